Source: an optimization exercise on an open RTL-to-GDS flow (aim: small area and a short achievable clock period). Production flows keep margins and buffers that such runs may drop. The RTL was checked by simulation tests, not by an equivalence proof against the original design. Runs are listed by start time; runs that overlapped did not see each other's results, and the first one shown may already differ from the original design. The series may have gaps, and a smaller design here may also do less where the tests do not look. Power figures rest on the tool's default switching activity, not on a simulated workload.

==> flow/run.sh <==
#!/bin/bash
# synth_recipe.tcl (not shown) runs the flow's synth.tcl, then flattens the netlist and writes it again
# the make line also repeats each setting of config.mk as NAME=value (left out here)
make -C /OpenROAD-flow-scripts/flow DESIGN_CONFIG=/design/flow/config.mk WORK_HOME=/design/flow/orfs CLKGATE_MAP_FILE= SYNTH_SCRIPT=/design/flow/synth_recipe.tcl finish
==> flow/constraint.sdc <==
create_clock -name core_clock -period 10.0 [get_ports {clk}]
set_input_delay 2.0000 -clock core_clock [delete_from_list [all_inputs] [get_ports {clk}]]
set_output_delay 2.0000 -clock core_clock [all_outputs]
set_load 0.01 [all_outputs]
==> flow/config.mk <==
export PLATFORM = sky130hd
export DESIGN_NAME = mremu_duart_ic
export DESIGN_NICKNAME = mremu_duart_ic
export VERILOG_FILES = /design/flow/design.v
export SDC_FILE = /design/flow/constraint.sdc
export NUM_CORES = 4
export LEC_CHECK = 0
export CAP_MARGIN = 20
export CORE_MARGIN = 2
export CORE_UTILIZATION = 45
export SLEW_MARGIN = 20
export SYNTH_MEMORY_MAX_BITS = 8192
==> flow/design.v <==
module duart_chan (
    input  wire       clk,
    input  wire       rst,         
    input  wire       rd_mr,       
    input  wire       rd_rhr,      
    input  wire       wr_mr,       
    input  wire       wr_csr,      
    input  wire       wr_cr,       
    input  wire [7:0] wdata,
    input  wire       rx_valid,    
    input  wire [7:0] rx_data,
    output wire [7:0] mr_rdata,    
    output wire [7:0] rhr_rdata,   
    output wire [7:0] status,      
    output wire [1:0] poll,        
    output wire       tx_en_o
);
    localparam CAP = 255;
    reg        rx_en;
    reg        tx_en;
    reg        mr_ptr;
    reg  [7:0] mr0, mr1;
    reg  [7:0] csr;
    reg  [7:0] mem [0:CAP-1];
    reg  [7:0] rd_ptr;
    reg  [7:0] wr_ptr;
    reg  [8:0] count;
    wire empty = (count == 9'd0);
    assign mr_rdata  = mr_ptr ? mr1 : mr0;
    assign rhr_rdata = empty ? 8'h00 : mem[rd_ptr];
    assign status    = {4'b0000, tx_en, tx_en, (count > 9'd2), !empty};
    assign poll      = {!empty, tx_en};
    assign tx_en_o   = tx_en;
    wire [3:0] cmd = wdata[7:4];
    reg rx_en_cmd, tx_en_cmd;
    always @(*) begin
        rx_en_cmd = rx_en;
        if (wdata[0])      rx_en_cmd = 1'b1;
        else if (wdata[1]) rx_en_cmd = 1'b0;
        tx_en_cmd = tx_en;
        if (wdata[2])      tx_en_cmd = 1'b1;
        else if (wdata[3]) tx_en_cmd = 1'b0;
    end
    wire fifo_clear = wr_cr && (cmd == 4'h2);
    wire rx_en_after = fifo_clear ? 1'b0 : (wr_cr ? rx_en_cmd : rx_en);
    wire       do_pop      = rd_rhr && !empty && !fifo_clear;
    wire [8:0] count_after = fifo_clear ? 9'd0 : (count - {8'd0, do_pop});
    wire       do_push     = rx_valid && rx_en_after && (count_after != CAP);
    wire [7:0] rd_ptr_inc = (rd_ptr == CAP-1) ? 8'd0 : rd_ptr + 8'd1;
    wire [7:0] wr_ptr_inc = (wr_ptr == CAP-1) ? 8'd0 : wr_ptr + 8'd1;
    wire [7:0] wr_ptr_base = fifo_clear ? 8'd0 : wr_ptr;
    wire [7:0] wr_ptr_base_inc = fifo_clear ? 8'd1 : wr_ptr_inc;
    always @(posedge clk) begin
        if (do_push)
            mem[wr_ptr_base] <= rx_data;
    end
    always @(posedge clk) begin
        if (rst) begin
            rd_ptr <= 8'd0;
            wr_ptr <= 8'd0;
            count  <= 9'd0;
        end else begin
            if (fifo_clear)
                rd_ptr <= 8'd0;
            else if (do_pop)
                rd_ptr <= rd_ptr_inc;
            wr_ptr <= do_push ? wr_ptr_base_inc : wr_ptr_base;
            count  <= count_after + {8'd0, do_push};
        end
    end
    always @(posedge clk) begin
        if (rst) begin
            rx_en  <= 1'b0;
            tx_en  <= 1'b0;
            mr_ptr <= 1'b0;
            mr0    <= 8'h00;
            mr1    <= 8'h00;
            csr    <= 8'h00;
        end else begin
            rx_en <= rx_en_after;
            if (wr_cr)
                tx_en <= tx_en_cmd;
            if (wr_mr) begin
                if (mr_ptr) mr1 <= wdata;
                else        mr0 <= wdata;
            end
            if (wr_csr)
                csr <= wdata;
            if (wr_cr && cmd == 4'h1)
                mr_ptr <= 1'b0;
            else if (rd_mr || wr_mr)
                mr_ptr <= 1'b1;
        end
    end
endmodule
module duart_timer (
    input  wire        clk,
    input  wire        rst,        
    input  wire [2:0]  mode,       
    input  wire [15:0] ctr,        
    input  wire        start,      
    input  wire        stop,       
    input  wire        eval,       
    output wire        fire        
);
    reg        started;
    reg        ack;
    reg [21:0] interval;
    reg [21:0] rem_cur;
    reg [21:0] rem_next;
    wire at_cur  = (rem_cur == 22'd0);
    wire at_next = (rem_next == 22'd0);
    assign fire = started && (at_next || (at_cur && !ack));
    wire advance = eval && started && at_next;
    wire        mode_ok = (mode == 3'b110) || (mode == 3'b111);
    wire [21:0] new_interval = (mode == 3'b111) ? {1'b0, ctr, 5'b00000}
                                                : {5'b00000, ctr, 1'b0};
    wire        start_ok = mode_ok && (ctr != 16'd0);
    wire [21:0] rem_cur_dec  = at_cur  ? 22'd0 : rem_cur  - 22'd1;
    wire [21:0] rem_next_dec = at_next ? 22'd0 : rem_next - 22'd1;
    always @(posedge clk) begin
        if (rst) begin
            started  <= 1'b0;
            ack      <= 1'b0;
            interval <= 22'd0;
            rem_cur  <= 22'd0;
            rem_next <= 22'd0;
        end else if (start) begin
            if (start_ok) begin
                started  <= 1'b1;
                ack      <= 1'b0;
                interval <= new_interval;
                rem_cur  <= new_interval - 22'd1;
                rem_next <= {new_interval[20:0], 1'b0} - 22'd1;
            end else begin
                started  <= 1'b0;
                rem_cur  <= rem_cur_dec;
                rem_next <= rem_next_dec;
            end
        end else begin
            if (advance) begin
                rem_cur  <= 22'd0;
                rem_next <= interval - 22'd1;
                ack      <= stop;
            end else begin
                rem_cur  <= rem_cur_dec;
                rem_next <= rem_next_dec;
                if (stop)
                    ack <= 1'b1;
            end
        end
    end
endmodule
module irq_ctrl (
    input  wire        clk,
    input  wire        rst,
    input  wire        cfg_valid,
    input  wire [2:0]  cfg_op,      
    input  wire [3:0]  cfg_level,
    input  wire [2:0]  cfg_src,
    output reg         cfg_ok,
    input  wire        duart_irq,   
    input  wire [7:1]  ext_irq,     
    output reg  [2:0]  poll_level,  
    output wire        duart_polled,
    output wire        duart_present,
    input  wire [3:0]  vec_level,
    input  wire [7:0]  duart_vec,
    input  wire [55:0] ext_vec,     
    output reg  [7:0]  vec_out
);
    localparam OP_ADD    = 3'd0;
    localparam OP_REM_L  = 3'd1;
    localparam OP_REM_S  = 3'd2;
    localparam OP_EN_L   = 3'd3;
    localparam OP_EN_S   = 3'd4;
    localparam OP_DIS_L  = 3'd5;
    localparam OP_DIS_S  = 3'd6;
    localparam [2:0] SRC_DUART = 3'd0;
    reg [7:1] present;
    reg [7:1] enabled;
    reg [2:0] src [1:7];
    integer l;
    wire [7:0]  src_irq = {ext_irq, duart_irq};
    wire [63:0] src_vec = {ext_vec, duart_vec};
    reg [7:1] req;
    reg [7:1] bound_duart;
    always @(*) begin
        poll_level = 3'd0;
        for (l = 1; l <= 7; l = l + 1) begin
            bound_duart[l] = present[l] && (src[l] == SRC_DUART);
            req[l] = src_irq[src[l]];
            if (present[l] && enabled[l] && req[l])
                poll_level = l[2:0];
        end
    end
    assign duart_polled  = |(bound_duart & enabled);
    assign duart_present = |bound_duart;
    always @(*) begin
        vec_out = 8'h0F;
        for (l = 1; l <= 7; l = l + 1) begin
            if (vec_level == l[3:0] && present[l] && enabled[l])
                vec_out = src_vec[8*src[l] +: 8];
        end
    end
    reg [3:0] found;       
    reg       by_src;
    always @(*) begin
        by_src = (cfg_op == OP_REM_S) || (cfg_op == OP_EN_S) || (cfg_op == OP_DIS_S);
        found  = 4'd0;
        if (by_src) begin
            for (l = 7; l >= 1; l = l - 1)
                if (present[l] && src[l] == cfg_src)
                    found = l[3:0];
        end else begin
            if (cfg_level >= 4'd1 && cfg_level <= 4'd7 && present[cfg_level[2:0]])
                found = cfg_level;
        end
    end
    always @(*) begin
        if (cfg_op == OP_ADD)
            cfg_ok = (cfg_level >= 4'd1) && (cfg_level <= 4'd7) && !present[cfg_level[2:0]];
        else if (cfg_op == 3'd7)
            cfg_ok = 1'b0;
        else
            cfg_ok = (found != 4'd0);
    end
    always @(posedge clk) begin
        if (rst) begin
            present <= 7'b0001000;    
            enabled <= 7'b0001000;
            for (l = 1; l <= 7; l = l + 1)
                src[l] <= SRC_DUART;
        end else if (cfg_valid && cfg_ok) begin
            case (cfg_op)
                OP_ADD: begin
                    present[cfg_level[2:0]] <= 1'b1;
                    enabled[cfg_level[2:0]] <= 1'b1;
                    src[cfg_level[2:0]]     <= cfg_src;
                end
                OP_REM_L, OP_REM_S:
                    present[found[2:0]] <= 1'b0;
                OP_EN_L, OP_EN_S:
                    enabled[found[2:0]] <= 1'b1;
                OP_DIS_L, OP_DIS_S:
                    enabled[found[2:0]] <= 1'b0;
                default: ;
            endcase
        end
    end
endmodule
module mremu_duart_ic (
    input  wire        clk,
    input  wire        rst,
    input  wire        op_valid,
    input  wire [3:0]  op_code,
    input  wire [3:0]  op_addr,
    input  wire [7:0]  op_data,
    input  wire [2:0]  op_src,
    output reg         rd_valid,
    output reg  [7:0]  rd_data,
    output reg  [2:0]  ipl,
    input  wire        rx_a_valid,
    input  wire [7:0]  rx_a_data,
    input  wire        rx_b_valid,
    input  wire [7:0]  rx_b_data,
    input  wire        ip_we,
    input  wire [7:0]  ip_data,
    input  wire [7:1]  ext_irq,
    input  wire [55:0] ext_vec,
    output reg         tx_valid,
    output reg         tx_chan,
    output reg  [7:0]  tx_data,
    output wire [7:0]  op_pins
);
    localparam OP_READ   = 4'd0;
    localparam OP_WRITE  = 4'd1;
    localparam OP_POLL   = 4'd2;
    localparam OP_VECTOR = 4'd3;
    localparam OP_RESET  = 4'd11;
    wire is_read   = op_valid && (op_code == OP_READ);
    wire is_write  = op_valid && (op_code == OP_WRITE);
    wire is_poll   = op_valid && (op_code == OP_POLL);
    wire is_vector = op_valid && (op_code == OP_VECTOR);
    wire is_cfg    = op_valid && (op_code >= 4'd4) && (op_code <= 4'd10);
    wire is_icrst  = op_valid && (op_code == OP_RESET);
    reg        standby;
    reg  [7:0] ivr;
    reg  [7:0] imr;
    reg  [7:0] acr;
    reg [15:0] ctr;
    reg  [7:0] opr;
    reg  [5:0] ip_value;
    reg  [5:0] ip_changes;
    assign op_pins = ~opr;
    wire duart_present;
    wire duart_rst = rst || (is_icrst && duart_present);
    wire rd = is_read  && !standby;
    wire wr = is_write && !standby;
    wire [3:0] ra = op_addr;
    wire wake = is_write && standby && (ra == 4'h2 || ra == 4'hA) && (op_data[7:4] == 4'hD);
    wire [7:0] mr_a, rhr_a, sr_a, mr_b, rhr_b, sr_b;
    wire [1:0] poll_a, poll_b;
    wire       tx_en_a, tx_en_b;
    duart_chan u_chan_a (
        .clk(clk), .rst(duart_rst),
        .rd_mr(rd && ra == 4'h0), .rd_rhr(rd && ra == 4'h3),
        .wr_mr(wr && ra == 4'h0), .wr_csr(wr && ra == 4'h1), .wr_cr(wr && ra == 4'h2),
        .wdata(op_data),
        .rx_valid(rx_a_valid), .rx_data(rx_a_data),
        .mr_rdata(mr_a), .rhr_rdata(rhr_a), .status(sr_a), .poll(poll_a), .tx_en_o(tx_en_a)
    );
    duart_chan u_chan_b (
        .clk(clk), .rst(duart_rst),
        .rd_mr(rd && ra == 4'h8), .rd_rhr(rd && ra == 4'hB),
        .wr_mr(wr && ra == 4'h8), .wr_csr(wr && ra == 4'h9), .wr_cr(wr && ra == 4'hA),
        .wdata(op_data),
        .rx_valid(rx_b_valid), .rx_data(rx_b_data),
        .mr_rdata(mr_b), .rhr_rdata(rhr_b), .status(sr_b), .poll(poll_b), .tx_en_o(tx_en_b)
    );
    wire duart_polled;
    wire timer_fire;
    wire isr_read  = rd && (ra == 4'h2 || ra == 4'h5);
    wire timer_eval = isr_read || (is_poll && duart_polled && !standby);
    duart_timer u_timer (
        .clk(clk), .rst(duart_rst),
        .mode(acr[6:4]), .ctr(ctr),
        .start(rd && ra == 4'hE), .stop(rd && ra == 4'hF),
        .eval(timer_eval),
        .fire(timer_fire)
    );
    wire [7:0] isr = {|(ip_changes[3:0] & acr[3:0]), 1'b0, poll_b, timer_fire, 1'b0, poll_a};
    wire       duart_irq = !standby && ((isr & imr) != 8'h00);
    wire [2:0] poll_level;
    wire [7:0] vec_out;
    wire       cfg_ok;
    irq_ctrl u_ic (
        .clk(clk), .rst(rst),
        .cfg_valid(is_cfg), .cfg_op(op_code[2:0] - 3'd4), .cfg_level(op_addr), .cfg_src(op_src),
        .cfg_ok(cfg_ok),
        .duart_irq(duart_irq), .ext_irq(ext_irq),
        .poll_level(poll_level), .duart_polled(duart_polled), .duart_present(duart_present),
        .vec_level(op_addr), .duart_vec(ivr), .ext_vec(ext_vec),
        .vec_out(vec_out)
    );
    reg [7:0] bus_rdata;
    always @(*) begin
        case (ra)
            4'h0: bus_rdata = mr_a;
            4'h1: bus_rdata = sr_a;
            4'h2: bus_rdata = isr & imr;
            4'h3: bus_rdata = rhr_a;
            4'h4: bus_rdata = {ip_changes[3:0], ip_value[3:0]};
            4'h5: bus_rdata = isr;
            4'h6: bus_rdata = ctr[15:8];
            4'h7: bus_rdata = ctr[7:0];
            4'h8: bus_rdata = mr_b;
            4'h9: bus_rdata = sr_b;
            4'hB: bus_rdata = rhr_b;
            4'hC: bus_rdata = ivr;
            4'hD: bus_rdata = {2'b00, ip_value};
            default: bus_rdata = 8'h00;
        endcase
        if (standby)
            bus_rdata = 8'h00;
    end
    reg [7:0] result;
    always @(*) begin
        result = 8'h00;
        if (is_read)   result = bus_rdata;
        if (is_poll)   result = {5'b00000, poll_level};
        if (is_vector) result = vec_out;
        if (is_cfg)    result = {7'b0000000, cfg_ok};
    end
    wire cr_write = wr && (ra == 4'h2 || ra == 4'hA);
    always @(posedge clk) begin
        if (rst) begin
            standby <= 1'b0;
            ip_value <= 6'd0;
        end else begin
            if (wake)
                standby <= 1'b0;
            else if (cr_write && op_data[7:4] == 4'hC)
                standby <= 1'b1;
            if (ip_we)
                ip_value <= ip_data[5:0];
        end
    end
    always @(posedge clk) begin
        if (duart_rst) begin
            ivr <= 8'h0F;
            imr <= 8'h00;
            acr <= 8'h00;
            ctr <= 16'h0000;
            opr <= 8'h00;
        end else if (wr) begin
            case (ra)
                4'h4: acr <= op_data;
                4'h5: imr <= op_data;
                4'h6: ctr[15:8] <= op_data;
                4'h7: ctr[7:0] <= op_data;
                4'hC: ivr <= op_data;
                4'hE: opr <= opr | op_data;
                4'hF: opr <= opr & ~op_data;
                default: ;
            endcase
        end
    end
    always @(posedge clk) begin
        if (rst)
            ip_changes <= 6'd0;
        else if (ip_we)
            ip_changes <= ip_value ^ ip_data[5:0];
        else if (duart_rst || (rd && ra == 4'h4))
            ip_changes <= 6'd0;
    end
    always @(posedge clk) begin
        if (rst) begin
            rd_valid <= 1'b0;
            rd_data  <= 8'h00;
            ipl      <= 3'd0;
            tx_valid <= 1'b0;
            tx_chan  <= 1'b0;
            tx_data  <= 8'h00;
        end else begin
            rd_valid <= op_valid;
            rd_data  <= result;
            if (is_poll)
                ipl <= poll_level;
            tx_valid <= 1'b0;
            if (wr && ra == 4'h3 && tx_en_a) begin
                tx_valid <= 1'b1;
                tx_chan  <= 1'b0;
                tx_data  <= op_data;
            end
            if (wr && ra == 4'hB && tx_en_b) begin
                tx_valid <= 1'b1;
                tx_chan  <= 1'b1;
                tx_data  <= op_data;
            end
        end
    end
endmodule
==> metrics.csv, run 1 <==
metric;value;unit
grt_pass1_wl;671000;um
skew;0.0938;ns
cts-resized-gates;0;
stdcell_area;199000;um^2
fmax;131;MHz
core-area;393000;um^2
clk_latency;1.02;ns
postCtsSetupRepairBufs;0;
first_iter_violations;10842;
clock_sinks;4363;
hold_viol_final;0;
utilization;50.8;%
syn_area;178000;um^2
track_usage;23.1;%
crit_path_start_kind;input port;
synth_commonest_cells;4101 x edfxtp_1, 1311 x mux4_2, 810 x nor2_1, 335 x nand2_1, 293 x clkbuf_1;
yosysMostFrequentCell;edfxtp_1;
first_pass_iters;8;
synth_edf_count;4101;
routed_via_density;6.13;
drive_gt1_share;23.6;%
grt-ovfl-total;0;
cap_violations;0;
io_pins;142;
clk_path_buf_depth;4;
max-vdd-ir-drop;0.153;mV
setup_tns;0;ns
required;10.60;ns
fin_ws;2.37;ns
htree_levels;5;
num_vias;91931;
yosys.area.top_type;edfxtp_1;
grt_setup_unrepaired;no;
ctsHoldBuffers;0;
avgRoutedWirePerCell;31.0;um
ant_nets;0;
grt_max_degree;147;
drc_errors;0;
critPathKind;input port to flip-flop;
p_leak;59.9;nW
grt_pass1_vias;91779;
start_util;45.2;%
avgSynthCellArea;19.4;um^2
critPathArrivalTime;8.23;ns
routed_wl;465000;um
cp-end-kind;flip-flop;
clk_root_buffer_cell;clkbuf_16;
synthArstFlopShare;0;%
drv_slew;0;
port_buffers;139;
ys_ff_latch;4363;
fp.dieArea;400000;um^2
status;timing/DRC/antenna clean;
fin_crit_sh;76.3;%
dp_hpwl;288000;um
ys_types;99;
setup_violations;0;
power_density;189;nW/um^2
period_needed;7.63;ns
die_w;632;um
ys_seq_area_share;72.3;%
worst_pin_slew;1.12;ns
synth_top_area_share;69.3;%
clk_pin_slew;0.06;ns
hold_class;flip-flop to flip-flop;
crit_fanout;21;
nets;9546;
synth_cells;9165;
gp_congestion;0.891;
total_power;37.7;mW
place_ws;1.49;ns
fp.dieH;632;um
synth.area.top_cells;edfxtp_1 69%, mux4_2 17%, dfxtp_1 3.0%;
ys_warn_count;4;
cts_tree;done;
grt_antenna_before_repair;22;
numCtsBuffers;439;
relSlewSlack;25.0;%
syn_to_final_growth;12.3;%
synthFlopType;edfxtp_1;
place_area;185000;um^2
syn_nets;9314;
core.rowCount;230;
## worst max-delay path, cell delays in order
cell	delay (ns)
clkdlybuf4s50_1	0.48
buf_4	0.25
ha_1	0.50
nand3_1	0.37
nor2_1	0.20
buf_4	0.28
ha_1	0.25
ha_1	0.24
nor3b_1	0.39
nor2b_1	0.13
a32oi_1	0.28
nor3_1	0.10
nand4_1	0.11
nand4_2	0.39
nor3b_1	0.58
nand2_1	0.58
buf_12	0.38
nor2_1	0.67
## worst paths after layout
kind,from,endpoint,slack (ns),cells past startpoint
worst min register to register,u_chan_a.rx_en,u_chan_a.rx_en,0.46,2
worst max-delay path,op_addr[0],u_chan_b.mem[99][2],2.37,18
worst min-delay path,u_chan_a.rx_en,u_chan_a.rx_en,0.46,2
worst max register to register,u_chan_a.count[4],u_chan_a.mem[210][3],3.62,16
## through the flow
stage	cells	hold WS (ns)
2_1_floorplan	9165	0.437
3_3_place_gp	14176	0.447
3_5_place_dp	14176	0.459
4_1_cts	14981	0.467
5_1_grt	14987	0.489
6_report	14992	0.464
## kinds of logic after synthesis
| kind of cell | synth area share [%] |
|---|---|
| compound gates | 2.73 |
| xor+xnor | 0.633 |
| fa+ha+maj | 0.261 |
| buf+inv | 1.62 |
| flops | 72.3 |
| mux | 18.1 |
| simple gates | 4.37 |
## cells in the final DEF (no fill, tap or decap), types with 79 or more instances in the layout
cell type and count:
nor3_1 80, buf_4 206, dfxtp_1 249, clkinv_1 83, nand2_1 331, clkinv_2 79, edfxtp_1 4101, clkdlybuf4s50_1 122
a21oi_1 188, clkbuf_1 95, clkbuf_16 443, o21ai_0 130, nand3_1 114, mux2i_1 226, nor2_1 805, mux4_2 1311
## per-layer routing
layer / global-route usage [%] / up-vias / wire length, um
li1: - / 38176 / -
met5: 0 / - / 71
met3: 3.78 / 727 / 35300
met2: 36.7 / 4024 / 223000
met4: 7.47 / 10 / 16100
met1: 32.7 / 48994 / 191000
## state kept, by name, indices dropped and copies added (netlist names), 16 cells and up, named ones only
register and flops:
u_timer.interval 20, u_ic.src 21, u_chan_b.mem 2040, u_timer.rem_next 22, ctr 16, u_chan_a.mem 2040
u_timer.rem_cur 22
## cell type report
cell class                      count  area, um^2
Antenna cell                       11        27.5
Clock buffer                      545       11500
Clock inverter                    260        2800
Fill cell                       31174      193000
Inverter                           60         230
Multi-Input combinational cell   4167       46500
Sequential cell                  4363      128000
Tap cell                         5220        6530
Timing Repair Buffer              366        3380
## report_power, final
group | switching, mW | internal, mW | total (mW)
registers | 0.0720 | 20.0 | 20.1
logic | 0.821 | 0.408 | 1.23
clock network | 6.96 | 9.43 | 16.4
total | 7.85 | 29.9 | 37.7
==> inputs of run 2 (changes only) <==
--- a/flow/design.v
+++ b/flow/design.v
@@ -21,14 +21,18 @@
     reg        mr_ptr;
     reg  [7:0] mr0, mr1;
     reg  [7:0] csr;
-    reg  [7:0] mem [0:CAP-1];
     reg  [7:0] rd_ptr;
     reg  [7:0] wr_ptr;
-    reg  [8:0] count;
-    wire empty = (count == 9'd0);
+    reg  [7:0] count;
+    reg  [2:0] phase;
+    reg  [7:0] head [0:7];
+    reg  [7:0] hv;                
+    reg  [7:0] stg  [0:7];
+    reg  [7:0] sv;                
+    wire empty = (count == 8'd0);
     assign mr_rdata  = mr_ptr ? mr1 : mr0;
-    assign rhr_rdata = empty ? 8'h00 : mem[rd_ptr];
-    assign status    = {4'b0000, tx_en, tx_en, (count > 9'd2), !empty};
+    assign rhr_rdata = empty ? 8'h00 : head[rd_ptr[2:0]];
+    assign status    = {4'b0000, tx_en, tx_en, (count > 8'd2), !empty};
     assign poll      = {!empty, tx_en};
     assign tx_en_o   = tx_en;
     wire [3:0] cmd = wdata[7:4];
@@ -44,28 +48,74 @@
     wire fifo_clear = wr_cr && (cmd == 4'h2);
     wire rx_en_after = fifo_clear ? 1'b0 : (wr_cr ? rx_en_cmd : rx_en);
     wire       do_pop      = rd_rhr && !empty && !fifo_clear;
-    wire [8:0] count_after = fifo_clear ? 9'd0 : (count - {8'd0, do_pop});
+    wire [7:0] count_after = fifo_clear ? 8'd0 : (count - {7'd0, do_pop});
     wire       do_push     = rx_valid && rx_en_after && (count_after != CAP);
-    wire [7:0] rd_ptr_inc = (rd_ptr == CAP-1) ? 8'd0 : rd_ptr + 8'd1;
-    wire [7:0] wr_ptr_inc = (wr_ptr == CAP-1) ? 8'd0 : wr_ptr + 8'd1;
-    wire [7:0] wr_ptr_base = fifo_clear ? 8'd0 : wr_ptr;
-    wire [7:0] wr_ptr_base_inc = fifo_clear ? 8'd1 : wr_ptr_inc;
-    always @(posedge clk) begin
-        if (do_push)
-            mem[wr_ptr_base] <= rx_data;
-    end
+    wire [7:0] wr_base     = fifo_clear ? 8'd0 : wr_ptr;
+    wire       push_head   = do_push && (count_after < 8'd8);
+    wire       push_stg    = do_push && !(count_after < 8'd8);
+    wire [2:0] r         = phase;
+    wire       flush     = sv[r];
+    wire [4:0] flush_row = (r < wr_ptr[2:0]) ? wr_ptr[7:3] : wr_ptr[7:3] - 5'd1;
+    wire [7:0] stg_out   = stg[r];
+    wire [2:0] rl       = rd_ptr[2:0];
+    wire [4:0] ref_row  = (r > rl) ? rd_ptr[7:3] : rd_ptr[7:3] + 5'd1;
+    wire [2:0] ref_off  = r - rl;
+    wire       ref_en   = !fifo_clear &&
+                          ((r == rl) ? (do_pop && count > 8'd8)
+                                     : (!hv[r] && {5'd0, ref_off} < count));
+    wire [7:0] ins_out [0:31];
+    genvar a;
+    generate
+        for (a = 0; a < 32; a = a + 1) begin : g_lane
+            reg [63:0] sh;
+            assign ins_out[a] = (flush && flush_row == a) ? stg_out : sh[7:0];
+            always @(posedge clk)
+                sh <= {ins_out[a], sh[63:8]};
+        end
+    endgenerate
+    wire [7:0] ref_data = ins_out[ref_row];
+    integer i;
     always @(posedge clk) begin
         if (rst) begin
             rd_ptr <= 8'd0;
             wr_ptr <= 8'd0;
-            count  <= 9'd0;
+            count  <= 8'd0;
+            phase  <= 3'd0;
+            hv     <= 8'd0;
+            sv     <= 8'd0;
         end else begin
+            phase <= phase + 3'd1;
             if (fifo_clear)
                 rd_ptr <= 8'd0;
             else if (do_pop)
-                rd_ptr <= rd_ptr_inc;
-            wr_ptr <= do_push ? wr_ptr_base_inc : wr_ptr_base;
-            count  <= count_after + {8'd0, do_push};
+                rd_ptr <= rd_ptr + 8'd1;
+            wr_ptr <= wr_base + {7'd0, do_push};
+            count  <= count_after + {7'd0, do_push};
+            if (fifo_clear) begin
+                hv <= 8'd0;
+                sv <= 8'd0;
+            end else begin
+                if (do_pop)
+                    hv[rl] <= 1'b0;
+                if (ref_en)
+                    hv[r] <= 1'b1;
+                if (flush)
+                    sv[r] <= 1'b0;
+            end
+            if (push_head)
+                hv[wr_base[2:0]] <= 1'b1;
+            if (push_stg)
+                sv[wr_base[2:0]] <= 1'b1;
+        end
+    end
+    always @(posedge clk) begin
+        for (i = 0; i < 8; i = i + 1) begin
+            if (push_head && wr_base[2:0] == i)
+                head[i] <= rx_data;
+            else if (ref_en && r == i)
+                head[i] <= ref_data;
+            if (push_stg && wr_base[2:0] == i)
+                stg[i] <= rx_data;
         end
     end
     always @(posedge clk) begin
==> metrics.csv, run 2 <==
metric;value;unit
crit_fanout;14;
cts-resized-gates;0;
setup_violations;0;
total_power;37.4;mW
required;10.78;ns
start_util;45.2;%
mostFrequentLayoutCell;dfxtp_1;
numCtsBuffers;422;
avgSynthCellArea;13.5;um^2
period_needed;7.33;ns
syn_nets;9649;
critPathKind;input port to flip-flop;
clk_latency;0.99;ns
clk_root_buffer_cell;clkbuf_16;
grt_setup_unrepaired;no;
setup_tns;0;ns
ys_seq_area_share;75.2;%
drive_gt1_share;14.3;%
gp_congestion;0.914;
routed_via_density;5.23;
syn_to_final_growth;16.1;%
clock_sinks;4655;
yosys.area.top_type;dfxtp_1;
synth_cells;9438;
avgRoutedWirePerCell;23.1;um
cp-end-kind;flip-flop;
ctsHoldBuffers;0;
layout_common_cells;4378 x dfxtp_1, 696 x nand2_1, 429 x clkbuf_16;
clk_pin_slew;0.07;ns
reg.largest.list;u_chan_a.g_lane.sh: 2048 flops, u_chan_b.g_lane.sh: 2048 flops;
die_w;537;um
track_usage;21.7;%
cts_tree;done;
synth_top_area_share;68.6;%
grt_antenna_before_repair;14;
grt-ovfl-total;0;
yosysMostFrequentCell;dfxtp_1;
final_cells;13839;
crit_path_start_kind;input port;
ys_warn_count;6;
clk_path_buf_depth;4;
stdcell_area;148000;um^2
fin_crit_sh;73.3;%
core-area;282000;um^2
htree_levels;5;
hold_class;flip-flop to flip-flop;
synth.area.top_cells;dfxtp_1 69%, edfxtp_1 6.5%, mux2_2 2.8%;
synth_commonest_cells;4378 x dfxtp_1, 696 x nand2_1, 404 x nor2_1, 392 x o21ai_0, 330 x clkbuf_1;
num_vias;72437;
grt_pass1_wl;468000;um
fp.dieArea;288000;um^2
hold_viol_final;0;
fp.dieH;537;um
postCtsSetupRepairBufs;0;
first_pass_iters;8;
p_leak;57.4;nW
status;timing/DRC/antenna clean;
synthArstFlopShare;0;%
skew;0.112;ns
place_inst;13050;
drv_slew;0;
ys_ff_latch;4655;
synth_edf_count;277;
max-vdd-ir-drop;0.187;mV
relSlewSlack;19.9;%
grt_max_degree;99;
ys_types;113;
cap_violations;0;
first_iter_violations;6935;
ant_nets;0;
critPathArrivalTime;8.11;ns
syn_area;128000;um^2
io_pins;142;
grt_pass1_vias;71069;
core.rowCount;195;
synthFlopType;dfxtp_1;
power_density;252;nW/um^2
worst_hold_slack;0.213;ns
place_area;134000;um^2
fmax;136;MHz
drc_errors;0;
worst_pin_slew;1.19;ns
nets;9942;
port_buffers;139;
routed_wl;320000;um
dp_hpwl;206000;um
## run 2: changes by cell type in the layout (fill, tap and decap cells not counted), sizes merged, moves of 80 or more
cell,delta
dfxtp,+4116
nand3,+147
edfxtp,-3824
mux2i,-80
nor2,-395
o21ai,+312
nand2,+362
o31ai,+85
mux4,-1182
mux2,+290
a21oi,+137
## run 2: routing by layer
| metal | track usage, % | part of all wire [%] | routed length [um] | vias to the layer above |
|---|---|---|---|---|
| met5 | 0 | 0.0034 | 11 | - |
| met4 | 8.04 | 3.7 | 11700 | 2 |
| met3 | 3.95 | 7.1 | 22800 | 711 |
| met2 | 33.5 | 44 | 141000 | 2784 |
| met1 | 30.5 | 45 | 145000 | 35428 |
| li1 | - | - | - | 33512 |
## run 2: logic make-up after synthesis
family	synth area share [%]
flops	75.2
buf+inv	1.67
compound gates	7.80
simple gates	7.11
mux	6.25
xor+xnor	1.04
fa+ha+maj	0.982
## run 2: power breakdown
group / internal (mW) / switching (mW) / total (mW)
Combinational: 0.609 / 1.25 / 1.86
Clock: 9.67 / 6.94 / 16.6
Sequential: 18.9 / 0.105 / 19.0
Total: 29.1 / 8.30 / 37.4
## run 2: final timing paths
check | slack [ns] | cells past startpoint | startpoint | end
worst min register to register | 0.21 | 0 | u_chan_a.g_lane[16].sh[46] | u_chan_a.g_lane[16].sh[38]
worst max-delay path | 2.67 | 24 | op_addr[0] | flip-flop
worst max register to register | 3.27 | 12 | u_chan_a.phase[2] | u_chan_a.head[4][6]
worst min-delay path | 0.21 | 0 | u_chan_a.g_lane[16].sh[46] | u_chan_a.g_lane[16].sh[38]
## run 2: through the flow
step	setup slack, ns	util, %
after floorplan	2.93	-
after global placement	1.67	47.3
after detailed placement	1.83	47.3
after CTS	2.81	52.5
after global routing	2.20	52.5
final	2.67	52.5
## run 2: layout make-up
class,instances,area (um^2)
diodes,5,12.5
clock buffers,590,12200
clock inverters,194,2530
fillers,23309,134000
inverters,118,443
multi-input cells,4237,29900
flip-flops and latches,4655,96000
well taps,3743,4680
repair buffers,297,2570
## run 2: worst max-delay path, cell delays in order
cell	delay, ns
clkdlybuf4s50_1	0.48
buf_4	0.22
inv_1	0.17
ha_1	0.27
xnor2_2	0.40
mux2_2	0.39
a221oi_1	0.42
nor4_2	0.14
a21boi_0	0.23
or2_2	0.21
ha_1	0.27
inv_1	0.10
xnor2_1	0.25
nand3_1	0.16
inv_1	0.08
ha_1	0.25
nand4b_1	0.19
nor3_1	0.16
a31oi_1	0.09
nor4_1	0.48
nand2_1	0.36
or4_1	0.57
a31oi_1	0.15
a211oi_1	0.07
==> inputs of run 3 (changes only) <==
--- a/flow/design.v
+++ b/flow/design.v
@@ -15,7 +15,6 @@
     output wire [1:0] poll,        
     output wire       tx_en_o
 );
-    localparam CAP = 255;
     reg        rx_en;
     reg        tx_en;
     reg        mr_ptr;
@@ -23,12 +22,12 @@
     reg  [7:0] csr;
     reg  [7:0] rd_ptr;
     reg  [7:0] wr_ptr;
-    reg  [7:0] count;
     reg  [2:0] phase;
     reg  [7:0] head [0:7];
     reg  [7:0] hv;                
     reg  [7:0] stg  [0:7];
     reg  [7:0] sv;                
+    wire [7:0] count = wr_ptr - rd_ptr;
     wire empty = (count == 8'd0);
     assign mr_rdata  = mr_ptr ? mr1 : mr0;
     assign rhr_rdata = empty ? 8'h00 : head[rd_ptr[2:0]];
@@ -47,12 +46,19 @@
     end
     wire fifo_clear = wr_cr && (cmd == 4'h2);
     wire rx_en_after = fifo_clear ? 1'b0 : (wr_cr ? rx_en_cmd : rx_en);
-    wire       do_pop      = rd_rhr && !empty && !fifo_clear;
-    wire [7:0] count_after = fifo_clear ? 8'd0 : (count - {7'd0, do_pop});
-    wire       do_push     = rx_valid && rx_en_after && (count_after != CAP);
-    wire [7:0] wr_base     = fifo_clear ? 8'd0 : wr_ptr;
-    wire       push_head   = do_push && (count_after < 8'd8);
-    wire       push_stg    = do_push && !(count_after < 8'd8);
+    wire c_lt8  = (count < 8'd8);
+    wire c_eq8  = (count == 8'd8);
+    wire c_gt8  = (count > 8'd8);
+    wire c_full = (count == 8'd255);
+    wire       do_pop    = rd_rhr && !empty;      
+    wire       rx_ok     = rx_valid && rx_en_after;
+    wire       push_head = rx_ok && (fifo_clear || c_lt8 || (c_eq8 && rd_rhr));
+    wire       push_stg  = rx_ok && !fifo_clear &&
+                           (rd_rhr ? c_gt8 : (!c_lt8 && !c_full));
+    wire       do_push   = push_head || push_stg;
+    wire [2:0] wr_slot   = fifo_clear ? 3'd0 : wr_ptr[2:0];
+    wire [7:0] wr_inc    = wr_ptr + 8'd1;
+    wire [7:0] rd_inc    = rd_ptr + 8'd1;
     wire [2:0] r         = phase;
     wire       flush     = sv[r];
     wire [4:0] flush_row = (r < wr_ptr[2:0]) ? wr_ptr[7:3] : wr_ptr[7:3] - 5'd1;
@@ -60,9 +66,9 @@
     wire [2:0] rl       = rd_ptr[2:0];
     wire [4:0] ref_row  = (r > rl) ? rd_ptr[7:3] : rd_ptr[7:3] + 5'd1;
     wire [2:0] ref_off  = r - rl;
-    wire       ref_en   = !fifo_clear &&
-                          ((r == rl) ? (do_pop && count > 8'd8)
-                                     : (!hv[r] && {5'd0, ref_off} < count));
+    wire       ref_pop  = (r == rl) && c_gt8;              
+    wire       ref_idle = (r != rl) && !hv[r] && ({5'd0, ref_off} < count);
+    wire       ref_en   = !fifo_clear && (ref_idle || (ref_pop && do_pop));
     wire [7:0] ins_out [0:31];
     genvar a;
     generate
@@ -79,42 +85,43 @@
         if (rst) begin
             rd_ptr <= 8'd0;
             wr_ptr <= 8'd0;
-            count  <= 8'd0;
             phase  <= 3'd0;
             hv     <= 8'd0;
             sv     <= 8'd0;
         end else begin
             phase <= phase + 3'd1;
-            if (fifo_clear)
-                rd_ptr <= 8'd0;
-            else if (do_pop)
-                rd_ptr <= rd_ptr + 8'd1;
-            wr_ptr <= wr_base + {7'd0, do_push};
-            count  <= count_after + {7'd0, do_push};
             if (fifo_clear) begin
-                hv <= 8'd0;
-                sv <= 8'd0;
+                rd_ptr <= 8'd0;
+                wr_ptr <= {7'd0, do_push};
             end else begin
                 if (do_pop)
-                    hv[rl] <= 1'b0;
-                if (ref_en)
-                    hv[r] <= 1'b1;
-                if (flush)
-                    sv[r] <= 1'b0;
+                    rd_ptr <= rd_inc;
+                if (do_push)
+                    wr_ptr <= wr_inc;
+            end
+            for (i = 0; i < 8; i = i + 1) begin
+                if (fifo_clear)
+                    hv[i] <= 1'b0;
+                else if (do_pop && rl == i)
+                    hv[i] <= 1'b0;
+                if (ref_en && r == i)
+                    hv[i] <= 1'b1;
+                if (push_head && wr_slot == i)
+                    hv[i] <= 1'b1;
+                if (fifo_clear || (flush && r == i))
+                    sv[i] <= 1'b0;
+                if (push_stg && wr_ptr[2:0] == i)
+                    sv[i] <= 1'b1;
             end
-            if (push_head)
-                hv[wr_base[2:0]] <= 1'b1;
-            if (push_stg)
-                sv[wr_base[2:0]] <= 1'b1;
         end
     end
     always @(posedge clk) begin
         for (i = 0; i < 8; i = i + 1) begin
-            if (push_head && wr_base[2:0] == i)
+            if (push_head && wr_slot == i)
                 head[i] <= rx_data;
             else if (ref_en && r == i)
                 head[i] <= ref_data;
-            if (push_stg && wr_base[2:0] == i)
+            if (push_stg && wr_ptr[2:0] == i)
                 stg[i] <= rx_data;
         end
     end
@@ -156,9 +163,8 @@
     reg        started;
     reg        ack;
     reg [21:0] interval;
-    reg [21:0] rem_cur;
     reg [21:0] rem_next;
-    wire at_cur  = (rem_cur == 22'd0);
+    wire at_cur  = (rem_next <= interval);
     wire at_next = (rem_next == 22'd0);
     assign fire = started && (at_next || (at_cur && !ack));
     wire advance = eval && started && at_next;
@@ -166,34 +172,28 @@
     wire [21:0] new_interval = (mode == 3'b111) ? {1'b0, ctr, 5'b00000}
                                                 : {5'b00000, ctr, 1'b0};
     wire        start_ok = mode_ok && (ctr != 16'd0);
-    wire [21:0] rem_cur_dec  = at_cur  ? 22'd0 : rem_cur  - 22'd1;
     wire [21:0] rem_next_dec = at_next ? 22'd0 : rem_next - 22'd1;
     always @(posedge clk) begin
         if (rst) begin
             started  <= 1'b0;
             ack      <= 1'b0;
             interval <= 22'd0;
-            rem_cur  <= 22'd0;
             rem_next <= 22'd0;
         end else if (start) begin
             if (start_ok) begin
                 started  <= 1'b1;
                 ack      <= 1'b0;
                 interval <= new_interval;
-                rem_cur  <= new_interval - 22'd1;
                 rem_next <= {new_interval[20:0], 1'b0} - 22'd1;
             end else begin
                 started  <= 1'b0;
-                rem_cur  <= rem_cur_dec;
                 rem_next <= rem_next_dec;
             end
         end else begin
             if (advance) begin
-                rem_cur  <= 22'd0;
                 rem_next <= interval - 22'd1;
                 ack      <= stop;
             end else begin
-                rem_cur  <= rem_cur_dec;
                 rem_next <= rem_next_dec;
                 if (stop)
                     ack <= 1'b1;
@@ -204,98 +204,106 @@
 module irq_ctrl (
     input  wire        clk,
     input  wire        rst,
-    input  wire        cfg_valid,
-    input  wire [2:0]  cfg_op,      
+    input  wire        cfg_valid,   
+    input  wire [3:0]  cfg_code,    
     input  wire [3:0]  cfg_level,
     input  wire [2:0]  cfg_src,
-    output reg         cfg_ok,
+    output wire        cfg_ok,
     input  wire        duart_irq,   
     input  wire [7:1]  ext_irq,     
-    output reg  [2:0]  poll_level,  
+    output wire [2:0]  poll_level,  
     output wire        duart_polled,
     output wire        duart_present,
     input  wire [3:0]  vec_level,
     input  wire [7:0]  duart_vec,
     input  wire [55:0] ext_vec,     
-    output reg  [7:0]  vec_out
+    output wire [7:0]  vec_out
 );
-    localparam OP_ADD    = 3'd0;
-    localparam OP_REM_L  = 3'd1;
-    localparam OP_REM_S  = 3'd2;
-    localparam OP_EN_L   = 3'd3;
-    localparam OP_EN_S   = 3'd4;
-    localparam OP_DIS_L  = 3'd5;
-    localparam OP_DIS_S  = 3'd6;
     localparam [2:0] SRC_DUART = 3'd0;
     reg [7:1] present;
     reg [7:1] enabled;
     reg [2:0] src [1:7];
+    wire [7:1] active = present & enabled;
     integer l;
     wire [7:0]  src_irq = {ext_irq, duart_irq};
     wire [63:0] src_vec = {ext_vec, duart_vec};
     reg [7:1] req;
     reg [7:1] bound_duart;
     always @(*) begin
-        poll_level = 3'd0;
         for (l = 1; l <= 7; l = l + 1) begin
             bound_duart[l] = present[l] && (src[l] == SRC_DUART);
-            req[l] = src_irq[src[l]];
-            if (present[l] && enabled[l] && req[l])
-                poll_level = l[2:0];
+            req[l] = active[l] && src_irq[src[l]];
         end
     end
+    assign poll_level[2] = |req[7:4];
+    assign poll_level[1] = req[7] | req[6] | (~req[5] & ~req[4] & (req[3] | req[2]));
+    assign poll_level[0] = req[7] | (~req[6] & (req[5] | (~req[4] & (req[3] | (~req[2] & req[1])))));
     assign duart_polled  = |(bound_duart & enabled);
     assign duart_present = |bound_duart;
-    always @(*) begin
-        vec_out = 8'h0F;
-        for (l = 1; l <= 7; l = l + 1) begin
-            if (vec_level == l[3:0] && present[l] && enabled[l])
-                vec_out = src_vec[8*src[l] +: 8];
+    wire [7:1] vlvl;
+    wire [7:1] clvl;
+    genvar g;
+    generate
+        for (g = 1; g <= 7; g = g + 1) begin : g_lvl
+            assign vlvl[g] = (vec_level == g);
+            assign clvl[g] = (cfg_level == g);
         end
-    end
-    reg [3:0] found;       
-    reg       by_src;
+    endgenerate
+    wire [7:1] vsel = vlvl & active;
+    reg  [7:0] src_sel;      
     always @(*) begin
-        by_src = (cfg_op == OP_REM_S) || (cfg_op == OP_EN_S) || (cfg_op == OP_DIS_S);
-        found  = 4'd0;
-        if (by_src) begin
-            for (l = 7; l >= 1; l = l - 1)
-                if (present[l] && src[l] == cfg_src)
-                    found = l[3:0];
-        end else begin
-            if (cfg_level >= 4'd1 && cfg_level <= 4'd7 && present[cfg_level[2:0]])
-                found = cfg_level;
-        end
+        src_sel = 8'd0;
+        for (l = 1; l <= 7; l = l + 1)
+            src_sel = src_sel | ({8{vsel[l]}} & (8'd1 << src[l]));
     end
+    reg [7:0] vec_or;
+    integer s;
     always @(*) begin
-        if (cfg_op == OP_ADD)
-            cfg_ok = (cfg_level >= 4'd1) && (cfg_level <= 4'd7) && !present[cfg_level[2:0]];
-        else if (cfg_op == 3'd7)
-            cfg_ok = 1'b0;
-        else
-            cfg_ok = (found != 4'd0);
-    end
+        vec_or = 8'h00;
+        for (s = 0; s < 8; s = s + 1)
+            vec_or = vec_or | ({8{src_sel[s]}} & src_vec[8*s +: 8]);
+    end
+    assign vec_out = (|vsel) ? vec_or : 8'h0F;
+    wire op_add = (cfg_code == 4'd4);
+    wire by_src = !cfg_code[0];                  
+    wire op_rem = (cfg_code == 4'd5) || (cfg_code == 4'd6);
+    wire op_en  = (cfg_code == 4'd7) || (cfg_code == 4'd8);
+    wire op_dis = (cfg_code == 4'd9) || (cfg_code == 4'd10);
+    reg [7:1] msrc;
+    always @(*)
+        for (l = 1; l <= 7; l = l + 1)
+            msrc[l] = present[l] && (src[l] == cfg_src);
+    wire [7:1] fsrc;
+    assign fsrc[1] = msrc[1];
+    generate
+        for (g = 2; g <= 7; g = g + 1) begin : g_first
+            assign fsrc[g] = msrc[g] && !(|msrc[g-1:1]);
+        end
+    endgenerate
+    wire [7:1] flvl  = clvl & present;
+    wire [7:1] found = by_src ? fsrc : flvl;
+    wire [7:1] addv  = clvl & ~present;
+    assign cfg_ok = op_add ? (|addv) : (by_src ? (|msrc) : (|flvl));
     always @(posedge clk) begin
         if (rst) begin
             present <= 7'b0001000;    
             enabled <= 7'b0001000;
             for (l = 1; l <= 7; l = l + 1)
                 src[l] <= SRC_DUART;
-        end else if (cfg_valid && cfg_ok) begin
-            case (cfg_op)
-                OP_ADD: begin
-                    present[cfg_level[2:0]] <= 1'b1;
-                    enabled[cfg_level[2:0]] <= 1'b1;
-                    src[cfg_level[2:0]]     <= cfg_src;
+        end else if (cfg_valid) begin
+            for (l = 1; l <= 7; l = l + 1) begin
+                if (op_add && addv[l]) begin
+                    present[l] <= 1'b1;
+                    enabled[l] <= 1'b1;
+                    src[l]     <= cfg_src;
                 end
-                OP_REM_L, OP_REM_S:
-                    present[found[2:0]] <= 1'b0;
-                OP_EN_L, OP_EN_S:
-                    enabled[found[2:0]] <= 1'b1;
-                OP_DIS_L, OP_DIS_S:
-                    enabled[found[2:0]] <= 1'b0;
-                default: ;
-            endcase
+                if (op_rem && found[l])
+                    present[l] <= 1'b0;
+                if (op_en && found[l])
+                    enabled[l] <= 1'b1;
+                if (op_dis && found[l])
+                    enabled[l] <= 1'b0;
+            end
         end
     end
 endmodule
@@ -386,7 +394,7 @@
     wire       cfg_ok;
     irq_ctrl u_ic (
         .clk(clk), .rst(rst),
-        .cfg_valid(is_cfg), .cfg_op(op_code[2:0] - 3'd4), .cfg_level(op_addr), .cfg_src(op_src),
+        .cfg_valid(is_cfg), .cfg_code(op_code), .cfg_level(op_addr), .cfg_src(op_src),
         .cfg_ok(cfg_ok),
         .duart_irq(duart_irq), .ext_irq(ext_irq),
         .poll_level(poll_level), .duart_polled(duart_polled), .duart_present(duart_present),
@@ -416,11 +424,14 @@
     end
     reg [7:0] result;
     always @(*) begin
-        result = 8'h00;
-        if (is_read)   result = bus_rdata;
-        if (is_poll)   result = {5'b00000, poll_level};
-        if (is_vector) result = vec_out;
-        if (is_cfg)    result = {7'b0000000, cfg_ok};
+        case (op_code)
+            OP_READ:   result = bus_rdata;
+            OP_POLL:   result = {5'b00000, poll_level};
+            OP_VECTOR: result = vec_out;
+            4'd4, 4'd5, 4'd6, 4'd7, 4'd8, 4'd9, 4'd10:
+                       result = {7'b0000000, cfg_ok};
+            default:   result = 8'h00;
+        endcase
     end
     wire cr_write = wr && (ra == 4'h2 || ra == 4'hA);
     always @(posedge clk) begin
--- a/flow/config.mk
+++ b/flow/config.mk
@@ -5,8 +5,11 @@
 export SDC_FILE = /design/flow/constraint.sdc
 export NUM_CORES = 4
 export LEC_CHECK = 0
+export ABC_AREA = 1
 export CAP_MARGIN = 20
 export CORE_MARGIN = 2
-export CORE_UTILIZATION = 45
+export CORE_UTILIZATION = 60
+export SETUP_SLACK_MARGIN = 5
 export SLEW_MARGIN = 20
 export SYNTH_MEMORY_MAX_BITS = 8192
+export TNS_END_PERCENT = 100
==> metrics.csv, run 3 <==
metric;value;unit
critPathKind;input port to flip-flop;
start_util;60.3;%
core-area;202000;um^2
relSlewSlack;21.2;%
first_pass_iters;8;
ys_types;66;
core.rowCount;165;
reg.largest.list;u_chan_a.g_lane.sh: 2048 flops, u_chan_b.g_lane.sh: 2048 flops;
crit_fanout;10;
fin_crit_sh;49.0;%
mostFrequentLayoutCell;dfxtp_1;
numCtsBuffers;422;
setup_violations;0;
layout_common_cells;4357 x dfxtp_1, 2490 x nand2_1, 500 x inv_1;
grt_pass1_wl;405000;um
utilization;69.8;%
clk_path_buf_depth;4;
ys_ff_latch;4617;
max-vdd-ir-drop;0.202;mV
period_needed;4.90;ns
fp.dieH;455;um
setup_tns;0;ns
pwr-share-clk;43.0;%
p_sw_share;21.3;%
first_iter_violations;5606;
dp_hpwl;173000;um
clk_pin_slew;0.06;ns
grt_max_degree;83;
die_w;455;um
seq_power_share;53.1;%
hold_viol_final;0;
critPathArrivalTime;5.66;ns
required;10.75;ns
ys_warn_count;7;
htree_levels;5;
drv_slew;0;
p_int;29.1;mW
synth_commonest_cells;4361 x dfxtp_1, 2514 x nand2_1, 511 x inv_1, 470 x nand3_1, 455 x nor2_1;
drc_errors;0;
p_switching;7.87;mW
syn_nets;10588;
grt_antenna_before_repair;1;
synth_cells;10379;
ctsHoldBuffers;0;
clk_latency;0.98;ns
avgSynthCellArea;11.7;um^2
synthArstFlopShare;0;%
grt_pass1_vias;68529;
avgRoutedWirePerCell;19.4;um
yosysMostFrequentCell;dfxtp_1;
syn_area;122000;um^2
cts_tree;done;
worst_pin_slew;1.17;ns
gp_congestion;0.912;
synth_top_area_share;71.7;%
grt-ovfl-total;0;
status;timing/DRC/antenna clean;
routed_via_density;5.09;
clk_root_buffer_cell;clkbuf_16;
fp.dieArea;207000;um^2
port_buffers;139;
crit_path_start_kind;input port;
cp-end-kind;flip-flop;
skew;0.104;ns
fmax;204;MHz
num_vias;70161;
ys_seq_area_share;78.0;%
power_density;262;nW/um^2
synth.area.top_cells;dfxtp_1 72%, nand2_1 7.7%, edfxtp_1 6.3%;
ant_nets;0;
clock_sinks;4617;
syn_to_final_growth;15.7;%
hold_class;flip-flop to flip-flop;
synthFlopType;dfxtp_1;
combPwrFrac;3.9;%
yosys.area.top_type;dfxtp_1;
track_usage;25.6;%
cap_violations;0;
synth_edf_count;256;
grt_setup_unrepaired;yes;
p_leak;58.4;nW
nets;10999;
drive_gt1_share;9.30;%
io_pins;142;
routed_wl;268000;um
run 3: cell count changes after synthesis, moves of 79 or more:
cell      delta
nand2_1   +1818
inv_1      +398
mux2_2     -307
nand3_1    +204
clkbuf_1   -189
mux2i_1    -142
mux4_2     -129
o31ai_1     -79
run 3: metrics by stage:
stage	hold slack (ns)	power [mW]	cells	cell area, um^2	setup slack (ns)
6_report	0.246	37.0	13789	141000	5.10
5_1_grt	0.229	38.1	13789	141000	4.97
4_1_cts	0.230	37.2	13777	141000	4.98
3_5_place_dp	0.312	21.4	13012	126000	3.33
3_3_place_gp	0.309	21.3	13012	126000	3.38
2_1_floorplan	0.310	20.7	10379	122000	5.59
run 3: final timing paths:
kind	end	start	slack (ns)	cells past startpoint
max reg2reg	u_chan_b.head[5][4]	u_chan_b.rd_ptr[2]	5.18	17
max	rd_data[0]	op_addr[0]	5.10	15
min reg2reg	u_chan_a.g_lane[12].sh[49]	u_chan_a.g_lane[12].sh[57]	0.25	0
min	u_chan_a.g_lane[12].sh[49]	u_chan_a.g_lane[12].sh[57]	0.25	0
run 3: power by group through the flow:
stage | Clock (mW) | Sequential (mW) | Combinational [mW]
6_report | 15.9 | 19.6 | 1.45
4_1_cts | 16.2 | 19.6 | 1.43
5_1_grt | 16.9 | 19.7 | 1.57
2_1_floorplan | 0 | 19.9 | 0.823
3_5_place_dp | 0 | 20.0 | 1.38
3_3_place_gp | 0 | 20.0 | 1.37
run 3: routing by layer:
metal / vias to the layer above / track usage, % / share of wire, %
met3: 538 / 3.54 / 4.6
met1: 33402 / 35.4 / 46
met2: 1882 / 41.0 / 46
met4: 0 / 10.3 / 3.8
li1: 34339 / - / -
met5: - / 0 / 0
run 3: layout make-up:
type	instances	area (um^2)
Tap cell	2672	3340
Inverter	554	2120
Timing Repair Buffer	224	2130
Multi-Input combinational cell	4971	24400
Clock buffer	597	12200
Fill cell	14274	61000
Clock inverter	152	1710
Sequential cell	4617	95000
Antenna cell	2	5.00
run 3: what timing repair did:
item | in CTS | in global routing
pin swaps | 13 | 10
setup endpoints to repair | 339 | 276
gates resized for setup | 88 | 60
cloned | 1 | 0
setup buffers | 15 | 8
run 3: critical path: stages:
cell and delay, ns:
clkdlybuf4s50_1 0.59, nand2_2 0.37, inv_1 0.14, nand2_1 0.39, nor2_1 0.16, nand2_1 0.18
o22ai_1 0.18, nor3_1 0.18, o2111ai_1 0.49, nand2_1 0.18, nand4_1 0.11, o31ai_1 0.41
nand2_1 0.09, nor2_1 0.10, a21oi_1 0.07
run 3: logic make-up (layout without fill, tap and decap cells):
family | Yosys count | after routing | share of synthesized area [%]
fa+ha+maj | 97 | 97 | 1.02
other cells | 0 | 2 | 0
compound gates | 1000 | 1000 | 4.77
simple gates | 3795 | 3795 | 13.0
xor+xnor | 66 | 66 | 0.533
flops | 4617 | 4617 | 78.0
mux | 13 | 13 | 0.117
buf+inv | 791 | 1527 | 2.56
==> inputs of run 4 (changes only) <==
--- a/flow/design.v
+++ b/flow/design.v
@@ -22,16 +22,20 @@
     reg  [7:0] csr;
     reg  [7:0] rd_ptr;
     reg  [7:0] wr_ptr;
+    reg  [7:0] count;
     reg  [2:0] phase;
     reg  [7:0] head [0:7];
     reg  [7:0] hv;                
     reg  [7:0] stg  [0:7];
     reg  [7:0] sv;                
-    wire [7:0] count = wr_ptr - rd_ptr;
-    wire empty = (count == 8'd0);
+    reg        fl_q;              
+    reg  [4:0] fl_row;            
+    reg  [4:0] rf_row;            
+    reg  [7:0] win;               
+    reg  empty, c_lt8, c_eq8, c_gt8, c_full, c_gt2;
     assign mr_rdata  = mr_ptr ? mr1 : mr0;
     assign rhr_rdata = empty ? 8'h00 : head[rd_ptr[2:0]];
-    assign status    = {4'b0000, tx_en, tx_en, (count > 8'd2), !empty};
+    assign status    = {4'b0000, tx_en, tx_en, c_gt2, !empty};
     assign poll      = {!empty, tx_en};
     assign tx_en_o   = tx_en;
     wire [3:0] cmd = wdata[7:4];
@@ -46,74 +50,107 @@
     end
     wire fifo_clear = wr_cr && (cmd == 4'h2);
     wire rx_en_after = fifo_clear ? 1'b0 : (wr_cr ? rx_en_cmd : rx_en);
-    wire c_lt8  = (count < 8'd8);
-    wire c_eq8  = (count == 8'd8);
-    wire c_gt8  = (count > 8'd8);
-    wire c_full = (count == 8'd255);
-    wire       do_pop    = rd_rhr && !empty;      
+    wire       do_pop    = rd_rhr && !empty;
     wire       rx_ok     = rx_valid && rx_en_after;
-    wire       push_head = rx_ok && (fifo_clear || c_lt8 || (c_eq8 && rd_rhr));
-    wire       push_stg  = rx_ok && !fifo_clear &&
-                           (rd_rhr ? c_gt8 : (!c_lt8 && !c_full));
+    wire       push_head = rx_ok && (c_lt8 || (c_eq8 && rd_rhr));
+    wire       push_stg  = rx_ok && (rd_rhr ? c_gt8 : (!c_lt8 && !c_full));
     wire       do_push   = push_head || push_stg;
-    wire [2:0] wr_slot   = fifo_clear ? 3'd0 : wr_ptr[2:0];
-    wire [7:0] wr_inc    = wr_ptr + 8'd1;
-    wire [7:0] rd_inc    = rd_ptr + 8'd1;
-    wire [2:0] r         = phase;
-    wire       flush     = sv[r];
-    wire [4:0] flush_row = (r < wr_ptr[2:0]) ? wr_ptr[7:3] : wr_ptr[7:3] - 5'd1;
-    wire [7:0] stg_out   = stg[r];
+    wire [2:0] wr_slot   = wr_ptr[2:0];
+    reg  [7:0] count_inc, count_dec;
+    integer k;
+    always @(*) begin
+        for (k = 0; k < 8; k = k + 1) begin
+            count_inc[k] = count[k] ^ ((count & ((8'd1 << k) - 8'd1)) == ((8'd1 << k) - 8'd1));
+            count_dec[k] = count[k] ^ ((count & ((8'd1 << k) - 8'd1)) == 8'd0);
+        end
+    end
+    wire [5:0] flags_inc = {1'b0, count < 8'd7, count == 8'd7, count > 8'd7,
+                            count == 8'd254, count > 8'd1};
+    wire [5:0] flags_dec = {count == 8'd1, count < 8'd9, count == 8'd9, count > 8'd9,
+                            1'b0, count > 8'd3};
+    wire [7:0] wr_inc = wr_ptr + 8'd1;
+    wire [7:0] rd_inc = rd_ptr + 8'd1;
+    wire [2:0] r       = phase;
+    wire [7:0] stg_out = stg[r];
     wire [2:0] rl       = rd_ptr[2:0];
-    wire [4:0] ref_row  = (r > rl) ? rd_ptr[7:3] : rd_ptr[7:3] + 5'd1;
-    wire [2:0] ref_off  = r - rl;
     wire       ref_pop  = (r == rl) && c_gt8;              
-    wire       ref_idle = (r != rl) && !hv[r] && ({5'd0, ref_off} < count);
+    wire       ref_idle = (r != rl) && !hv[r] && win[r];
     wire       ref_en   = !fifo_clear && (ref_idle || (ref_pop && do_pop));
-    wire [7:0] ins_out [0:31];
+    wire       bypass   = fl_q && (fl_row == rf_row);
+    wire [2:0] r1        = phase + 3'd1;
+    wire       stg_r1    = push_stg && (wr_slot == r1);
+    wire [4:0] pend_row  = (r1 < wr_ptr[2:0]) ? wr_ptr[7:3] : wr_ptr[7:3] - 5'd1;
+    wire [4:0] rf_row0   = (r1 > rd_ptr[2:0]) ? rd_ptr[7:3] : rd_ptr[7:3] + 5'd1;
+    wire [4:0] rf_row1   = (r1 > rd_inc[2:0]) ? rd_inc[7:3] : rd_inc[7:3] + 5'd1;
+    wire [4:0] rf_rowc   = (r1 != 3'd0) ? 5'd0 : 5'd1;
+    wire [7:0] lane_out [0:31];
     genvar a;
     generate
         for (a = 0; a < 32; a = a + 1) begin : g_lane
             reg [63:0] sh;
-            assign ins_out[a] = (flush && flush_row == a) ? stg_out : sh[7:0];
+            wire ins = fl_q && (fl_row == a);
+            assign lane_out[a] = sh[7:0];
             always @(posedge clk)
-                sh <= {ins_out[a], sh[63:8]};
+                sh <= {ins ? stg_out : sh[7:0], sh[63:8]};
         end
     endgenerate
-    wire [7:0] ref_data = ins_out[ref_row];
+    wire [7:0] ref_data = bypass ? stg_out : lane_out[rf_row];
     integer i;
     always @(posedge clk) begin
         if (rst) begin
             rd_ptr <= 8'd0;
             wr_ptr <= 8'd0;
+            count  <= 8'd0;
+            {empty, c_lt8, c_eq8, c_gt8, c_full, c_gt2} <= 6'b110000;
+            win    <= 8'd0;
             phase  <= 3'd0;
             hv     <= 8'd0;
             sv     <= 8'd0;
+            fl_q   <= 1'b0;
         end else begin
-            phase <= phase + 3'd1;
+            phase <= r1;
             if (fifo_clear) begin
                 rd_ptr <= 8'd0;
-                wr_ptr <= {7'd0, do_push};
+                wr_ptr <= 8'd0;
+                count  <= 8'd0;
+                {empty, c_lt8, c_eq8, c_gt8, c_full, c_gt2} <= 6'b110000;
             end else begin
                 if (do_pop)
                     rd_ptr <= rd_inc;
                 if (do_push)
                     wr_ptr <= wr_inc;
+                if (do_pop) begin
+                    if (!do_push) begin
+                        count <= count_dec;
+                        {empty, c_lt8, c_eq8, c_gt8, c_full, c_gt2} <= flags_dec;
+                    end
+                end else if (do_push) begin
+                    count <= count_inc;
+                    {empty, c_lt8, c_eq8, c_gt8, c_full, c_gt2} <= flags_inc;
+                end
             end
             for (i = 0; i < 8; i = i + 1) begin
-                if (fifo_clear)
-                    hv[i] <= 1'b0;
-                else if (do_pop && rl == i)
+                if (fifo_clear || (do_pop && rl == i))
                     hv[i] <= 1'b0;
                 if (ref_en && r == i)
                     hv[i] <= 1'b1;
                 if (push_head && wr_slot == i)
                     hv[i] <= 1'b1;
-                if (fifo_clear || (flush && r == i))
+                if (fifo_clear || (fl_q && r == i))
                     sv[i] <= 1'b0;
-                if (push_stg && wr_ptr[2:0] == i)
+                if (push_stg && wr_slot == i)
                     sv[i] <= 1'b1;
+                if (fifo_clear)
+                    win[i] <= 1'b0;
+                else if (do_pop && rl == i)
+                    win[i] <= c_gt8;
+                if (push_head && wr_slot == i)
+                    win[i] <= 1'b1;
             end
+            fl_q <= !fifo_clear && (stg_r1 || sv[r1]);
         end
+        fl_row <= stg_r1 ? wr_ptr[7:3] : pend_row;
+        rf_row <= fifo_clear ? rf_rowc : (do_pop ? rf_row1 : rf_row0);
     end
     always @(posedge clk) begin
         for (i = 0; i < 8; i = i + 1) begin
@@ -121,7 +158,7 @@
                 head[i] <= rx_data;
             else if (ref_en && r == i)
                 head[i] <= ref_data;
-            if (push_stg && wr_ptr[2:0] == i)
+            if (push_stg && wr_slot == i)
                 stg[i] <= rx_data;
         end
     end
@@ -340,17 +377,18 @@
     wire is_write  = op_valid && (op_code == OP_WRITE);
     wire is_poll   = op_valid && (op_code == OP_POLL);
     wire is_vector = op_valid && (op_code == OP_VECTOR);
-    wire is_cfg    = op_valid && (op_code >= 4'd4) && (op_code <= 4'd10);
+    wire is_cfg    = op_valid && (op_code[3] ? (!op_code[2] && !(op_code[1] && op_code[0]))
+                                             : op_code[2]);
     wire is_icrst  = op_valid && (op_code == OP_RESET);
     reg        standby;
     reg  [7:0] ivr;
     reg  [7:0] imr;
     reg  [7:0] acr;
     reg [15:0] ctr;
-    reg  [7:0] opr;
+    reg  [7:0] opr_n;      
     reg  [5:0] ip_value;
     reg  [5:0] ip_changes;
-    assign op_pins = ~opr;
+    assign op_pins = opr_n;
     wire duart_present;
     wire duart_rst = rst || (is_icrst && duart_present);
     wire rd = is_read  && !standby;
@@ -453,7 +491,7 @@
             imr <= 8'h00;
             acr <= 8'h00;
             ctr <= 16'h0000;
-            opr <= 8'h00;
+            opr_n <= 8'hFF;
         end else if (wr) begin
             case (ra)
                 4'h4: acr <= op_data;
@@ -461,8 +499,8 @@
                 4'h6: ctr[15:8] <= op_data;
                 4'h7: ctr[7:0] <= op_data;
                 4'hC: ivr <= op_data;
-                4'hE: opr <= opr | op_data;
-                4'hF: opr <= opr & ~op_data;
+                4'hE: opr_n <= opr_n & ~op_data;
+                4'hF: opr_n <= opr_n | op_data;
                 default: ;
             endcase
         end
==> flow/flow/run.sh (new file) <==
#!/bin/bash
# Layout flow: the standard ORFS flow (standard.sh, unchanged synthesis)
# with three changes to how the layout is made:
#  - timing repair aims at a 6.6 ns setup margin, i.e. below the 10 ns period
#    that the constraints require (which are left as they are);
#  - the clock tree uses clkbuf_16 throughout, with sink clusters of up to 30
#    flip-flops within 60 um;
#  - the port buffers (every input and output still gets one) are buf_2.
# Make's full output goes to flow.log here; each ORFS step also writes its
# own log under orfs/logs/.
set -euo pipefail
CTS="-sink_clustering_enable -repair_clock_nets"
CTS="$CTS -root_buf sky130_fd_sc_hd__clkbuf_16 -tree_buf sky130_fd_sc_hd__clkbuf_16"
CTS="$CTS -sink_clustering_buffer sky130_fd_sc_hd__clkbuf_16 -buf_list {sky130_fd_sc_hd__clkbuf_16}"
CTS="$CTS -sink_clustering_size 30 -sink_clustering_max_diameter 60"
bash standard.sh \
  SETUP_SLACK_MARGIN=6.6 \
  "BUFFER_PORTS_ARGS=-buffer_cell sky130_fd_sc_hd__buf_2" \
  "CTS_ARGS=$CTS" \
  finish > flow.log 2>&1
==> flow/standard.sh (new file) <==
#!/bin/bash
# synth_recipe.tcl (not shown) runs the flow's synth.tcl, then flattens the netlist and writes it again
# the make line also repeats each setting of config.mk as NAME=value (left out here)
make -C /OpenROAD-flow-scripts/flow DESIGN_CONFIG=/design/flow/config.mk WORK_HOME=/design/flow/orfs CLKGATE_MAP_FILE= SYNTH_SCRIPT=/design/flow/synth_recipe.tcl "${@:-finish}"
--- a/flow/config.mk
+++ b/flow/config.mk
@@ -9,7 +9,6 @@
 export CAP_MARGIN = 20
 export CORE_MARGIN = 2
 export CORE_UTILIZATION = 60
-export SETUP_SLACK_MARGIN = 5
 export SLEW_MARGIN = 20
 export SYNTH_MEMORY_MAX_BITS = 8192
 export TNS_END_PERCENT = 100
removed: flow/run.sh
==> metrics.csv, run 4 <==
metric;value;unit
power_density;234;nW/um^2
reg.largest.list;u_chan_a.g_lane.sh: 2048 flops, u_chan_b.g_lane.sh: 2048 flops;
num_vias;69796;
cap_violations;0;
p_switching;7.59;mW
min_to;u_chan_a.g_lane[18].sh[37];
seqCellArea;96300;um^2
r2r-start;u_chan_b.rf_row[4];
clk_pin_slew;0.10;ns
numCtsBuffers;210;
crit_fanout;5;
ff2ff_path_depth;12;
worst_pin_slew;1.09;ns
skew;0.0462;ns
first_pass_iters;6;
routed_via_density;5.22;
setup_violations;0;
hold_depth;0;
fmax;284;MHz
layout_common_cells;4407 x dfxtp_1, 1655 x nand2_1, 660 x inv_1;
syn_nets;10373;
ys_ff_latch;4683;
critPathArrivalTime;4.29;ns
ys_warn_count;7;
gp_congestion;0.942;
ys_types;72;
fp.dieH;456;um
drc_errors;0;
total_power;32.5;mW
hold_class;flip-flop to flip-flop;
status;timing/DRC/antenna clean;
routed_wl;272000;um
clk_root_buffer_cell;clkbuf_16;
avgSynthCellArea;12.1;um^2
drive_gt1_share;11.7;%
dp_hpwl;180000;um
seq_power_share;62.5;%
combPwrFrac;6.3;%
ant_nets;0;
pwr-share-clk;31.2;%
track_usage;25.3;%
drv_slew;0;
grt_pass1_vias;66665;
cts_tree;done;
relSlewSlack;25.5;%
setup_tns;0;ns
final_cells;13379;
first_iter_violations;5767;
required;10.77;ns
hold_viol_final;0;
p_sw_share;23.3;%
grt-ovfl-total;0;
synthFlopType;dfxtp_1;
clk_latency;0.88;ns
core.rowCount;166;
cp-end-kind;flip-flop;
htree_levels;4;
grt_setup_unrepaired;yes;
critPathKind;input port to flip-flop;
critPathLaunch;op_addr[3];
crit_path_start_kind;input port;
min_from;u_chan_a.g_lane[18].sh[45];
start_util;60.2;%
yosysMostFrequentCell;dfxtp_1;
fin_crit_sh;35.2;%
fp.dieArea;208000;um^2
ys_seq_area_share;78.5;%
syn_area;123000;um^2
syn_to_final_growth;13.1;%
multi_input_area;25300;um^2
grt_pass1_wl;404000;um
worst_hold_slack;0.302;ns
port_buffers;139;
place_inst;12799;
synth_top_area_share;72.2;%
mostFrequentLayoutCell;dfxtp_1;
clk_path_buf_depth;3;
grt_max_degree;70;
max-vdd-ir-drop;0.190;mV
synthArstFlopShare;0;%
core-area;204000;um^2
yosys.area.top_type;dfxtp_1;
r2r_slack;6.59;ns
die_w;456;um
synth_edf_count;256;
p_leak;55.8;nW
p_int;24.9;mW
synth_cells;10174;
avgRoutedWirePerCell;20.3;um
synth.area.top_cells;dfxtp_1 72%, edfxtp_1 6.3%, nand2_1 5.3%;
clock_sinks;4683;
period_needed;3.52;ns
synth_commonest_cells;4427 x dfxtp_1, 1735 x nand2_1, 760 x o21ai_0, 698 x inv_1, 429 x nor2_1;
io_pins;142;
nets;10776;
worstReg2RegEnd;u_chan_b.head[6][1];
num-fill-cells;14999;
grt_antenna_before_repair;9;
[run 4: changes by cell type after synthesis, sizes merged, moves of 35 or more]
cell    before   now
o22ai       47    99
o21a        16    87
buf         96    61
a221oi      46    92
inv        538   718
dfxtp     4361  4427
nand4      128    86
o21ai      449   798
nand3      492   253
clkbuf     141   194
a21oi      274   332
nand2     2552  1751
nor2       490   454
[run 4: worst max-delay path by stage]
stage / to / slack, ns / cells after the start
after global placement: u_chan_b.count[5] / 4.62 / 20
after CTS: rd_data[0] / 6.49 / 14
after global routing: u_chan_a.fl_row[3] / 6.43 / 20
after detailed placement: u_chan_b.count[7] / 4.57 / 20
after floorplan: u_chan_a.head[4][0] / 6.01 / 14
final: u_chan_a.fl_row[4] / 6.48 / 21
[run 4: logic make-up after synthesis]
| logic type | after synthesis | synth area share, % |
|---|---|---|
| compound gates | 1658 | 8.00 |
| xor+xnor | 66 | 0.471 |
| fa+ha+maj | 87 | 0.887 |
| buf+inv | 983 | 3.06 |
| flops | 4683 | 78.5 |
| mux | 4 | 0.0336 |
| simple gates | 2693 | 9.07 |
[run 4: metal layers]
metal	track usage, %	vias to the layer above	routed length (um)
met5	0	-	25
met4	8.37	4	8820
met3	3.18	488	12800
met2	40.4	1789	125000
met1	36.0	33492	126000
li1	-	34023	-
[run 4: per-stage QoR]
step	util [%]	cell area, um^2	setup WS, ns
final	68.1	139000	6.48
after global routing	68.1	139000	6.43
after CTS	66.9	137000	6.49
after detailed placement	62.4	127000	4.57
after global placement	62.4	127000	4.62
after floorplan	-	124000	6.01
[run 4: power groups by stage]
stage	combinational (mW)	sequential (mW)	clock, mW
6_report	2.04	20.3	10.2
4_1_cts	1.94	20.3	10.3
3_5_place_dp	1.81	20.7	0
2_1_floorplan	1.09	20.6	0
3_3_place_gp	1.79	20.7	0
5_1_grt	2.21	20.4	11.0
[run 4: layout make-up]
type                    count  share of cell area (%)
clock inverters           103                   0.988
repair inverters            5                  0.0270
diodes                      8                  0.0144
clock buffers             215                    3.88
inverters                 728                    2.18
repair buffers            434                    2.86
well taps                2688                    2.42
multi-input cells        4515                    18.2
flip-flops and latches   4683                    69.4
[run 4: timing repair]
action / CTS / global route
setup buffers: 120 / 116
endpoints found under the setup margin: 1001 / 514
hold buffers: 0 / 0
gates resized for setup: 251 / 277
gates cloned: 10 / 8
pin swaps: 73 / 100
[run 4: worst max-delay path: stages]
cell and delay (ns):
buf_8 0.11, clkinvlp_4 0.10, buf_12 0.12, nand2_8 0.05, nor2_4 0.22, buf_6 0.13
buf_6 0.10, nand2_8 0.05, inv_8 0.06, nand2_4 0.04, a22oi_2 0.21, nor2_4 0.09
buf_12 0.14, nand2_8 0.08, buf_12 0.13, clkinv_8 0.05, nand4_1 0.16, nand2_4 0.12
nor2_4 0.13, nand3_2 0.07, xnor2_1 0.12
==> inputs of run 5 (changes only) <==
--- a/flow/design.v
+++ b/flow/design.v
@@ -20,8 +20,8 @@
     reg        mr_ptr;
     reg  [7:0] mr0, mr1;
     reg  [7:0] csr;
-    reg  [7:0] rd_ptr;
-    reg  [7:0] wr_ptr;
+    reg  [8:0] rd_ptr;            
+    reg  [8:0] wr_ptr;            
     reg  [7:0] count;
     reg  [2:0] phase;
     reg  [7:0] head [0:7];
@@ -30,7 +30,9 @@
     reg  [7:0] sv;                
     reg        fl_q;              
     reg  [4:0] fl_row;            
+    reg        fl_lap;
     reg  [4:0] rf_row;            
+    reg        rf_lap;
     reg  [7:0] win;               
     reg  empty, c_lt8, c_eq8, c_gt8, c_full, c_gt2;
     assign mr_rdata  = mr_ptr ? mr1 : mr0;
@@ -68,25 +70,32 @@
                             count == 8'd254, count > 8'd1};
     wire [5:0] flags_dec = {count == 8'd1, count < 8'd9, count == 8'd9, count > 8'd9,
                             1'b0, count > 8'd3};
-    wire [7:0] wr_inc = wr_ptr + 8'd1;
-    wire [7:0] rd_inc = rd_ptr + 8'd1;
+    wire [5:0] wr_lane      = wr_ptr[8:3];
+    wire [5:0] rd_lane      = rd_ptr[8:3];
+    wire [5:0] wr_lane_next = (wr_lane[4:0] == 5'd30) ? {!wr_lane[5], 5'd0} : wr_lane + 6'd1;
+    wire [5:0] wr_lane_prev = (wr_lane[4:0] == 5'd0) ? {!wr_lane[5], 5'd30} : wr_lane - 6'd1;
+    wire [5:0] rd_lane_next = (rd_lane[4:0] == 5'd30) ? {!rd_lane[5], 5'd0} : rd_lane + 6'd1;
+    wire [8:0] wr_inc = (wr_ptr[2:0] == 3'd7) ? {wr_lane_next, 3'd0} : {wr_lane, wr_ptr[2:0] + 3'd1};
+    wire [8:0] rd_inc = (rd_ptr[2:0] == 3'd7) ? {rd_lane_next, 3'd0} : {rd_lane, rd_ptr[2:0] + 3'd1};
+    wire [5:0] rdi_lane      = rd_inc[8:3];
+    wire [5:0] rdi_lane_next = (rdi_lane[4:0] == 5'd30) ? {!rdi_lane[5], 5'd0} : rdi_lane + 6'd1;
     wire [2:0] r       = phase;
     wire [7:0] stg_out = stg[r];
     wire [2:0] rl       = rd_ptr[2:0];
     wire       ref_pop  = (r == rl) && c_gt8;              
     wire       ref_idle = (r != rl) && !hv[r] && win[r];
     wire       ref_en   = !fifo_clear && (ref_idle || (ref_pop && do_pop));
-    wire       bypass   = fl_q && (fl_row == rf_row);
+    wire       bypass   = fl_q && (fl_row == rf_row) && (fl_lap == rf_lap);
     wire [2:0] r1        = phase + 3'd1;
     wire       stg_r1    = push_stg && (wr_slot == r1);
-    wire [4:0] pend_row  = (r1 < wr_ptr[2:0]) ? wr_ptr[7:3] : wr_ptr[7:3] - 5'd1;
-    wire [4:0] rf_row0   = (r1 > rd_ptr[2:0]) ? rd_ptr[7:3] : rd_ptr[7:3] + 5'd1;
-    wire [4:0] rf_row1   = (r1 > rd_inc[2:0]) ? rd_inc[7:3] : rd_inc[7:3] + 5'd1;
-    wire [4:0] rf_rowc   = (r1 != 3'd0) ? 5'd0 : 5'd1;
-    wire [7:0] lane_out [0:31];
+    wire [5:0] pend_row  = (r1 < wr_ptr[2:0]) ? wr_lane : wr_lane_prev;
+    wire [5:0] rf_row0   = (r1 > rd_ptr[2:0]) ? rd_lane : rd_lane_next;
+    wire [5:0] rf_row1   = (r1 > rd_inc[2:0]) ? rdi_lane : rdi_lane_next;
+    wire [5:0] rf_rowc   = (r1 != 3'd0) ? 6'd0 : 6'd1;
+    wire [7:0] lane_out [0:30];
     genvar a;
     generate
-        for (a = 0; a < 32; a = a + 1) begin : g_lane
+        for (a = 0; a < 31; a = a + 1) begin : g_lane
             reg [63:0] sh;
             wire ins = fl_q && (fl_row == a);
             assign lane_out[a] = sh[7:0];
@@ -98,8 +107,8 @@
     integer i;
     always @(posedge clk) begin
         if (rst) begin
-            rd_ptr <= 8'd0;
-            wr_ptr <= 8'd0;
+            rd_ptr <= 9'd0;
+            wr_ptr <= 9'd0;
             count  <= 8'd0;
             {empty, c_lt8, c_eq8, c_gt8, c_full, c_gt2} <= 6'b110000;
             win    <= 8'd0;
@@ -110,8 +119,8 @@
         end else begin
             phase <= r1;
             if (fifo_clear) begin
-                rd_ptr <= 8'd0;
-                wr_ptr <= 8'd0;
+                rd_ptr <= 9'd0;
+                wr_ptr <= 9'd0;
                 count  <= 8'd0;
                 {empty, c_lt8, c_eq8, c_gt8, c_full, c_gt2} <= 6'b110000;
             end else begin
@@ -149,8 +158,8 @@
             end
             fl_q <= !fifo_clear && (stg_r1 || sv[r1]);
         end
-        fl_row <= stg_r1 ? wr_ptr[7:3] : pend_row;
-        rf_row <= fifo_clear ? rf_rowc : (do_pop ? rf_row1 : rf_row0);
+        {fl_lap, fl_row} <= stg_r1 ? wr_lane : pend_row;
+        {rf_lap, rf_row} <= fifo_clear ? rf_rowc : (do_pop ? rf_row1 : rf_row0);
     end
     always @(posedge clk) begin
         for (i = 0; i < 8; i = i + 1) begin
@@ -199,44 +208,46 @@
 );
     reg        started;
     reg        ack;
-    reg [21:0] interval;
-    reg [21:0] rem_next;
-    wire at_cur  = (rem_next <= interval);
-    wire at_next = (rem_next == 22'd0);
+    reg [15:0] ctr_l;
+    reg        div16;
+    reg [21:0] q;
+    wire [21:0] interval = div16 ? {1'b0, ctr_l, 5'b00000} : {5'b00000, ctr_l, 1'b0};
+    wire at_next = (q[21:1] == 21'd0);
+    wire at_cur  = (q[21:1] <= interval[21:1]);
     assign fire = started && (at_next || (at_cur && !ack));
     wire advance = eval && started && at_next;
-    wire        mode_ok = (mode == 3'b110) || (mode == 3'b111);
-    wire [21:0] new_interval = (mode == 3'b111) ? {1'b0, ctr, 5'b00000}
-                                                : {5'b00000, ctr, 1'b0};
+    wire        mode_ok  = (mode == 3'b110) || (mode == 3'b111);
     wire        start_ok = mode_ok && (ctr != 16'd0);
-    wire [21:0] rem_next_dec = at_next ? 22'd0 : rem_next - 22'd1;
+    wire [21:0] new_q    = mode[0] ? {ctr, 6'b000000} : {4'b0000, ctr, 2'b00};
+    wire [21:0] q_dec = at_next ? q : q - 22'd1;
     always @(posedge clk) begin
         if (rst) begin
-            started  <= 1'b0;
-            ack      <= 1'b0;
-            interval <= 22'd0;
-            rem_next <= 22'd0;
+            started <= 1'b0;
+            ack     <= 1'b0;
         end else if (start) begin
             if (start_ok) begin
-                started  <= 1'b1;
-                ack      <= 1'b0;
-                interval <= new_interval;
-                rem_next <= {new_interval[20:0], 1'b0} - 22'd1;
+                started <= 1'b1;
+                ack     <= 1'b0;
             end else begin
-                started  <= 1'b0;
-                rem_next <= rem_next_dec;
+                started <= 1'b0;
             end
         end else begin
-            if (advance) begin
-                rem_next <= interval - 22'd1;
-                ack      <= stop;
-            end else begin
-                rem_next <= rem_next_dec;
-                if (stop)
-                    ack <= 1'b1;
-            end
+            if (advance)
+                ack <= stop;
+            else if (stop)
+                ack <= 1'b1;
         end
     end
+    always @(posedge clk) begin
+        if (!rst && start && start_ok) begin
+            ctr_l <= ctr;
+            div16 <= mode[0];
+            q     <= new_q;
+        end else if (!rst && !start && advance)
+            q <= interval;
+        else
+            q <= q_dec;
+    end
 endmodule
 module irq_ctrl (
     input  wire        clk,
==> metrics.csv, run 5 <==
metric;value;unit
fmax;277;MHz
cts_tree;done;
io_pins;142;
routed_wl;272000;um
cp-end-kind;flip-flop;
required;10.61;ns
fin_crit_sh;36.1;%
nets;10569;
syn_nets;10103;
min_from;u_chan_b.g_lane[4].sh[45];
crit_fanout;7;
hold_depth;0;
fp.dieArea;204000;um^2
grt-ovfl-total;0;
crit_path_start_kind;input port;
ant_nets;0;
setup_tns;0;ns
avgSynthCellArea;12.2;um^2
ctsHoldBuffers;0;
relSlewSlack;5.44;%
core-area;200000;um^2
period_needed;3.61;ns
drv_slew;0;
cap_violations;0;
hold_viol_final;0;
mostFrequentLayoutCell;dfxtp_1;
routed_via_density;5.25;
grt_max_degree;51;
ff2ff_path_depth;11;
gp_congestion;0.923;
r2r_slack;6.60;ns
ys_seq_area_share;78.3;%
syn_area;120000;um^2
die_w;452;um
synth_edf_count;295;
setup_violations;0;
status;timing/DRC/antenna clean;
layout_common_cells;4235 x dfxtp_1, 1328 x nand2_1, 746 x inv_1;
r2r-start;u_chan_b.rd_ptr[0];
grt_antenna_before_repair;10;
drive_gt1_share;14.0;%
port_buffers;139;
grt_pass1_wl;395000;um
worst_pin_slew;1.41;ns
grt_setup_unrepaired;yes;
synthArstFlopShare;0;%
critPathKind;input port to flip-flop;
clk_root_buffer_cell;clkbuf_16;
min_to;u_chan_b.g_lane[4].sh[37];
ys_types;74;
num-fill-cells;14411;
synth_cells;9900;
yosysMostFrequentCell;dfxtp_1;
ys_ff_latch;4560;
p_leak;55.9;nW
yosys.area.top_type;dfxtp_1;
stdcell_area;137000;um^2
start_util;60.3;%
synth_top_area_share;70.9;%
clk_pin_slew;0.10;ns
clock_sinks;4560;
skew;0.0352;ns
synth.area.top_cells;dfxtp_1 71%, edfxtp_1 7.4%, nand2_1 4.6%;
synth_commonest_cells;4265 x dfxtp_1, 1472 x nand2_1, 802 x inv_1, 639 x o21ai_0, 486 x nor2_1;
drc_errors;0;
clk_latency;0.88;ns
hold_class;flip-flop to flip-flop;
clk_path_buf_depth;3;
dp_hpwl;177000;um
avgRoutedWirePerCell;20.7;um
numCtsBuffers;203;
core.rowCount;164;
track_usage;25.5;%
power_density;236;nW/um^2
reg.largest.list;u_chan_a.g_lane.sh: 1984 flops, u_chan_b.g_lane.sh: 1984 flops;
max-vdd-ir-drop;0.213;mV
critPathArrivalTime;4.22;ns
htree_levels;4;
worstReg2RegEnd;rd_data[4];
ys_warn_count;7;
first_pass_iters;9;
fp.dieH;452;um
place_area;125000;um^2
grt_pass1_vias;65496;
syn_to_final_growth;14.0;%
synthFlopType;dfxtp_1;
num_vias;68938;
first_iter_violations;5367;
## run 5: cell types whose count changed after synthesis, sizes merged, moves of 49 or more
cell | previous run | this run
nand3 | 253 | 204
nand2 | 1751 | 1482
o21ai | 798 | 660
inv | 718 | 826
o22ai | 99 | 167
dfxtp | 4427 | 4265
nor2 | 454 | 507
## run 5: final cells by class
type	count	area, um^2	area share, %
Sequential cell	4560	94300	68.7
Multi-Input combinational cell	4281	25500	18.6
Clock buffer	207	5180	3.78
Timing Repair Buffer	466	3960	2.89
Inverter	847	3590	2.61
Tap cell	2656	3320	2.42
Clock inverter	108	1270	0.926
Timing Repair inverter	7	51.3	0.0374
Antenna cell	7	17.5	0.0128
## run 5: report_power, final
group / total [mW] / switching (mW) / internal, mW
registers: 19.9 / 0.324 / 19.5
clock network: 9.78 / 5.63 / 4.16
logic: 2.74 / 1.84 / 0.898
total: 32.4 / 7.79 / 24.6
## run 5: through the flow
stage               total power, mW  std cells  worst slack [ns]  hold WS, ns  utilization [%]
finish                         32.4      13139              6.39        0.304             68.7
global route                   33.5      13138              6.34        0.300             68.7
CTS                            32.3      12957              6.47        0.301             66.9
detailed placement             22.4      12540              4.44        0.312             62.6
global placement               22.3      12540              4.47        0.309             62.6
floorplan                      21.3       9900              6.04        0.310                -
## run 5: cell families (layout without fill, tap and decap cells)
group                      Yosys count  in the layout  synth area share (%)
DFF                               4560           4560                  78.3
xor gates and xnor gates            31             31                 0.225
AOI/OAI and AO/OA                 1671           1671                  8.42
adders and majority gates           91             91                 0.946
muxes                               33             33                 0.303
other                                0              7                     0
and+or+nand+nor                   2423           2455                  8.42
buffers and inverters             1091           1635                  3.42
## run 5: how the worst max path moves through the flow
stage,cells past startpoint,endpoint,start
2_1_floorplan,15,u_timer.q[12],op_code[0]
3_3_place_gp,14,u_timer.q[17],op_code[3]
3_5_place_dp,14,u_timer.q[17],op_code[3]
4_1_cts,19,u_chan_b.count[3],op_code[0]
5_1_grt,15,u_chan_b.head[6][0],op_valid
6_report,15,u_chan_b.head[6][0],op_valid
## run 5: layer usage
metal	part of all wire, %	up-vias	track usage [%]
met1	44	32957	34.8
met4	4.3	0	10.3
met5	0	-	0
li1	-	33349	-
met2	46	2008	41.5
met3	5.0	624	3.16
## run 5: timing repair
item                                    4_1_cts  5_1_grt
hold endpoints to repair                      0        0
pin swaps                                    63      152
gates cloned                                 13       28
gates resized for setup                     313      587
endpoints found under the setup margin      884      531
setup buffers                                89      147
## run 5: critical path, cell delays in order
cell and delay, ns:
buf_8 0.09, clkinv_8 0.05, nor3_4 0.23, nand3_4 0.14, nor3_4 0.23, buf_6 0.14
a22oi_2 0.06, buf_6 0.16, nor2_4 0.21, nand2_8 0.14, buf_6 0.15, nor2_4 0.26
clkinv_4 0.16, nand2_2 0.08, o21ai_1 0.09
==> inputs of run 6 (changes only) <==
--- a/flow/design.v
+++ b/flow/design.v
@@ -28,6 +28,12 @@
     reg  [7:0] hv;                
     reg  [7:0] stg  [0:7];
     reg  [7:0] sv;                
+    reg  [7:0] p_data;
+    reg  [2:0] p_slot;
+    reg        ph_q, ps_q;
+    reg  [7:0] rf_wdata;
+    reg  [2:0] rf_wslot;
+    reg        rf_wq;
     reg        fl_q;              
     reg  [4:0] fl_row;            
     reg        fl_lap;
@@ -36,7 +42,10 @@
     reg  [7:0] win;               
     reg  empty, c_lt8, c_eq8, c_gt8, c_full, c_gt2;
     assign mr_rdata  = mr_ptr ? mr1 : mr0;
-    assign rhr_rdata = empty ? 8'h00 : head[rd_ptr[2:0]];
+    wire [2:0] rd_slot   = rd_ptr[2:0];
+    assign rhr_rdata = empty ? 8'h00 :
+                       (rf_wq && rf_wslot == rd_slot) ? rf_wdata :
+                       (ph_q && p_slot == rd_slot) ? p_data : head[rd_slot];
     assign status    = {4'b0000, tx_en, tx_en, c_gt2, !empty};
     assign poll      = {!empty, tx_en};
     assign tx_en_o   = tx_en;
@@ -54,8 +63,11 @@
     wire rx_en_after = fifo_clear ? 1'b0 : (wr_cr ? rx_en_cmd : rx_en);
     wire       do_pop    = rd_rhr && !empty;
     wire       rx_ok     = rx_valid && rx_en_after;
-    wire       push_head = rx_ok && (c_lt8 || (c_eq8 && rd_rhr));
-    wire       push_stg  = rx_ok && (rd_rhr ? c_gt8 : (!c_lt8 && !c_full));
+    wire       cmd_ok    = (cmd != 4'h2) && (wdata[0] || (!wdata[1] && rx_en));
+    wire       push_head = rx_valid && (wr_cr ? (cmd_ok && c_lt8)
+                                              : (rx_en && (c_lt8 || (c_eq8 && rd_rhr))));
+    wire       push_stg  = rx_valid && (wr_cr ? (cmd_ok && !c_lt8 && !c_full)
+                                              : (rx_en && (rd_rhr ? c_gt8 : (!c_lt8 && !c_full))));
     wire       do_push   = push_head || push_stg;
     wire [2:0] wr_slot   = wr_ptr[2:0];
     reg  [7:0] count_inc, count_dec;
@@ -80,7 +92,7 @@
     wire [5:0] rdi_lane      = rd_inc[8:3];
     wire [5:0] rdi_lane_next = (rdi_lane[4:0] == 5'd30) ? {!rdi_lane[5], 5'd0} : rdi_lane + 6'd1;
     wire [2:0] r       = phase;
-    wire [7:0] stg_out = stg[r];
+    wire [7:0] stg_out = (ps_q && p_slot == r) ? p_data : stg[r];
     wire [2:0] rl       = rd_ptr[2:0];
     wire       ref_pop  = (r == rl) && c_gt8;              
     wire       ref_idle = (r != rl) && !hv[r] && win[r];
@@ -88,10 +100,9 @@
     wire       bypass   = fl_q && (fl_row == rf_row) && (fl_lap == rf_lap);
     wire [2:0] r1        = phase + 3'd1;
     wire       stg_r1    = push_stg && (wr_slot == r1);
-    wire [5:0] pend_row  = (r1 < wr_ptr[2:0]) ? wr_lane : wr_lane_prev;
+    wire [5:0] fl_next   = (r1 <= wr_ptr[2:0]) ? wr_lane : wr_lane_prev;
     wire [5:0] rf_row0   = (r1 > rd_ptr[2:0]) ? rd_lane : rd_lane_next;
     wire [5:0] rf_row1   = (r1 > rd_inc[2:0]) ? rdi_lane : rdi_lane_next;
-    wire [5:0] rf_rowc   = (r1 != 3'd0) ? 6'd0 : 6'd1;
     wire [7:0] lane_out [0:30];
     genvar a;
     generate
@@ -158,17 +169,30 @@
             end
             fl_q <= !fifo_clear && (stg_r1 || sv[r1]);
         end
-        {fl_lap, fl_row} <= stg_r1 ? wr_lane : pend_row;
-        {rf_lap, rf_row} <= fifo_clear ? rf_rowc : (do_pop ? rf_row1 : rf_row0);
+        {fl_lap, fl_row} <= fl_next;
+        {rf_lap, rf_row} <= do_pop ? rf_row1 : rf_row0;
     end
     always @(posedge clk) begin
+        p_data   <= rx_data;
+        p_slot   <= wr_slot;
+        rf_wdata <= ref_data;
+        rf_wslot <= r;
+        if (rst) begin
+            ph_q  <= 1'b0;
+            ps_q  <= 1'b0;
+            rf_wq <= 1'b0;
+        end else begin
+            ph_q  <= push_head;
+            ps_q  <= push_stg;
+            rf_wq <= ref_en;
+        end
         for (i = 0; i < 8; i = i + 1) begin
-            if (push_head && wr_slot == i)
-                head[i] <= rx_data;
-            else if (ref_en && r == i)
-                head[i] <= ref_data;
-            if (push_stg && wr_slot == i)
-                stg[i] <= rx_data;
+            if (ph_q && p_slot == i)
+                head[i] <= p_data;
+            else if (rf_wq && rf_wslot == i)
+                head[i] <= rf_wdata;
+            if (ps_q && p_slot == i)
+                stg[i] <= p_data;
         end
     end
     always @(posedge clk) begin
==> metrics.csv, run 6 <==
metric;value;unit
status;timing/DRC/antenna clean;
yosys.area.top_type;dfxtp_1;
grt-ovfl-total;0;
reg.largest.list;u_chan_a.g_lane.sh: 1984 flops, u_chan_b.g_lane.sh: 1984 flops;
start_util;60.4;%
grt_pass1_wl;402000;um
worst-path-buf-inv;5;
drv_slew;0;
slowest_stage;a21oi_2;
setup_tns;0;ns
hold_class;flip-flop to flip-flop;
grt_max_degree;44;
synth_commonest_cells;4315 x dfxtp_1, 1414 x nand2_1, 679 x inv_1, 656 x o21ai_0, 556 x nor2_1;
avgSynthCellArea;12.1;um^2
first_iter_violations;5940;
gr-usage-met1;37.1;%
avgRoutedWirePerCell;20.6;um
setup_violations;0;
final_cells;13190;
ys_types;76;
core-area;202000;um^2
fp.dieArea;207000;um^2
track_usage;25.6;%
drive_gt1_share;10.5;%
drc_errors;0;
clk_path_buf_depth;3;
clk_pin_slew;0.10;ns
routed_via_density;5.27;
worst_pin_slew;1.15;ns
ys_ff_latch;4610;
clk_latency;0.88;ns
ant_nets;0;
required;10.79;ns
relSlewSlack;22.9;%
layout_common_cells;4290 x dfxtp_1, 1373 x nand2_1, 644 x inv_1;
io_pins;142;
total_power;32.9;mW
max-vdd-ir-drop;0.219;mV
cap_violations;0;
die_w;455;um
skew;0.0702;ns
cts_tree;done;
nets;10615;
ys_seq_area_share;77.9;%
power_density;242;nW/um^2
p_leak;54.3;nW
crit_path_start_kind;input port;
dp_hpwl;183000;um
port_buffers;139;
globalRouteMet2Util;39.7;%
ys_warn_count;7;
ctsHoldBuffers;0;
grt_setup_unrepaired;yes;
crit_family;simple AND/OR/NAND/NOR gates;
synthArstFlopShare;0;%
critPathArrivalTime;4.22;ns
synth_cells;10097;
num-fill-cells;15231;
yosysMostFrequentCell;dfxtp_1;
grt_antenna_before_repair;8;
synth_edf_count;295;
routed_wl;271000;um
core.rowCount;165;
hold_viol_final;0;
clock_sinks;4610;
synth.area.top_cells;dfxtp_1 71%, edfxtp_1 7.2%, nand2_1 4.3%;
critPathKind;input port to flip-flop;
numCtsBuffers;202;
crit_fanout;5;
syn_to_final_growth;11.2;%
fmax;291;MHz
period_needed;3.43;ns
clk_root_buffer_cell;clkbuf_16;
place_inst;12743;
first_pass_iters;6;
grt_pass1_vias;66020;
path_common_cell;nor2_4;
utilization;67.2;%
worst_path_largest_cell_delay;0.19;ns
mostFrequentLayoutCell;dfxtp_1;
gp_congestion;0.937;
grtUsageMet3;3.70;%
synthFlopType;dfxtp_1;
cp-end-kind;flip-flop;
path_cells;buf_6 -> nor2_4 -> inv_2 -> nor2_4 -> nand3_4 -> buf_6 -> nor2_4 -> nand2_1 -> a21oi_2 -> nand3_4 -> nand2_8 -> buf_12 -> inv_8 -> nor2_8 -> nand4_4 -> o22ai_2 -> o21ai_1 -> a21oi_1;
syn_area;122000;um^2
num_vias;69460;
htree_levels;4;
syn_nets;10298;
synth_top_area_share;70.7;%
fp.dieH;455;um
top_usage_layer;met2;
fin_crit_sh;34.3;%
## run 6: cell families (layout without fill, tap and decap cells)
logic type | after synthesis | in the layout | synth area share, %
xor gates and xnor gates | 38 | 38 | 0.272
other | 0 | 3 | 0
and+or+nand+nor | 2572 | 2579 | 8.92
AOI/OAI and AO/OA | 1775 | 1775 | 8.79
adders and majority gates | 89 | 89 | 0.911
buffers and inverters | 1007 | 1418 | 3.15
muxes | 6 | 6 | 0.0491
DFF | 4610 | 4610 | 77.9
## run 6: final timing paths
kind | startpoint | endpoint | cells after the start | slack (ns)
max | op_code[3] | u_chan_a.wr_ptr[8] | 18 | 6.57
min | u_chan_b.g_lane[28].sh[36] | u_chan_b.g_lane[28].sh[28] | 0 | 0.30
max reg2reg | u_chan_b.rf_row[1] | u_chan_b.rf_wdata[0] | 11 | 6.66
min reg2reg | u_chan_b.g_lane[28].sh[36] | u_chan_b.g_lane[28].sh[28] | 0 | 0.30
## run 6: through the flow
| stage | instance area (um^2) | setup WS [ns] | hold WS, ns |
|---|---|---|---|
| final | 136000 | 6.57 | 0.303 |
| after global routing | 136000 | 6.47 | 0.319 |
| after CTS | 135000 | 6.53 | 0.299 |
| after detailed placement | 127000 | 4.10 | 0.312 |
| after global placement | 127000 | 4.11 | 0.309 |
| after floorplan | 123000 | 6.10 | 0.310 |
## run 6: final cells by class
| cell class | instances | area, um^2 | area share, % |
|---|---|---|---|
| tap | 2672 | 3340 | 2.46 |
| sequential | 4610 | 95300 | 70.1 |
| multi-input combinational | 4487 | 25000 | 18.4 |
| timing repair buffer | 377 | 2970 | 2.18 |
| timing repair inverter | 1 | 7.51 | 0.00553 |
| inverter | 735 | 2970 | 2.18 |
| clock buffer | 205 | 5130 | 3.78 |
| clock inverter | 100 | 1200 | 0.884 |
| antenna | 3 | 7.51 | 0.00553 |
## run 6: where the power goes
part	total [mW]	switching (mW)	internal (mW)
clock	9.69	5.67	4.02
sequential	20.8	0.601	20.2
combinational	2.34	1.65	0.688
total	32.9	7.92	24.9
## run 6: repair_timing
item,CTS,global route
pin swaps,36,72
setup buffers,73,54
endpoints found under the setup margin,800,355
cloned,6,4
resized for setup,193,198
## run 6: per-layer routing
| layer | routed length, um | part of all wire (%) | up-vias |
|---|---|---|---|
| met4 | 8980 | 3.3 | 8 |
| met1 | 127000 | 47 | 33263 |
| li1 | - | - | 33849 |
| met2 | 121000 | 44 | 1890 |
| met5 | 54 | 0.020 | - |
| met3 | 14700 | 5.4 | 450 |
## run 6: worst register-to-register path, stage by stage, from the launching register on
cell and delay [ns]:
dfxtp_1 0.50, inv_1 0.17, nand2_1 0.14, nor2_1 0.07
nand2_1 0.34, inv_1 0.16, nand2_1 0.09, o2111ai_1 0.31
nor4_2 0.77, nand4_1 0.33, nor2_1 0.26, o22ai_1 0.10
==> inputs of run 7 (changes only) <==
==> flow/flow/run.sh (replaced) <==
#!/bin/bash
# Layout flow: the standard ORFS flow (standard.sh, unchanged synthesis)
# with three changes to how the layout is made:
#  - timing repair aims at a 6.6 ns setup margin, i.e. below the 10 ns period
#    that the constraints require (which are left as they are);
#  - the clock tree uses clkbuf_16 throughout, with sink clusters of up to 26
#    flip-flops within 55 um;
#  - the port buffers (every input and output still gets one) are buf_2.
# Make's full output goes to flow.log here; each ORFS step also writes its
# own log under orfs/logs/.
set -euo pipefail
CTS="-sink_clustering_enable -repair_clock_nets"
CTS="$CTS -root_buf sky130_fd_sc_hd__clkbuf_16 -tree_buf sky130_fd_sc_hd__clkbuf_16"
CTS="$CTS -sink_clustering_buffer sky130_fd_sc_hd__clkbuf_16 -buf_list {sky130_fd_sc_hd__clkbuf_16}"
CTS="$CTS -sink_clustering_size 26 -sink_clustering_max_diameter 55"
bash standard.sh \
  SETUP_SLACK_MARGIN=6.6 \
  "BUFFER_PORTS_ARGS=-buffer_cell sky130_fd_sc_hd__buf_2" \
  "CTS_ARGS=$CTS" \
  finish > flow.log 2>&1
--- a/flow/config.mk
+++ b/flow/config.mk
@@ -8,7 +8,7 @@
 export ABC_AREA = 1
 export CAP_MARGIN = 20
 export CORE_MARGIN = 2
-export CORE_UTILIZATION = 60
+export CORE_UTILIZATION = 70
 export SLEW_MARGIN = 20
 export SYNTH_MEMORY_MAX_BITS = 8192
 export TNS_END_PERCENT = 100
==> metrics.csv, run 7 <==
metric;value;unit
p_leak;54.4;nW
port_buffers;139;
ys_ff_latch;4610;
r2r-start;u_chan_b.rd_ptr[0];
critPathKind;input port to flip-flop;
required;10.77;ns
routed_wl;289000;um
crit_fanout;39;
htree_levels;4;
fin_crit_sh;34.4;%
core-area;174000;um^2
cp-end-kind;flip-flop;
synthArstFlopShare;0;%
p_switching;8.20;mW
syn_area;122000;um^2
clock_sinks;4610;
period_needed;3.44;ns
p_int;25.3;mW
skew;0.0432;ns
grt-ovfl-total;0;
synthFlopType;dfxtp_1;
top_layer;met5;
hold_viol_final;0;
fp.dieArea;178000;um^2
wl_met3;17600;um
synth_edf_count;295;
layout_common_cells;4297 x dfxtp_1, 1377 x nand2_1, 645 x inv_1;
hold_class;flip-flop to flip-flop;
utilization;78.1;%
critPathArrivalTime;4.21;ns
ys_types;76;
pwr-share-clk;30.4;%
ant_nets;0;
gp_congestion;0.988;
clk_pin_slew;0.10;ns
grt_max_degree;53;
cts_tree;done;
drc_errors;0;
num-fill-cells;10121;
dp_hpwl;182000;um
grt_pass1_vias;72128;
yosysMostFrequentCell;dfxtp_1;
numCtsBuffers;222;
routed_via_density;5.64;
combPwrFrac;7.1;%
avgSynthCellArea;12.1;um^2
crit_path_start_kind;input port;
critPathLaunch;rst;
track_usage;31.9;%
nets;10620;
avgRoutedWirePerCell;22.5;um
seq_power_share;62.5;%
setup_violations;0;
grt_setup_unrepaired;yes;
p_sw_share;24.5;%
fp.dieH;422;um
synth_cells;10097;
ff2ff_path_depth;11;
drive_gt1_share;10.3;%
wl_met2;136000;um
clk_root_buffer_cell;clkbuf_16;
num_vias;72361;
clk_latency;0.90;ns
max-vdd-ir-drop;0.261;mV
hold_depth;0;
clk_path_buf_depth;3;
worst_pin_slew;1.10;ns
relSlewSlack;26.0;%
mostFrequentLayoutCell;dfxtp_1;
ys_warn_count;7;
grt_pass1_wl;434000;um
yosys.area.top_type;dfxtp_1;
io_pins;142;
power_density;247;nW/um^2
ys_seq_area_share;77.9;%
setup_tns;0;ns
status;timing/DRC/antenna clean;
cap_violations;0;
die_w;422;um
synth_top_area_share;70.7;%
m1WireLength;123000;um
first_iter_violations;7226;
grt_antenna_before_repair;5;
syn_nets;10298;
synth_commonest_cells;4315 x dfxtp_1, 1414 x nand2_1, 679 x inv_1, 656 x o21ai_0, 556 x nor2_1;
core.rowCount;153;
fmax;291;MHz
first_pass_iters;8;
syn_to_final_growth;11.0;%
min_from;u_chan_b.g_lane[0].sh[10];
drv_slew;0;
start_util;70.4;%
synth.area.top_cells;dfxtp_1 71%, edfxtp_1 7.2%, nand2_1 4.3%;
reg.largest.list;u_chan_a.g_lane.sh: 1984 flops, u_chan_b.g_lane.sh: 1984 flops;
total_power;33.5;mW
run 7: final timing paths:
kind                         endpoint  slack [ns]
max                    u_chan_b.c_gt2        6.56
min          u_chan_b.g_lane[0].sh[2]        0.32
max reg2reg                rd_data[3]        6.56
min reg2reg  u_chan_b.g_lane[0].sh[2]        0.32
run 7: per-stage QoR:
stage | cell area, um^2 | setup WS [ns] | std cells | hold slack (ns)
after floorplan | 123000 | 6.10 | 10097 | 0.310
after global placement | 126000 | 4.61 | 12388 | 0.309
after detailed placement | 126000 | 4.59 | 12391 | 0.312
after CTS | 134000 | 6.55 | 12778 | 0.318
after global routing | 136000 | 6.47 | 12833 | 0.324
final | 136000 | 6.56 | 12837 | 0.319
run 7: power by group through the flow:
stage	clock network [mW]	registers, mW	logic (mW)
finish	10.2	20.9	2.39
detailed placement	0	21.3	2.10
global placement	0	21.2	2.03
CTS	10.3	20.9	2.28
global route	10.9	21.0	2.52
floorplan	0	20.9	1.25
run 7: repair_timing:
item                                    in CTS  in global routing
hold buffers                                 0                  0
resized for setup                          179                197
cloned                                       6                  3
setup buffers                               69                 51
pin swaps                                   33                 67
endpoints found under the setup margin     747                285
run 7: final cells by class:
class	count	area, um^2	area share, %
clock inverters	85	1030	0.761
clock buffers	227	5680	4.19
flip-flops and latches	4610	95300	70.2
repair buffers	363	2950	2.18
diodes	5	12.5	0.00923
well taps	2325	2910	2.14
inverters	735	2970	2.19
multi-input cells	4487	24800	18.3
run 7: kinds of logic after synthesis:
| family | share of synthesized area [%] |
|---|---|
| multiplexers | 0.0491 |
| flip-flops | 77.9 |
| AO/OA/AOI/OAI | 8.79 |
| AND/OR/NAND/NOR | 8.92 |
| buffers and inverters | 3.15 |
| XOR/XNOR | 0.272 |
| adder cells (fa/ha/maj) | 0.911 |
run 7: worst max-delay path, stage by stage:
cell,delay [ns]
buf_4,0.23
inv_1,0.14
buf_12,0.24
nand2_8,0.17
nor2_2,0.11
buf_4,0.28
clkinvlp_4,0.57
a311oi_2,0.42
run 7: metal layers:
layer	GRT usage, %	vias up
li1	-	33845
met4	12.5	2
met1	43.5	35068
met2	52.2	2780
met5	0	-
met3	4.18	666
==> inputs of run 8 (changes only) <==
--- a/flow/design.v
+++ b/flow/design.v
@@ -551,27 +551,24 @@
     always @(posedge clk) begin
         if (rst) begin
             rd_valid <= 1'b0;
-            rd_data  <= 8'h00;
             ipl      <= 3'd0;
             tx_valid <= 1'b0;
-            tx_chan  <= 1'b0;
-            tx_data  <= 8'h00;
         end else begin
             rd_valid <= op_valid;
-            rd_data  <= result;
             if (is_poll)
                 ipl <= poll_level;
-            tx_valid <= 1'b0;
-            if (wr && ra == 4'h3 && tx_en_a) begin
-                tx_valid <= 1'b1;
-                tx_chan  <= 1'b0;
-                tx_data  <= op_data;
-            end
-            if (wr && ra == 4'hB && tx_en_b) begin
-                tx_valid <= 1'b1;
-                tx_chan  <= 1'b1;
-                tx_data  <= op_data;
-            end
+            tx_valid <= (wr && ra == 4'h3 && tx_en_a) || (wr && ra == 4'hB && tx_en_b);
+        end
+    end
+    always @(posedge clk) begin
+        rd_data <= result;
+        if (wr && ra == 4'h3 && tx_en_a) begin
+            tx_chan <= 1'b0;
+            tx_data <= op_data;
+        end
+        if (wr && ra == 4'hB && tx_en_b) begin
+            tx_chan <= 1'b1;
+            tx_data <= op_data;
         end
     end
 endmodule
==> flow/flow/run.sh (replaced) <==
#!/bin/bash
# Layout flow: the standard ORFS flow (standard.sh, unchanged synthesis)
# with three changes to how the layout is made:
#  - timing repair aims at a 6.5 ns setup margin, i.e. below the 10 ns period
#    that the constraints require (which are left as they are);
#  - the clock tree uses clkbuf_16 throughout, with sink clusters of up to 32
#    flip-flops within 64 um;
#  - the port buffers (every input and output still gets one) are buf_2.
# Make's full output goes to flow.log here; each ORFS step also writes its
# own log under orfs/logs/.
set -euo pipefail
CTS="-sink_clustering_enable -repair_clock_nets"
CTS="$CTS -root_buf sky130_fd_sc_hd__clkbuf_16 -tree_buf sky130_fd_sc_hd__clkbuf_16"
CTS="$CTS -sink_clustering_buffer sky130_fd_sc_hd__clkbuf_16 -buf_list {sky130_fd_sc_hd__clkbuf_16}"
CTS="$CTS -sink_clustering_size 32 -sink_clustering_max_diameter 64"
bash standard.sh \
  SETUP_SLACK_MARGIN=6.5 \
  "BUFFER_PORTS_ARGS=-buffer_cell sky130_fd_sc_hd__buf_2" \
  "CTS_ARGS=$CTS" \
  finish > flow.log 2>&1
--- a/flow/config.mk
+++ b/flow/config.mk
@@ -8,7 +8,7 @@
 export ABC_AREA = 1
 export CAP_MARGIN = 20
 export CORE_MARGIN = 2
-export CORE_UTILIZATION = 70
+export CORE_UTILIZATION = 60
 export SLEW_MARGIN = 20
 export SYNTH_MEMORY_MAX_BITS = 8192
 export TNS_END_PERCENT = 100
==> metrics.csv, run 8 <==
metric;value;unit
synthFlopType;dfxtp_1;
synth-compound-area-share;8.69;%
syn_nets;10223;
p_sw_share;24.0;%
grt_max_degree;42;
ys_types;71;
drc_errors;0;
p_int;24.7;mW
hold_viol_final;0;
reg.largest.list;u_chan_a.g_lane.sh: 1984 flops, u_chan_b.g_lane.sh: 1984 flops;
seqCellArea;95300;um^2
clk_root_buffer_cell;clkbuf_16;
ys_seq_area_share;78.2;%
numCtsBuffers;189;
grt-ovfl-total;0;
fp.dieH;455;um
port_buffers;139;
grt_antenna_before_repair;9;
cp-end-kind;flip-flop;
start_util;60.3;%
yosys.area.top_type;dfxtp_1;
fmax;278;MHz
crit_fanout;13;
io_pins;142;
path_cells;buf_2 -> a21oi_1 -> or2_2 -> nand2_2 -> nand2_8 -> nor4_4 -> nor2_4 -> buf_6 -> nor2_4 -> inv_4 -> nand2_8 -> buf_6 -> and3_4 -> nor3_2;
relSlewSlack;16.1;%
cts_tree;done;
slowest_stage;buf_2;
grt_pass1_vias;65538;
synth.area.top_cells;dfxtp_1 71%, edfxtp_1 7.5%, nand2_1 4.4%;
first_iter_violations;5888;
hold_depth;0;
fp.dieArea;207000;um^2
core-area;202000;um^2
syn_area;122000;um^2
critPathKind;input port to flip-flop;
hold_class;flip-flop to flip-flop;
clk_latency;0.88;ns
critPathArrivalTime;4.33;ns
syn_to_final_growth;10.4;%
first_pass_iters;6;
skew;0.0499;ns
seq_power_share;63.8;%
synth_edf_count;303;
grt_pass1_wl;400000;um
fin_crit_sh;36.0;%
pwr-share-clk;29.0;%
synth_cells;10022;
worst-path-buf-inv;4;
avgRoutedWirePerCell;20.5;um
mostFrequentLayoutCell;dfxtp_1;
crit_family;simple AND/OR/NAND/NOR gates;
synth_adder_area_share;0.914;%
p_switching;7.78;mW
synth_comb_area_leader;simple AND/OR/NAND/NOR gates;
synth_commonest_cells;4307 x dfxtp_1, 1436 x nand2_1, 670 x inv_1, 652 x o21ai_0, 573 x nor2_1;
clock_sinks;4610;
status;timing/DRC/antenna clean;
ctsHoldBuffers;0;
ys_warn_count;7;
drv_slew;0;
max-vdd-ir-drop;0.210;mV
core.rowCount;165;
setup_tns;0;ns
track_usage;25.6;%
nets;10544;
ff2ff_path_depth;9;
required;10.73;ns
synthSimpleGateAreaFrac;8.80;%
p_leak;53.8;nW
crit_path_start_kind;input port;
clk_path_buf_depth;3;
dp_hpwl;182000;um
worstReg2RegEnd;u_chan_a.rf_wdata[1];
worst_hold_slack;0.292;ns
worst_pin_slew;1.26;ns
synthXorXnorAreaFrac;0.273;%
clk_pin_slew;0.11;ns
r2r-start;u_chan_a.rf_row[4];
worst_path_largest_cell_delay;0.43;ns
layout_common_cells;4299 x dfxtp_1, 1404 x nand2_1, 629 x inv_1;
setup_violations;0;
gp_congestion;0.935;
min_from;u_chan_b.g_lane[3].sh[53];
cap_violations;0;
r2r_slack;6.51;ns
synthArstFlopShare;0;%
drive_gt1_share;9.60;%
yosysMostFrequentCell;dfxtp_1;
num_vias;68954;
combPwrFrac;7.2;%
ys_ff_latch;4610;
avgSynthCellArea;12.2;um^2
synthMuxAreaShare;0.0678;%
routed_wl;269000;um
htree_levels;4;
ant_nets;0;
routed_via_density;5.26;
grt_setup_unrepaired;yes;
multi_input_area;24100;um^2
period_needed;3.60;ns
min_to;u_chan_b.g_lane[3].sh[45];
die_w;455;um
num-fill-cells;14991;
power_density;241;nW/um^2
synth_top_area_share;70.8;%
==> run 8: cell types whose count changed after synthesis, moves of 20 or more <==
cell | before | now
a21oi_1 | 426 | 384
nand3_1 | 295 | 265
a221oi_1 | 96 | 118
nand2_1 | 1414 | 1436
nand4_1 | 77 | 98
inv_2 | 33 | 13
==> run 8: layer usage <==
metal	track usage [%]	vias to the layer above	part of all wire (%)
met5	0	-	0
met3	3.27	484	4.9
met4	8.72	0	3.5
li1	-	33658	-
met2	40.7	1872	45
met1	36.2	32940	46
==> run 8: worst register-to-register path, delay by kind of cell (launching register included) <==
family          cells  cell delay, ns
compound gates      3            0.85
buf+inv             2            0.56
simple gates        4            1.37
flops               1            0.56
==> run 8: worst max path at each step <==
| stage | startpoint | to | slack [ns] | cells after the start |
|---|---|---|---|---|
| global route | op_addr[2] | rd_data[0] | 6.36 | 17 |
| detailed placement | op_code[0] | u_chan_b.count[5] | 4.28 | 19 |
| floorplan | op_code[0] | u_chan_b.count[3] | 6.00 | 17 |
| finish | op_data[0] | u_chan_b.count[4] | 6.40 | 14 |
| CTS | op_addr[3] | u_chan_b.count[5] | 6.48 | 19 |
| global placement | op_code[0] | u_chan_b.count[5] | 4.27 | 19 |
==> run 8: kinds of logic (layout without fill, tap and decap cells) <==
family,after synthesis,in the layout
DFF,4610,4610
and+or+nand+nor,2566,2568
AOI/OAI and AO/OA,1741,1741
buffers and inverters,970,1381
adders and majority gates,89,89
xor gates and xnor gates,38,38
muxes,8,8
other,0,3
==> run 8: layout make-up <==
type | count | area share, %
Timing Repair inverter | 2 | 0.0112
Multi-Input combinational cell | 4444 | 17.9
Timing Repair Buffer | 386 | 2.22
Inverter | 710 | 2.12
Clock buffer | 192 | 3.57
Sequential cell | 4610 | 70.9
Tap cell | 2672 | 2.49
Clock inverter | 91 | 0.844
Antenna cell | 3 | 0.00558
==> run 8: repair_timing <==
item,4_1_cts,5_1_grt
gates resized for setup,140,161
gates cloned,6,1
setup buffers,62,48
hold endpoints to repair,0,0
endpoints found under the setup margin,568,254
pin swaps,21,49
==> run 8: through the flow <==
stage          util, %  cell area (um^2)  total power [mW]  std cells  setup WS, ns
2_1_floorplan        -            122000              22.1      10022          6.00
3_3_place_gp      62.5            126000              23.2      12702          4.27
3_5_place_dp      62.5            126000              23.3      12706          4.28
4_1_cts           66.1            133000              32.6      13057          6.48
5_1_grt           66.6            135000              33.6      13109          6.36
6_report          66.6            135000              32.5      13110          6.40
==> run 8: power groups by stage <==
| stage | registers [mW] | logic (mW) | clock network, mW |
|---|---|---|---|
| 6_report | 20.7 | 2.34 | 9.42 |
| 5_1_grt | 20.9 | 2.51 | 10.2 |
| 4_1_cts | 20.7 | 2.29 | 9.62 |
| 3_5_place_dp | 21.1 | 2.19 | 0 |
| 3_3_place_gp | 21.0 | 2.15 | 0 |
| 2_1_floorplan | 20.8 | 1.26 | 0 |
==> inputs of run 9 (changes only) <==
==> flow/flow/run.sh (replaced) <==
#!/bin/bash
# Layout flow: the standard ORFS flow (standard.sh, unchanged synthesis)
# with three changes to how the layout is made:
#  - timing repair aims at a 6.6 ns setup margin, i.e. below the 10 ns period
#    that the constraints require (which are left as they are);
#  - the clock tree uses clkbuf_16 throughout, with sink clusters of up to 30
#    flip-flops within 60 um;
#  - the port buffers (every input and output still gets one) are buf_2.
# Make's full output goes to flow.log here; each ORFS step also writes its
# own log under orfs/logs/.
set -euo pipefail
CTS="-sink_clustering_enable -repair_clock_nets"
CTS="$CTS -root_buf sky130_fd_sc_hd__clkbuf_16 -tree_buf sky130_fd_sc_hd__clkbuf_16"
CTS="$CTS -sink_clustering_buffer sky130_fd_sc_hd__clkbuf_16 -buf_list {sky130_fd_sc_hd__clkbuf_16}"
CTS="$CTS -sink_clustering_size 30 -sink_clustering_max_diameter 60"
bash standard.sh \
  SETUP_SLACK_MARGIN=6.6 \
  "BUFFER_PORTS_ARGS=-buffer_cell sky130_fd_sc_hd__buf_2" \
  "CTS_ARGS=$CTS" \
  finish > flow.log 2>&1
==> metrics.csv, run 9 <==
metric;value;unit
status;timing/DRC/antenna clean;
final_cells;13170;
synth_top_area_share;70.8;%
ant_nets;0;
max-vdd-ir-drop;0.214;mV
syn_to_final_growth;11.6;%
clock_sinks;4610;
yosysMostFrequentCell;dfxtp_1;
first_iter_violations;5687;
cp-end-kind;flip-flop;
core.rowCount;165;
setup_tns;0;ns
core-area;202000;um^2
grt_setup_unrepaired;yes;
required;10.76;ns
ys_seq_area_share;78.2;%
synthFlopType;dfxtp_1;
die_w;455;um
fmax;287;MHz
drive_gt1_share;10.7;%
layout_common_cells;4287 x dfxtp_1, 1379 x nand2_1, 627 x inv_1;
start_util;60.3;%
worst_pin_slew;1.13;ns
fp.dieArea;207000;um^2
power_density;243;nW/um^2
first_pass_iters;8;
place_area;126000;um^2
syn_nets;10223;
avgRoutedWirePerCell;20.5;um
nets;10589;
stdcell_area;136000;um^2
synth_edf_count;303;
place_inst;12694;
skew;0.0676;ns
port_buffers;139;
crit_path_start_kind;input port;
cts_tree;done;
fp.dieH;455;um
clk_latency;0.89;ns
grt_pass1_wl;398000;um
num_vias;69387;
utilization;67.3;%
drv_slew;0;
grt_pass1_vias;65536;
numCtsBuffers;203;
hold_viol_final;0;
grt_max_degree;42;
synth_commonest_cells;4307 x dfxtp_1, 1436 x nand2_1, 670 x inv_1, 652 x o21ai_0, 573 x nor2_1;
clk_pin_slew;0.10;ns
routed_wl;270000;um
htree_levels;4;
setup_violations;0;
synth.area.top_cells;dfxtp_1 71%, edfxtp_1 7.5%, nand2_1 4.4%;
gp_congestion;0.933;
ys_ff_latch;4610;
syn_area;122000;um^2
hold_class;flip-flop to flip-flop;
grt-ovfl-total;0;
crit_fanout;12;
cap_violations;0;
mostFrequentLayoutCell;dfxtp_1;
avgSynthCellArea;12.2;um^2
synth_cells;10022;
routed_via_density;5.27;
synthArstFlopShare;0;%
clk_path_buf_depth;3;
clk_root_buffer_cell;clkbuf_16;
reg.largest.list;u_chan_a.g_lane.sh: 1984 flops, u_chan_b.g_lane.sh: 1984 flops;
period_needed;3.48;ns
ys_warn_count;7;
ys_types;71;
relSlewSlack;24.6;%
total_power;33.0;mW
p_leak;54.4;nW
io_pins;142;
fin_crit_sh;34.8;%
dp_hpwl;181000;um
critPathArrivalTime;4.24;ns
drc_errors;0;
track_usage;25.5;%
critPathKind;input port to flip-flop;
yosys.area.top_type;dfxtp_1;
grt_antenna_before_repair;11;
-- run 9: cell types whose count changed in the layout (fill, tap and decap cells not counted), sizes merged, moves of 5 or more --
cell and change:
buf +21, clkbuf +23, clkinv +5, clkinvlp +5, diode +5
-- run 9: cell type report --
| class | count | area (um^2) |
|---|---|---|
| Timing Repair inverter | 2 | 12.5 |
| Antenna cell | 8 | 20.0 |
| Timing Repair Buffer | 416 | 3460 |
| Fill cell | 14881 | 66100 |
| Sequential cell | 4610 | 95400 |
| Clock buffer | 207 | 5180 |
| Clock inverter | 100 | 1360 |
| Tap cell | 2672 | 3340 |
| Multi-Input combinational cell | 4445 | 24400 |
| Inverter | 710 | 2900 |
-- run 9: metal layers --
metal / GRT usage [%] / vias to the layer above / share of wire (%)
met5: 0 / - / 0
met4: 8.73 / 0 / 3.3
met3: 3.38 / 484 / 5.0
met2: 40.7 / 1938 / 46
met1: 36.0 / 33237 / 46
li1: - / 33728 / -
-- run 9: repair_timing --
item / in CTS / in global routing
setup buffers: 82 / 68
hold endpoints to repair: 0 / 0
resized for setup: 198 / 208
hold buffers: 0 / 0
cloned: 7 / 4
setup endpoints to repair: 644 / 378
pin swaps: 38 / 62
-- run 9: logic make-up (layout without fill, tap and decap cells) --
family | after synthesis | after routing | share of synthesized area (%)
flops | 4610 | 4610 | 78.2
simple gates | 2566 | 2569 | 8.80
compound gates | 1741 | 1741 | 8.69
buf+inv | 970 | 1435 | 3.02
fa+ha+maj | 89 | 89 | 0.914
xor+xnor | 38 | 38 | 0.273
mux | 8 | 8 | 0.0678
other cells | 0 | 8 | 0
-- run 9: metrics by stage --
step	setup WS, ns	hold WS (ns)
2_1_floorplan	6.00	0.310
3_3_place_gp	4.22	0.309
3_5_place_dp	4.18	0.312
4_1_cts	6.35	0.303
5_1_grt	6.48	0.297
6_report	6.52	0.297
-- run 9: path summary, 6_finish.rpt --
check,end,slack (ns),startpoint,depth (start not counted)
worst min register to register,u_chan_a.g_lane[0].sh[14],0.30,u_chan_a.g_lane[0].sh[22],0
worst min-delay path,u_chan_a.g_lane[0].sh[14],0.30,u_chan_a.g_lane[0].sh[22],0
worst max register to register,u_chan_a.rf_wdata[7],6.63,u_chan_a.rf_row[4],10
worst max-delay path,u_chan_b.wr_ptr[3],6.52,op_data[7],15
-- run 9: critical path, cell delays in order --
cell	delay [ns]
buf_4	0.23
nor2_2	0.10
nand3_4	0.11
clkinvlp_4	0.17
or2_2	0.31
nand2_1	0.12
nand2_4	0.09
nor4_4	0.21
nor2_4	0.09
buf_6	0.16
nor2_4	0.16
buf_6	0.13
inv_6	0.04
o21ai_4	0.25
a21oi_2	0.06
-- run 9: power by group --
group	internal, mW	switching, mW	leakage (nW)
combinational	0.741	1.69	13.4
sequential	20.1	0.577	37.8
clock	4.16	5.72	3.22
total	25.0	7.99	54.4

port drivers added, routing unchanged:
How much do the figures lean on ideal ports? The routed layouts below were timed once more, with nothing changed but the port constraints.
Step 1, drivers: a clkbuf_16 drives clk and a buf_2 each remaining input, both assumed.
Step 2 also shifts input and output timing later by t, the mid clock arrival at the registers, as if the neighbouring blocks saw the same clock.
Slacks: ideal ports / drivers / drivers and shift; pairs: ideal ports / drivers.
run | t, ns | setup slack, ns | clock arrival spread, ns
run 1 | 1.083 | 2.373 / 2.453 / 1.370 | 0.097 / 0.097
run 2 | 1.018 | 2.670 / 2.677 / 1.658 | 0.115 / 0.115
run 3 | 1.025 | 5.099 / 5.156 / 4.131 | 0.108 / 0.108
run 4 | 0.945 | 6.479 / 6.485 / 5.540 | 0.051 / 0.051
run 5 | 0.947 | 6.393 / 6.389 / 5.442 | 0.038 / 0.038
run 6 | 0.933 | 6.565 / 6.565 / 5.661 | 0.077 / 0.077
run 7 | 0.970 | 6.558 / 6.551 / 5.645 | 0.047 / 0.047
run 8 | 0.939 | 6.398 / 6.425 / 5.487 | 0.051 / 0.051
run 9 | 0.950 | 6.518 / 6.538 / 5.612 | 0.071 / 0.071
After both steps every run listed still meets setup and hold. For run 2, which loses most, drivers alone change the setup slack by +0.007 ns; drivers and shift together by -1.012 ns.
